Background: an optimization exercise with open tools, aiming at small area. Do not read the settings as production practice. At most, simulation tests tie the RTL to the original design; equivalence was not proved. The runs stand in the order in which they began. Some may have run side by side, so a run need not build on the results above it, and the first need not be the original design. Not every run is shown, and edits may drop behaviour that the tests do not exercise. Function not checked in runs 1 and 2: the RTL went through the layout flow alone. Power is estimated from default activity; no workload was simulated.

### constraint.sdc
create_clock -name core_clock -period 12.0 [get_ports {clk}]
set_input_delay 2.4000 -clock core_clock [delete_from_list [all_inputs] [get_ports {clk}]]
set_output_delay 2.4000 -clock core_clock [all_outputs]
set_load 0.01 [all_outputs]
### config.mk
export PLATFORM = sky130hd
export DESIGN_NAME = keechain_fsc
export DESIGN_NICKNAME = keechain_fsc
export VERILOG_FILES = /design/flow/design.v
export SDC_FILE = /design/flow/constraint.sdc
export NUM_CORES = 8
export LEC_CHECK = 0
export CAP_MARGIN = 35
export CORE_MARGIN = 2
export CORE_UTILIZATION = 32
export PLACE_DENSITY = 0.5
export SLEW_MARGIN = 20
### design.v
module keechain_fsc (
    input  wire        clk,
    input  wire        rst,         
    input  wire        reg_sel,
    input  wire        reg_we,
    input  wire [11:0] reg_addr,
    input  wire [31:0] reg_wdata,
    output reg  [31:0] reg_rdata,
    input  wire        rx_valid,
    input  wire [7:0]  rx_data,
    output reg         rx_take,
    output reg         tx_valid,
    output reg  [7:0]  tx_data,
    input  wire        expired,
    output wire        busy,
    output wire        done
);
    localparam [7:0]  MAGIC_B      = 8'hBA;
    localparam [7:0]  VERSION      = 8'h01;
    localparam [3:0]  HLEN         = 4'd11;        
    localparam [9:0]  FRAME_OVH    = 10'd13;       
    localparam [31:0] CFG_VALUE    = 32'hBABA0104;
    localparam [2:0] PH_IDLE = 3'd0;
    localparam [2:0] PH_SYNC = 3'd1;
    localparam [2:0] PH_HDR  = 3'd2;
    localparam [2:0] PH_BODY = 3'd3;
    localparam [2:0] PH_CALC = 3'd4;
    localparam [2:0] PH_EMIT = 3'd5;
    localparam [3:0] ST_OK       = 4'd0;
    localparam [3:0] ST_TIMEOUT  = 4'd1;
    localparam [3:0] ST_CRC      = 4'd2;
    localparam [3:0] ST_LEN_EXC  = 4'd3;
    localparam [3:0] ST_MALFORM  = 4'd4;
    localparam [3:0] ST_ILLEGAL  = 4'd7;
    localparam [11:0] A_CMD        = 12'h200;
    localparam [11:0] A_STATUS     = 12'h201;
    localparam [11:0] A_CFG        = 12'h202;
    localparam [11:0] A_CSUM       = 12'h203;
    localparam [11:0] A_CSUM_POS   = 12'h204;
    localparam [11:0] A_TX_META    = 12'h205;
    localparam [11:0] A_TX_TYPE    = 12'h206;
    localparam [11:0] A_TX_LEN     = 12'h207;
    localparam [11:0] A_RX_VERSION = 12'h208;
    localparam [11:0] A_RX_META    = 12'h209;
    localparam [11:0] A_RX_TYPE    = 12'h20A;
    localparam [11:0] A_RX_LEN     = 12'h20B;
    localparam [11:0] A_RX_LEN_HI  = 12'h20C;
    localparam [11:0] A_RX_CSUM    = 12'h20D;
    reg [2:0]  phase;
    reg        win_n;
    reg [7:0]  win_b;
    reg [3:0]  hidx;
    reg [8:0]  cnt;
    reg [8:0]  eidx;
    reg [31:0] acc;
    reg [1:0]  pos;
    reg [31:0] rxlen;
    reg        st_done;
    reg        st_rx_valid;
    reg        st_ovr;
    reg [3:0]  st_code;
    reg [7:0]  tx_meta;
    reg [7:0]  tx_type;
    reg [31:0] tx_len;
    reg [7:0]  rx_version;
    reg [7:0]  rx_meta;
    reg [7:0]  rx_type;
    reg [31:0] rx_csum;
    reg [7:0]  txbuf [0:255];
    reg [7:0]  rxbuf [0:255];
    wire host_rd   = reg_sel & ~reg_we;
    wire host_wr   = reg_sel &  reg_we;
    wire is_idle   = (phase == PH_IDLE);
    wire enc_busy  = (phase == PH_CALC) || (phase == PH_EMIT);
    wire dec_phase = (phase == PH_SYNC) || (phase == PH_HDR) || (phase == PH_BODY);
    wire dispatch  = host_wr && is_idle && (reg_addr == A_CMD);
    wire [3:0] op  = reg_wdata[3:0];
    wire [7:0] arg = reg_wdata[15:8];
    wire addr_txbuf = (reg_addr[11:8] == 4'h0);
    wire addr_rxbuf = (reg_addr[11:8] == 4'h1);
    wire addr_txreg = addr_txbuf || (reg_addr == A_TX_META) ||
                      (reg_addr == A_TX_TYPE) || (reg_addr == A_TX_LEN);
    assign busy = (phase != PH_IDLE);
    assign done = st_done;
    function [31:0] acc_byte(input [31:0] a, input [7:0] b, input [1:0] p);
        acc_byte = a ^ ({24'd0, b} << p);
    endfunction
    always @(*) begin
        reg_rdata = 32'd0;
        if (!rst && host_rd) begin
            if (addr_txbuf)
                reg_rdata = {24'd0, txbuf[reg_addr[7:0]]};
            else if (addr_rxbuf)
                reg_rdata = {24'd0, rxbuf[reg_addr[7:0]]};
            else begin
                case (reg_addr)
                    A_STATUS:     reg_rdata = {21'd0, phase, st_code, st_ovr,
                                               st_rx_valid, st_done, busy};
                    A_CFG:        reg_rdata = CFG_VALUE;
                    A_CSUM:       reg_rdata = acc;
                    A_CSUM_POS:   reg_rdata = {30'd0, pos};
                    A_TX_META:    reg_rdata = {24'd0, tx_meta};
                    A_TX_TYPE:    reg_rdata = {24'd0, tx_type};
                    A_TX_LEN:     reg_rdata = tx_len;
                    A_RX_VERSION: reg_rdata = {24'd0, rx_version};
                    A_RX_META:    reg_rdata = {24'd0, rx_meta};
                    A_RX_TYPE:    reg_rdata = {24'd0, rx_type};
                    A_RX_LEN:     reg_rdata = rxlen;
                    A_RX_LEN_HI:  reg_rdata = 32'd0;
                    A_RX_CSUM:    reg_rdata = rx_csum;
                    default:      reg_rdata = 32'd0;
                endcase
            end
        end
    end
    wire [8:0] content_idx = eidx - 9'd13;     
    reg [7:0] frame_byte;
    always @(*) begin
        case (eidx)
            9'd0:    frame_byte = MAGIC_B;
            9'd1:    frame_byte = MAGIC_B;
            9'd2:    frame_byte = VERSION;
            9'd3:    frame_byte = tx_meta;
            9'd4:    frame_byte = tx_type;
            9'd5:    frame_byte = tx_len[31:24];
            9'd6:    frame_byte = tx_len[23:16];
            9'd7:    frame_byte = tx_len[15:8];
            9'd8:    frame_byte = tx_len[7:0];
            9'd9:    frame_byte = acc[31:24];
            9'd10:   frame_byte = acc[23:16];
            9'd11:   frame_byte = acc[15:8];
            9'd12:   frame_byte = acc[7:0];
            default: frame_byte = txbuf[content_idx[7:0]];
        endcase
    end
    always @(*) begin
        rx_take  = !rst && dec_phase && !expired && rx_valid;
        tx_valid = !rst && (phase == PH_EMIT);
        tx_data  = tx_valid ? frame_byte : 8'h00;
    end
    always @(posedge clk) begin
        if (!rst && host_wr && addr_txbuf && !enc_busy)
            txbuf[reg_addr[7:0]] <= reg_wdata[7:0];
    end
    always @(posedge clk) begin
        if (!rst && phase == PH_BODY && !expired && rx_valid)
            rxbuf[cnt[7:0]] <= rx_data;
    end
    wire [7:0]  calc_byte = txbuf[cnt[7:0]];
    wire [31:0] acc_rx    = acc_byte(acc, rx_data, pos);
    wire [9:0]  cnt_inc   = {1'b0, cnt} + 10'd1;
    wire [9:0]  eidx_inc  = {1'b0, eidx} + 10'd1;
    always @(posedge clk) begin
        if (rst) begin
            phase       <= PH_IDLE;
            win_n       <= 1'b0;
            win_b       <= 8'h00;
            hidx        <= 4'd0;
            cnt         <= 9'd0;
            eidx        <= 9'd0;
            acc         <= 32'd0;
            pos         <= 2'd0;
            rxlen       <= 32'd0;
            st_done     <= 1'b0;
            st_rx_valid <= 1'b0;
            st_ovr      <= 1'b0;
            st_code     <= ST_OK;
            tx_meta     <= 8'h00;
            tx_type     <= 8'h00;
            tx_len      <= 32'd0;
            rx_version  <= 8'h00;
            rx_meta     <= 8'h00;
            rx_type     <= 8'h00;
            rx_csum     <= 32'd0;
        end else begin
            if (host_wr && !dispatch) begin
                if (addr_txreg) begin
                    if (enc_busy)
                        st_ovr <= 1'b1;
                    else if (reg_addr == A_TX_META)
                        tx_meta <= reg_wdata[7:0];
                    else if (reg_addr == A_TX_TYPE)
                        tx_type <= reg_wdata[7:0];
                    else if (reg_addr == A_TX_LEN)
                        tx_len <= reg_wdata;
                end else if (reg_addr == A_CMD) begin
                    st_ovr <= 1'b1;
                end else if (reg_addr == A_STATUS) begin
                    if (reg_wdata[3])
                        st_ovr <= 1'b0;
                end
            end
            case (phase)
                PH_IDLE: begin
                    if (dispatch) begin
                        case (op)
                            4'h0: ;  
                            4'h1: begin  
                                win_n       <= 1'b0;
                                win_b       <= 8'h00;
                                hidx        <= 4'd0;
                                cnt         <= 9'd0;
                                rxlen       <= 32'd0;
                                rx_version  <= 8'h00;
                                rx_meta     <= 8'h00;
                                rx_type     <= 8'h00;
                                rx_csum     <= 32'd0;
                                acc         <= 32'd0;
                                pos         <= 2'd0;
                                st_done     <= 1'b0;
                                st_rx_valid <= 1'b0;
                                st_code     <= ST_OK;
                                phase       <= PH_SYNC;
                            end
                            4'h2: begin  
                                if (tx_len > 32'd256) begin
                                    st_done <= 1'b1;
                                    st_code <= ST_LEN_EXC;
                                end else begin
                                    acc     <= 32'd0;
                                    pos     <= 2'd0;
                                    cnt     <= 9'd0;
                                    eidx    <= 9'd0;
                                    st_done <= 1'b0;
                                    st_code <= ST_OK;
                                    phase   <= (tx_len == 32'd0) ? PH_EMIT : PH_CALC;
                                end
                            end
                            4'h3: begin  
                                acc     <= 32'd0;
                                pos     <= 2'd0;
                                st_done <= 1'b1;
                                st_code <= ST_OK;
                            end
                            4'h4: begin  
                                acc     <= acc_byte(acc, arg, pos);
                                pos     <= pos + 2'd1;
                                st_done <= 1'b1;
                                st_code <= ST_OK;
                            end
                            default: begin  
                                st_done <= 1'b1;
                                st_code <= ST_ILLEGAL;
                            end
                        endcase
                    end
                end
                PH_SYNC: begin
                    if (expired) begin
                        st_done <= 1'b1;
                        st_code <= ST_TIMEOUT;
                        phase   <= PH_IDLE;
                    end else if (rx_valid) begin
                        if (win_n && win_b == MAGIC_B && rx_data == MAGIC_B) begin
                            win_n <= 1'b0;
                            win_b <= 8'h00;
                            hidx  <= 4'd0;
                            phase <= PH_HDR;
                        end else begin
                            win_n <= 1'b1;
                            win_b <= rx_data;
                        end
                    end
                end
                PH_HDR: begin
                    if (expired) begin
                        st_done <= 1'b1;
                        st_code <= ST_TIMEOUT;
                        phase   <= PH_IDLE;
                    end else if (rx_valid) begin
                        case (hidx)
                            4'd0:  rx_version     <= rx_data;
                            4'd1:  rx_meta        <= rx_data;
                            4'd2:  rx_type        <= rx_data;
                            4'd3:  rxlen[31:24]   <= rx_data;
                            4'd4:  rxlen[23:16]   <= rx_data;
                            4'd5:  rxlen[15:8]    <= rx_data;
                            4'd6:  rxlen[7:0]     <= rx_data;
                            4'd7:  rx_csum[31:24] <= rx_data;
                            4'd8:  rx_csum[23:16] <= rx_data;
                            4'd9:  rx_csum[15:8]  <= rx_data;
                            default: rx_csum[7:0] <= rx_data;
                        endcase
                        if (hidx == HLEN - 4'd1) begin
                            if (rxlen == 32'd0) begin
                                st_done <= 1'b1;
                                st_code <= ST_MALFORM;
                                phase   <= PH_IDLE;
                            end else if (rxlen > 32'd256) begin
                                st_done <= 1'b1;
                                st_code <= ST_LEN_EXC;
                                phase   <= PH_IDLE;
                            end else begin
                                cnt   <= 9'd0;
                                phase <= PH_BODY;
                            end
                        end else begin
                            hidx <= hidx + 4'd1;
                        end
                    end
                end
                PH_BODY: begin
                    if (expired) begin
                        st_done <= 1'b1;
                        st_code <= ST_TIMEOUT;
                        phase   <= PH_IDLE;
                    end else if (rx_valid) begin
                        acc <= acc_rx;
                        pos <= pos + 2'd1;
                        cnt <= cnt_inc[8:0];
                        if ({22'd0, cnt_inc} == rxlen) begin
                            st_done <= 1'b1;
                            phase   <= PH_IDLE;
                            if (acc_rx == rx_csum) begin
                                st_rx_valid <= 1'b1;
                                st_code     <= ST_OK;
                            end else begin
                                st_code     <= ST_CRC;
                            end
                        end
                    end
                end
                PH_CALC: begin
                    acc <= acc_byte(acc, calc_byte, pos);
                    pos <= pos + 2'd1;
                    cnt <= cnt_inc[8:0];
                    if ({22'd0, cnt_inc} == tx_len) begin
                        eidx  <= 9'd0;
                        phase <= PH_EMIT;
                    end
                end
                PH_EMIT: begin
                    eidx <= eidx_inc[8:0];
                    if ({22'd0, eidx_inc} == {22'd0, FRAME_OVH} + tx_len) begin
                        st_done <= 1'b1;
                        st_code <= ST_OK;
                        phase   <= PH_IDLE;
                    end
                end
                default: phase <= PH_IDLE;
            endcase
        end
    end
endmodule
### run.sh
#!/bin/bash
# synth_recipe.tcl (not shown) runs the flow's synth.tcl, then flattens the netlist and writes it again
# the make line also repeats each setting of config.mk as NAME=value (left out here)
make -C /OpenROAD-flow-scripts/flow DESIGN_CONFIG=/design/flow/config.mk WORK_HOME=/design/flow/orfs CLKGATE_MAP_FILE= SYNTH_SCRIPT=/design/flow/synth_recipe.tcl finish
==> results.sh, run 1 <==
export IMPL_dieWidth_um=803.1
export IMPL_yosysWarningCount=1
export IMPL_stdcell_area_mm2=0.2348
export IMPL_p_clk_frac=0.448
export IMPL_routed_wl_um=775300
export IMPL_cp_max_fo=77
export IMPL_max_freq_ghz=0.09783
export IMPL_busiest_layer="met2"
export IMPL_post_cts_setup_buffers=0
export IMPL_vias=122400
export IMPL_first_pass_iters=8
export IMPL_synth_seq_cells=4314
export IMPL_ir_drop_mv=0.1342
export IMPL_clk_path_buf_depth=4
export IMPL_synth_ff_type="edfxtp_1"
export IMPL_use_met1=0.3033
export IMPL_hold_viol=0
export IMPL_status="timing/DRC/antenna clean"
export IMPL_finalCritPeriodShare=0.8519
export IMPL_whs_ns=0.4577
export IMPL_async_flop_share=0
export IMPL_utilization=0.3689
export IMPL_p_sw_frac=0.2213
export IMPL_slew_headroom=0.2613
export IMPL_final_instance_count_excl_fill=19790
export IMPL_power_internal_mw=25.36
export IMPL_grt_setup_unrepaired="false"
export IMPL_synthTopCellsByArea="edfxtp_1 60%, mux4_2 27%, dfxtp_1 2.1%"
export IMPL_switchingPower_mw=7.206
export IMPL_critPathMaxStageDelay_ns=0.67
export IMPL_powerDensity_mw_per_mm2=138.7
export IMPL_synth_avg_cell_area_um2=19.51
export IMPL_htree_levels=5
export IMPL_clk_pin_slew_ns=0.06
export IMPL_drv_cap=0
export IMPL_grt_pass1_vias=120100
export IMPL_tightestPinTransition_ns=1.077
export IMPL_grt_max_degree=161
export IMPL_combPwrFrac=0.047
export IMPL_fin_setup_tns_ns=0
export IMPL_synth_cells=10480
export IMPL_fp_dieArea_mm2=0.6449
export IMPL_grtUsageMet3=0.06402
export IMPL_cts_tree="done"
export IMPL_grt_remaining_overflow=0
export IMPL_grt_use_total=0.2333
export IMPL_dpl_cell_count=18840
export IMPL_grtUsageMet2=0.3631
export IMPL_grt_pass1_wl_um=1049000
export IMPL_crit_type="in -> out"
export IMPL_final_layout_size_suffix_gt1_frac=0.3680
export IMPL_dp_hpwl_um=512500
export IMPL_endpoint_kind="output port"
export IMPL_skew_ns=0.04928
export IMPL_insertion_delay_ns=1.06
export IMPL_synth_top_area_cell="edfxtp_1"
export IMPL_cts_resized=0
export IMPL_synth_top_area_frac=0.6020
export IMPL_slowest_stage="nor4_1"
export IMPL_placed_area_mm2=0.2188
export IMPL_crit_arrival_ns=7.82
export IMPL_yosys_cell_types_count=95
export IMPL_netlist_area_mm2=0.2043
export IMPL_fin_nets=11020
export IMPL_cp_required_ns=9.60
export IMPL_setup_viol=0
export IMPL_coreArea_mm2=0.6364
export IMPL_area_delta_synth_final_pct=14.91
export IMPL_drcViolationCount=0
export IMPL_vias_per_cell=6.187
export IMPL_gp_congestion=0.9457
export IMPL_start_util=0.3211
export IMPL_antenna_found_initial=65
export IMPL_leakage_nw=70.70
export IMPL_critical_path_buf_inv_count=6
export IMPL_fp_row_count=293
export IMPL_path_cells="buf_16 -> buf_12 -> buf_12 -> mux4_2 -> mux4_2 -> o22ai_1 -> or4_1 -> nor4_1 -> o21ai_2 -> buf_4 -> a31oi_1 -> buf_4 -> clkdlybuf4s50_1"
export IMPL_io_buffers=101
export IMPL_cts_sink_count=4314
export IMPL_critPathLaunchType="primary input"
export IMPL_antenna_left=0
export IMPL_finalCriticalPeriod_ns=10.22
export IMPL_yosysMostFrequentCell="edfxtp_1"
export IMPL_hold_buffers=0
export IMPL_synth_edf_count=4096
export IMPL_cts_root_buf="clkbuf_16"
export IMPL_cts_buffers_inserted=453
export IMPL_first_iter_violations=18140
export IMPL_slew_violations=0
export IMPL_synth_common_cells="4096 x edfxtp_1, 2483 x mux4_2, 806 x nor2_1, 423 x clkbuf_1, 336 x nand2_1"
export IMPL_seq_area_frac_synth=0.6233
export IMPL_hold_class="reg -> reg"
export IMPL_wl_per_cell_um=39.18
export IMPL_io_pins=102
export IMPL_dieHeight_um=803.1
export IMPL_seq_power_share=0.505
export IMPL_path_delay_family="buffers and inverters"
## metal layers
metal,vias to the layer above,routed length [um]
met4,48,43960
met5,-,560
met3,1593,80830
met2,8227,357200
li1,46040,-
met1,66530,292700
## stage by stage
step | setup slack, ns | power [mW]
2_1_floorplan | 4.221 | 17.53
3_3_place_gp | 1.105 | 18.26
3_5_place_dp | 1.708 | 18.30
4_1_cts | 1.695 | 32.75
5_1_grt | 1.502 | 33.36
6_report | 1.778 | 32.57
## cell usage in the layout, fill, tap and decap left out, types with 61 or more instances in the layout
cell             instances
edfxtp_1              4096
mux4_2                2483
nor2_1                 777
buf_4                  664
clkbuf_16              461
nand2_1                306
mux2i_1                298
dfxtp_1                208
a21oi_1                157
a22oi_1                114
clkinv_1                95
clkinv_2                95
o22ai_1                 79
xnor2_1                 75
clkdlybuf4s50_1         75
nand3_1                 68
clkbuf_1                62
o21ai_0                 61
## registers in the layout, summed over array words and instances, names as in the netlist, 2 cells and up, named ones only
| name | flops |
|---|---|
| win_b | 8 |
| phase | 3 |
| hidx | 4 |
| acc | 32 |
| rx_csum | 32 |
| eidx | 9 |
| rx_type | 8 |
| rxlen | 32 |
| rx_version | 8 |
| cnt | 9 |
| txbuf | 2048 |
| rxbuf | 2048 |
| tx_len | 32 |
| tx_meta | 8 |
| tx_type | 8 |
| rx_meta | 8 |
| pos | 2 |
| st_code | 3 |
## tightest hold or removal path, cell delays in order, from the launching register on
cell	delay [ns]
dfxtp_1	0.31
nand2_1	0.05
a21oi_1	0.05
## path summary, 6_finish.rpt
check / depth (start not counted) / end / startpoint / slack, ns
min reg2reg: 2 / win_b[4] / win_b[4] / 0.46
max: 13 / reg_rdata[7] / reg_addr[0] / 1.78
min: 2 / win_b[4] / win_b[4] / 0.46
max reg2reg: 11 / acc[4] / flop / 5.91
## power by group through the flow
stage,Clock [mW],Sequential (mW),Combinational [mW]
5_1_grt,15.3,16.4,1.58
6_report,14.6,16.5,1.53
4_1_cts,14.8,16.5,1.52
2_1_floorplan,0,16.8,0.745
3_3_place_gp,0,16.8,1.48
3_5_place_dp,0,16.8,1.52
## layout make-up
type | count | area [um^2]
Clock inverter | 313 | 3282
Antenna cell | 43 | 107.6
Clock buffer | 531 | 11880
Sequential cell | 4314 | 127400
Inverter | 30 | 120.1
Tap cell | 8407 | 10520
Fill cell | 57810 | 401600
Multi-Input combinational cell | 5270 | 73320
Timing Repair Buffer | 880 | 8170
## logic make-up after synthesis
| family | count (synthesis) | share of synthesized area |
|---|---|---|
| flip-flops | 4314 | 0.6233 |
| multiplexers | 2837 | 0.2914 |
| adder cells (fa/ha/maj) | 15 | 0.0009185 |
| AO/OA/AOI/OAI | 725 | 0.02461 |
| AND/OR/NAND/NOR | 1579 | 0.03430 |
| buffers and inverters | 891 | 0.02004 |
| XOR/XNOR | 114 | 0.005425 |
==> run 2, diff against run 1 <==
==> design.v (replaced) <==
module kc_aoi3 (
    input  wire       s0,
    input  wire       s1,
    input  wire       s2,
    input  wire [7:0] d0,
    input  wire [7:0] d1,
    input  wire [7:0] d2,
    output wire [7:0] yn
);
    assign yn = ~(({8{s0}} & d0) | ({8{s1}} & d1) | ({8{s2}} & d2));
endmodule
module kc_dec256 (
    input  wire [7:0]   idx,
    input  wire         en,
    output wire [255:0] sel
);
    wire [15:0] lo = en ? (16'd1 << idx[3:0]) : 16'd0;
    wire [15:0] hi = 16'd1 << idx[7:4];
    genvar i;
    generate
        for (i = 0; i < 256; i = i + 1) begin : g
            assign sel[i] = lo[i % 16] & hi[i / 16];
        end
    endgenerate
endmodule
module kc_rd256 (
    input  wire [255:0]  sel,
    input  wire [2047:0] mem,
    output wire [7:0]    q
);
    wire [8*86-1:0] yn;
    genvar i;
    generate
        for (i = 0; i < 85; i = i + 1) begin : g
            kc_aoi3 u (
                .s0(sel[3*i]), .s1(sel[3*i+1]), .s2(sel[3*i+2]),
                .d0(mem[8*(3*i)+:8]), .d1(mem[8*(3*i+1)+:8]), .d2(mem[8*(3*i+2)+:8]),
                .yn(yn[8*i+:8])
            );
        end
    endgenerate
    assign yn[8*85+:8] = ~({8{sel[255]}} & mem[8*255+:8]);
    reg [7:0] acc;
    integer j;
    always @(*) begin
        acc = 8'd0;
        for (j = 0; j < 86; j = j + 1)
            acc = acc | ~yn[8*j+:8];
    end
    assign q = acc;
endmodule
module keechain_fsc (
    input  wire        clk,
    input  wire        rst,         
    input  wire        reg_sel,
    input  wire        reg_we,
    input  wire [11:0] reg_addr,
    input  wire [31:0] reg_wdata,
    output reg  [31:0] reg_rdata,
    input  wire        rx_valid,
    input  wire [7:0]  rx_data,
    output reg         rx_take,
    output reg         tx_valid,
    output reg  [7:0]  tx_data,
    input  wire        expired,
    output wire        busy,
    output wire        done
);
    localparam [7:0]  MAGIC_B      = 8'hBA;
    localparam [31:0] CFG_VALUE    = 32'hBABA0104;
    localparam [2:0] PH_IDLE = 3'd0;
    localparam [2:0] PH_SYNC = 3'd1;
    localparam [2:0] PH_HDR  = 3'd2;
    localparam [2:0] PH_BODY = 3'd3;
    localparam [2:0] PH_CALC = 3'd4;
    localparam [2:0] PH_EMIT = 3'd5;
    localparam [2:0] ST_OK       = 3'd0;
    localparam [2:0] ST_TIMEOUT  = 3'd1;
    localparam [2:0] ST_CRC      = 3'd2;
    localparam [2:0] ST_LEN_EXC  = 3'd3;
    localparam [2:0] ST_MALFORM  = 3'd4;
    localparam [2:0] ST_ILLEGAL  = 3'd7;
    localparam [11:0] A_CMD        = 12'h200;
    localparam [11:0] A_STATUS     = 12'h201;
    reg [2:0]  phase;
    reg        emit_body;    
    reg        win_ba;       
    reg [3:0]  hidx;         
    reg [7:0]  cnt;          
    reg [10:0] acc;          
    reg [1:0]  pos;
    reg [31:0] rxlen;
    reg        st_done;
    reg        st_rx_valid;
    reg        st_ovr;
    reg [2:0]  st_code;
    reg [7:0]  tx_meta;
    reg [7:0]  tx_type;
    reg [31:0] tx_len;
    reg [7:0]  rx_version;
    reg [7:0]  rx_meta;
    reg [7:0]  rx_type;
    reg [31:0] rx_csum;
    reg [2047:0] txbuf;
    reg [2047:0] rxbuf;
    wire host_rd   = reg_sel & ~reg_we;
    wire host_wr   = reg_sel &  reg_we;
    wire is_idle   = (phase == PH_IDLE);
    wire enc_busy  = (phase == PH_CALC) || (phase == PH_EMIT);
    wire dec_phase = (phase == PH_SYNC) || (phase == PH_HDR) || (phase == PH_BODY);
    wire is_cmd    = (reg_addr == A_CMD);
    wire dispatch  = host_wr && is_idle && is_cmd;
    wire [3:0] op  = reg_wdata[3:0];
    wire [7:0] arg = reg_wdata[15:8];
    wire addr_txbuf = (reg_addr[11:8] == 4'h0);
    wire addr_rxbuf = (reg_addr[11:8] == 4'h1);
    wire addr_regs  = (reg_addr[11:4] == 8'h20);
    wire a_meta     = addr_regs && (reg_addr[3:0] == 4'h5);
    wire a_type     = addr_regs && (reg_addr[3:0] == 4'h6);
    wire a_len      = addr_regs && (reg_addr[3:0] == 4'h7);
    wire addr_txreg = addr_txbuf || a_meta || a_type || a_len;
    wire tx_wr_ok   = !rst && host_wr && !enc_busy;
    assign busy = !is_idle;
    assign done = st_done;
    wire rx_byte = !expired && rx_valid;              
    wire body_wr = !rst && (phase == PH_BODY) && rx_byte;
    wire [255:0] tx_wsel, rx_wsel, host_rsel, seq_rsel;
    kc_dec256 u_dec_txw (.idx(reg_addr[7:0]), .en(tx_wr_ok && addr_txbuf), .sel(tx_wsel));
    kc_dec256 u_dec_rxw (.idx(cnt),           .en(body_wr),                .sel(rx_wsel));
    kc_dec256 u_dec_hr  (.idx(reg_addr[7:0]), .en(1'b1),                   .sel(host_rsel));
    kc_dec256 u_dec_sr  (.idx(cnt),           .en(1'b1),                   .sel(seq_rsel));
    wire [7:0] host_tx_q, host_rx_q, seq_q;
    kc_rd256 u_rd_htx (.sel(host_rsel), .mem(txbuf), .q(host_tx_q));
    kc_rd256 u_rd_hrx (.sel(host_rsel), .mem(rxbuf), .q(host_rx_q));
    kc_rd256 u_rd_seq (.sel(seq_rsel),  .mem(txbuf), .q(seq_q));
    genvar gi;
    generate
        for (gi = 0; gi < 256; gi = gi + 1) begin : g_buf
            always @(posedge clk) begin
                if (tx_wsel[gi])
                    txbuf[8*gi+:8] <= reg_wdata[7:0];
                if (rx_wsel[gi])
                    rxbuf[8*gi+:8] <= rx_data;
            end
        end
    endgenerate
    always @(*) begin
        reg_rdata = 32'd0;
        if (!rst && host_rd) begin
            if (addr_txbuf)
                reg_rdata = {24'd0, host_tx_q};
            else if (addr_rxbuf)
                reg_rdata = {24'd0, host_rx_q};
            else if (addr_regs) begin
                case (reg_addr[3:0])
                    4'h1: reg_rdata = {21'd0, phase, 1'b0, st_code, st_ovr,
                                       st_rx_valid, st_done, busy};
                    4'h2: reg_rdata = CFG_VALUE;
                    4'h3: reg_rdata = {21'd0, acc};
                    4'h4: reg_rdata = {30'd0, pos};
                    4'h5: reg_rdata = {24'd0, tx_meta};
                    4'h6: reg_rdata = {24'd0, tx_type};
                    4'h7: reg_rdata = tx_len;
                    4'h8: reg_rdata = {24'd0, rx_version};
                    4'h9: reg_rdata = {24'd0, rx_meta};
                    4'hA: reg_rdata = {24'd0, rx_type};
                    4'hB: reg_rdata = rxlen;
                    4'hD: reg_rdata = rx_csum;
                    default: reg_rdata = 32'd0;
                endcase
            end
        end
    end
    reg [7:0] head_byte;
    always @(*) begin
        case (hidx)
            4'd0:    head_byte = MAGIC_B;
            4'd1:    head_byte = MAGIC_B;
            4'd2:    head_byte = 8'h01;
            4'd3:    head_byte = tx_meta;
            4'd4:    head_byte = tx_type;
            4'd5:    head_byte = tx_len[31:24];
            4'd6:    head_byte = tx_len[23:16];
            4'd7:    head_byte = tx_len[15:8];
            4'd8:    head_byte = tx_len[7:0];
            4'd11:   head_byte = {5'd0, acc[10:8]};
            4'd12:   head_byte = acc[7:0];
            default: head_byte = 8'h00;
        endcase
    end
    always @(*) begin
        rx_take  = !rst && dec_phase && rx_byte;
        tx_valid = !rst && (phase == PH_EMIT);
        tx_data  = !tx_valid ? 8'h00 : (emit_body ? seq_q : head_byte);
    end
    wire [7:0]  acc_in  = (phase == PH_CALC) ? seq_q : rx_data;
    wire [10:0] acc_nx  = acc ^ ({3'd0, acc_in} << pos);
    wire [8:0]  cnt_inc = {1'b0, cnt} + 9'd1;
    wire        rx_last = (cnt_inc == rxlen[8:0]);
    wire        tx_last = (cnt_inc == tx_len[8:0]);
    always @(posedge clk) begin
        if (rst) begin
            phase       <= PH_IDLE;
            win_ba      <= 1'b0;
            acc         <= 11'd0;
            pos         <= 2'd0;
            rxlen       <= 32'd0;
            st_done     <= 1'b0;
            st_rx_valid <= 1'b0;
            st_ovr      <= 1'b0;
            st_code     <= ST_OK;
            tx_meta     <= 8'h00;
            tx_type     <= 8'h00;
            tx_len      <= 32'd0;
            rx_version  <= 8'h00;
            rx_meta     <= 8'h00;
            rx_type     <= 8'h00;
            rx_csum     <= 32'd0;
        end else begin
            if (host_wr && !dispatch) begin
                if (addr_txreg) begin
                    if (enc_busy)
                        st_ovr <= 1'b1;
                    else if (a_meta)
                        tx_meta <= reg_wdata[7:0];
                    else if (a_type)
                        tx_type <= reg_wdata[7:0];
                    else if (a_len)
                        tx_len <= reg_wdata;
                end else if (is_cmd) begin
                    st_ovr <= 1'b1;
                end else if (reg_addr == A_STATUS) begin
                    if (reg_wdata[3])
                        st_ovr <= 1'b0;
                end
            end
            case (phase)
                PH_IDLE: begin
                    if (dispatch) begin
                        case (op)
                            4'h0: ;  
                            4'h1: begin  
                                win_ba      <= 1'b0;
                                hidx        <= 4'd0;
                                rxlen       <= 32'd0;
                                rx_version  <= 8'h00;
                                rx_meta     <= 8'h00;
                                rx_type     <= 8'h00;
                                rx_csum     <= 32'd0;
                                acc         <= 11'd0;
                                pos         <= 2'd0;
                                st_done     <= 1'b0;
                                st_rx_valid <= 1'b0;
                                st_code     <= ST_OK;
                                phase       <= PH_SYNC;
                            end
                            4'h2: begin  
                                if (tx_len > 32'd256) begin
                                    st_done <= 1'b1;
                                    st_code <= ST_LEN_EXC;
                                end else begin
                                    acc       <= 11'd0;
                                    pos       <= 2'd0;
                                    cnt       <= 8'd0;
                                    hidx      <= 4'd0;
                                    emit_body <= 1'b0;
                                    st_done   <= 1'b0;
                                    st_code   <= ST_OK;
                                    phase     <= (tx_len[8:0] == 9'd0) ? PH_EMIT : PH_CALC;
                                end
                            end
                            4'h3: begin  
                                acc     <= 11'd0;
                                pos     <= 2'd0;
                                st_done <= 1'b1;
                                st_code <= ST_OK;
                            end
                            4'h4: begin  
                                acc     <= acc ^ ({3'd0, arg} << pos);
                                pos     <= pos + 2'd1;
                                st_done <= 1'b1;
                                st_code <= ST_OK;
                            end
                            default: begin  
                                st_done <= 1'b1;
                                st_code <= ST_ILLEGAL;
                            end
                        endcase
                    end
                end
                PH_SYNC: begin
                    if (expired) begin
                        st_done <= 1'b1;
                        st_code <= ST_TIMEOUT;
                        phase   <= PH_IDLE;
                    end else if (rx_valid) begin
                        if (win_ba && rx_data == MAGIC_B) begin
                            win_ba <= 1'b0;
                            phase  <= PH_HDR;
                        end else begin
                            win_ba <= (rx_data == MAGIC_B);
                        end
                    end
                end
                PH_HDR: begin
                    if (expired) begin
                        st_done <= 1'b1;
                        st_code <= ST_TIMEOUT;
                        phase   <= PH_IDLE;
                    end else if (rx_valid) begin
                        case (hidx)
                            4'd0:  rx_version     <= rx_data;
                            4'd1:  rx_meta        <= rx_data;
                            4'd2:  rx_type        <= rx_data;
                            4'd3:  rxlen[31:24]   <= rx_data;
                            4'd4:  rxlen[23:16]   <= rx_data;
                            4'd5:  rxlen[15:8]    <= rx_data;
                            4'd6:  rxlen[7:0]     <= rx_data;
                            4'd7:  rx_csum[31:24] <= rx_data;
                            4'd8:  rx_csum[23:16] <= rx_data;
                            4'd9:  rx_csum[15:8]  <= rx_data;
                            default: rx_csum[7:0] <= rx_data;
                        endcase
                        if (hidx == 4'd10) begin
                            if (rxlen == 32'd0) begin
                                st_done <= 1'b1;
                                st_code <= ST_MALFORM;
                                phase   <= PH_IDLE;
                            end else if (rxlen > 32'd256) begin
                                st_done <= 1'b1;
                                st_code <= ST_LEN_EXC;
                                phase   <= PH_IDLE;
                            end else begin
                                cnt   <= 8'd0;
                                phase <= PH_BODY;
                            end
                        end else begin
                            hidx <= hidx + 4'd1;
                        end
                    end
                end
                PH_BODY: begin
                    if (expired) begin
                        st_done <= 1'b1;
                        st_code <= ST_TIMEOUT;
                        phase   <= PH_IDLE;
                    end else if (rx_valid) begin
                        acc <= acc_nx;
                        pos <= pos + 2'd1;
                        cnt <= cnt_inc[7:0];
                        if (rx_last) begin
                            st_done <= 1'b1;
                            phase   <= PH_IDLE;
                            if (rx_csum[31:11] == 21'd0 && acc_nx == rx_csum[10:0]) begin
                                st_rx_valid <= 1'b1;
                                st_code     <= ST_OK;
                            end else begin
                                st_code     <= ST_CRC;
                            end
                        end
                    end
                end
                PH_CALC: begin
                    acc <= acc_nx;
                    pos <= pos + 2'd1;
                    cnt <= cnt_inc[7:0];
                    if (tx_last) begin
                        hidx  <= 4'd0;
                        phase <= PH_EMIT;
                    end
                end
                PH_EMIT: begin
                    if (!emit_body) begin
                        hidx <= hidx + 4'd1;
                        if (hidx == 4'd12) begin
                            cnt       <= 8'd0;
                            emit_body <= 1'b1;
                            if (tx_len[8:0] == 9'd0) begin
                                st_done <= 1'b1;
                                st_code <= ST_OK;
                                phase   <= PH_IDLE;
                            end
                        end
                    end else begin
                        cnt <= cnt_inc[7:0];
                        if (tx_last) begin
                            st_done <= 1'b1;
                            st_code <= ST_OK;
                            phase   <= PH_IDLE;
                        end
                    end
                end
                default: phase <= PH_IDLE;
            endcase
        end
    end
endmodule
--- a/config.mk
+++ b/config.mk
@@ -9,4 +9,5 @@
 export CORE_MARGIN = 2
-export CORE_UTILIZATION = 32
-export PLACE_DENSITY = 0.5
+export CORE_UTILIZATION = 55
+export PLACE_DENSITY = 0.65
 export SLEW_MARGIN = 20
+export SYNTH_HIERARCHICAL = 1
==> run 2 against run 1 <==
Effect of this change: still clean; routed wire length shrank 17%; combinational power fell by 52%; sequential cell count decreased by 46; design area is 17% lower; largest power group unchanged; highest routed layer unchanged.
==> results.sh, run 2 <==
export IMPL_status="timing/DRC/antenna clean"
export IMPL_grt_pass1_vias=112300
export IMPL_seqCellArea_mm2=0.1266
export IMPL_skew_ns=0.05438
export IMPL_drv_cap=0
export IMPL_synthTopCellsByArea="edfxtp_1 73%, a222oi_1 12%, nor3_1 3.0%"
export IMPL_post_cts_setup_buffers=0
export IMPL_min_delay_start="tx_type[7]"
export IMPL_io_pins=102
export IMPL_crit_type="in -> out"
export IMPL_netlist_area_mm2=0.1692
export IMPL_dieWidth_um=558.6
export IMPL_clk_pin_slew_ns=0.06
export IMPL_synth_ff_type="edfxtp_1"
export IMPL_r2r_slack_ns=3.89
export IMPL_finalCriticalPeriod_ns=11.54
export IMPL_utilization=0.6409
export IMPL_first_iter_violations=32330
export IMPL_dp_hpwl_um=430300
export IMPL_leakage_nw=60.92
export IMPL_endpoint_kind="output port"
export IMPL_hold_buffers=0
export IMPL_whs_ns=0.4878
export IMPL_grt_use_total=0.3989
export IMPL_hold_path_endpoint="tx_type[7]"
export IMPL_area_delta_synth_final_pct=15.86
export IMPL_reg2regPathDepth=16
export IMPL_ir_drop_mv=0.1471
export IMPL_hold_class="reg -> reg"
export IMPL_grt_max_degree=160
export IMPL_cp_required_ns=9.60
export IMPL_fin_nets=10930
export IMPL_max_freq_ghz=0.08669
export IMPL_fp_dieArea_mm2=0.3120
export IMPL_grt_pass1_wl_um=871700
export IMPL_synth_top_area_frac=0.7294
export IMPL_fin_setup_tns_ns=0
export IMPL_cts_root_buf="clkbuf_16"
export IMPL_crit_arrival_ns=9.14
export IMPL_final_layout_size_suffix_gt1_frac=0.2062
export IMPL_wl_per_cell_um=41.71
export IMPL_fp_row_count=203
export IMPL_yosysWarningCount=8
export IMPL_cts_tree="done"
export IMPL_cp_max_fo=20
export IMPL_dieHeight_um=558.6
export IMPL_multi_input_area_mm2=0.04068
export IMPL_htree_levels=5
export IMPL_synth_seq_cells=4268
export IMPL_synth_cells=10190
export IMPL_dpl_cell_count=14400
export IMPL_coreArea_mm2=0.3058
export IMPL_powerDensity_mw_per_mm2=156.9
export IMPL_cts_resized=0
export IMPL_antenna_found_initial=43
export IMPL_cts_sink_count=4268
export IMPL_clk_path_buf_depth=4
export IMPL_insertion_delay_ns=1.00
export IMPL_first_pass_iters=15
export IMPL_seq_area_frac_synth=0.7482
export IMPL_yosys_cell_types_count=87
export IMPL_drcViolationCount=0
export IMPL_finalCritPeriodShare=0.9613
export IMPL_synth_avg_cell_area_um2=16.60
export IMPL_setup_viol=0
export IMPL_start_util=0.5532
export IMPL_yosysMostFrequentCell="edfxtp_1"
export IMPL_final_cell_mix="4109 x edfxtp_1, 2054 x a222oi_1, 623 x nor3_1"
export IMPL_fill_cells=21370
export IMPL_async_flop_share=0
export IMPL_final_instance_count_excl_fill=15350
export IMPL_stdcell_area_mm2=0.1960
export IMPL_synth_common_cells="4109 x edfxtp_1, 2054 x a222oi_1, 1001 x nor3_1, 510 x clkbuf_2, 492 x nand4_1"
export IMPL_power_total_mw=30.76
export IMPL_synth_edf_count=4109
export IMPL_slew_headroom=0.08742
export IMPL_gp_congestion=1.044
export IMPL_critPathLaunchType="primary input"
export IMPL_tightestPinTransition_ns=1.369
export IMPL_vias=121800
export IMPL_r2r_end="st_code[1]"
export IMPL_antenna_left=0
export IMPL_vias_per_cell=7.936
export IMPL_io_buffers=101
export IMPL_cts_buffers_inserted=423
export IMPL_grt_remaining_overflow=0
export IMPL_grt_setup_unrepaired="false"
export IMPL_slew_violations=0
export IMPL_hold_viol=0
export IMPL_placed_area_mm2=0.1806
export IMPL_place_worst_setup_slack_ns=0.8874
export IMPL_min_path_cells=2
export IMPL_routed_wl_um=640100
export IMPL_synth_top_area_cell="edfxtp_1"
export IMPL_worst_slack_ns=0.4649
export IMPL_timing_rr_start="cnt[0]"
export IMPL_final_common_cell="edfxtp_1"
[run 2: cell count changes in the layout (fill, tap and decap cells not counted), sizes merged, moves of 59 or more]
cell	previous run	this run
a222oi	13	2054
a22oi	114	41
buf	787	1070
dfxtp	218	159
mux2i	299	125
mux4	2483	7
nand2	336	196
nand4	28	513
nor2	809	200
nor3	65	1042
o22ai	80	9
[run 2: Yosys stat by module (local to each module, per instance)]
module / flip-flops and latches / cell area, um^2 / cells inside / times used
keechain_fsc: 4268 / 134000 / 5483 / 1
kc_dec256: 0 / 1893 / 365 / 4
kc_rd256: 0 / 1535 / 232 / 3
kc_aoi3: 0 / 90.09 / 10 / 255
[run 2: logic make-up after synthesis]
kind of cell    after synthesis  synth area share
compound gates             2430            0.1361
xor+xnor                     46          0.002788
fa+ha+maj                     5         0.0003698
buf+inv                     974           0.02635
flops                      4268            0.7482
mux                         142          0.009039
other cells                   1        0.00002217
simple gates               2323           0.07713
[run 2: final cells by class]
type,instances,area share
flip-flops and latches,4268,0.6458
multi-input cells,4954,0.2076
clock buffers,490,0.05644
repair buffers,1203,0.04669
well taps,4100,0.02617
clock inverters,292,0.01671
inverters,18,0.0003447
diodes,21,0.0002681
[run 2: critical path, cell delays in order]
cell	delay, ns
clkdlybuf4s50_1	0.93
nand2_4	0.81
buf_4	0.55
nor3_2	0.10
buf_4	0.22
a222oi_1	0.82
nand4_1	0.31
or4_1	0.68
nor4_2	0.90
nand4_1	0.24
o21ai_0	0.23
a21oi_1	0.14
clkdlybuf4s50_1	0.69
[run 2: power breakdown]
| group | switching, mW | total [mW] | internal (mW) |
|---|---|---|---|
| combinational | 0.620 | 0.735 | 0.115 |
| sequential | 0.000275 | 16.3 | 16.3 |
| clock | 5.78 | 13.7 | 7.93 |
| total | 6.40 | 30.8 | 24.4 |
[run 2: worst max path at each step]
stage	start	end	slack [ns]	cells after the start
after floorplan	reg_addr[6]	reg_rdata[1]	4.47	12
after global placement	reg_addr[1]	reg_rdata[3]	0.81	11
after detailed placement	reg_addr[1]	reg_rdata[3]	0.89	12
after CTS	reg_addr[1]	reg_rdata[3]	0.86	13
after global routing	reg_addr[1]	reg_rdata[3]	0.56	12
final	reg_addr[1]	reg_rdata[3]	0.46	13
[run 2: layer usage]
layer  track usage  vias to the layer above  part of all wire
met1        0.5345                    61060              0.35
met2        0.5812                    11350              0.43
li1              -                    47500                 -
met4        0.2188                       18             0.067
met3        0.1260                     1864              0.15
met5      0.001389                        -           0.00018
==> run 3, diff against run 2 <==
==> design.v (replaced) <==
module kc_aoi3 (
    input  wire s0,
    input  wire s1,
    input  wire s2,
    input  wire d0,
    input  wire d1,
    input  wire d2,
    output wire yn
);
    assign yn = ~((s0 & d0) | (s1 & d1) | (s2 & d2));
endmodule
module kc_nor2 (
    input  wire a,
    input  wire b,
    output wire y
);
    assign y = ~(a | b);
endmodule
module kc_dec256 (
    input  wire [7:0]   idx,
    input  wire         en,
    output wire [255:0] sel
);
    wire [15:0] lo_n = ~(en ? (16'd1 << idx[3:0]) : 16'd0);
    wire [15:0] hi_n = ~(16'd1 << idx[7:4]);
    genvar i;
    generate
        for (i = 0; i < 256; i = i + 1) begin : g
            kc_nor2 u (.a(lo_n[i % 16]), .b(hi_n[i / 16]), .y(sel[i]));
        end
    endgenerate
endmodule
module kc_nand2 (
    input  wire a,
    input  wire b,
    output wire y
);
    assign y = ~(a & b);
endmodule
module kc_hold (
    input  wire q,
    input  wire hold,
    input  wire load,
    input  wire d,
    output wire y
);
    assign y = (q & hold) | (d & load);
endmodule
module kc_wdec256 (
    input  wire [7:0]   idx,
    input  wire         en,
    output wire [255:0] ld,
    output wire [255:0] hd
);
    wire [15:0] lo   = en ? (16'd1 << idx[3:0]) : 16'd0;
    wire [15:0] hi   = 16'd1 << idx[7:4];
    wire [15:0] lo_n = ~lo;
    wire [15:0] hi_n = ~hi;
    genvar i;
    generate
        for (i = 0; i < 256; i = i + 1) begin : g
            kc_nor2  u_l (.a(lo_n[i % 16]), .b(hi_n[i / 16]), .y(ld[i]));
            kc_nand2 u_h (.a(lo[i % 16]),   .b(hi[i / 16]),   .y(hd[i]));
        end
    endgenerate
endmodule
module kc_rd256 (
    input  wire [255:0]  sel,
    input  wire [2047:0] mem,
    output wire [7:0]    q
);
    wire [8*86-1:0] yn;
    genvar i, b;
    generate
        for (i = 0; i < 85; i = i + 1) begin : g
            for (b = 0; b < 8; b = b + 1) begin : gb
                kc_aoi3 u (
                    .s0(sel[3*i]), .s1(sel[3*i+1]), .s2(sel[3*i+2]),
                    .d0(mem[8*(3*i)+b]), .d1(mem[8*(3*i+1)+b]), .d2(mem[8*(3*i+2)+b]),
                    .yn(yn[8*i+b])
                );
            end
        end
    endgenerate
    assign yn[8*85+:8] = ~({8{sel[255]}} & mem[8*255+:8]);
    reg [7:0] acc;
    integer j;
    always @(*) begin
        acc = 8'd0;
        for (j = 0; j < 86; j = j + 1)
            acc = acc | ~yn[8*j+:8];
    end
    assign q = acc;
endmodule
module keechain_fsc (
    input  wire        clk,
    input  wire        rst,         
    input  wire        reg_sel,
    input  wire        reg_we,
    input  wire [11:0] reg_addr,
    input  wire [31:0] reg_wdata,
    output reg  [31:0] reg_rdata,
    input  wire        rx_valid,
    input  wire [7:0]  rx_data,
    output wire        rx_take,
    output wire        tx_valid,
    output wire [7:0]  tx_data,
    input  wire        expired,
    output wire        busy,
    output wire        done
);
    localparam [7:0]  MAGIC_B   = 8'hBA;
    localparam [31:0] CFG_VALUE = 32'hBABA0104;
    localparam [2:0] PH_IDLE = 3'd0;
    localparam [2:0] PH_SYNC = 3'd1;
    localparam [2:0] PH_HDR  = 3'd2;
    localparam [2:0] PH_BODY = 3'd3;
    localparam [2:0] PH_CALC = 3'd4;
    localparam [2:0] PH_EMIT = 3'd5;
    localparam [2:0] ST_OK      = 3'd0;
    localparam [2:0] ST_TIMEOUT = 3'd1;
    localparam [2:0] ST_CRC     = 3'd2;
    localparam [2:0] ST_LEN_EXC = 3'd3;
    localparam [2:0] ST_MALFORM = 3'd4;
    localparam [2:0] ST_ILLEGAL = 3'd7;
    reg [2:0]  phase;
    reg        emit_body;    
    reg        win_ba;       
    reg [3:0]  hidx;         
    reg [7:0]  cnt;          
    reg [10:0] acc;          
    reg [1:0]  pos;
    reg        st_done;
    reg        st_rx_valid;
    reg        st_ovr;
    reg [2:0]  st_code;      
    reg [7:0]  tx_meta;
    reg [7:0]  tx_type;
    reg [31:0] tx_len;
    reg [87:0] rx_hdr;       
    reg [2047:0] txbuf;
    reg [2047:0] rxbuf;
    wire [7:0]  rx_version = rx_hdr[7:0];
    wire [7:0]  rx_meta    = rx_hdr[15:8];
    wire [7:0]  rx_type    = rx_hdr[23:16];
    wire [31:0] rxlen      = {rx_hdr[31:24], rx_hdr[39:32], rx_hdr[47:40], rx_hdr[55:48]};
    wire [31:0] rx_csum    = {rx_hdr[63:56], rx_hdr[71:64], rx_hdr[79:72], rx_hdr[87:80]};
    wire is_idle = (phase == PH_IDLE);
    wire is_sync = (phase == PH_SYNC);
    wire is_hdr  = (phase == PH_HDR);
    wire is_body = (phase == PH_BODY);
    wire is_calc = (phase == PH_CALC);
    wire is_emit = (phase == PH_EMIT);
    wire enc_busy  = is_calc | is_emit;
    wire dec_phase = is_sync | is_hdr | is_body;
    wire host_rd = reg_sel & ~reg_we;
    wire host_wr = reg_sel &  reg_we;
    wire addr_txbuf = (reg_addr[11:8] == 4'h0);
    wire addr_rxbuf = (reg_addr[11:8] == 4'h1);
    wire addr_regs  = (reg_addr[11:4] == 8'h20);
    wire a_cmd      = addr_regs && (reg_addr[3:0] == 4'h0);
    wire a_status   = addr_regs && (reg_addr[3:0] == 4'h1);
    wire a_meta     = addr_regs && (reg_addr[3:0] == 4'h5);
    wire a_type     = addr_regs && (reg_addr[3:0] == 4'h6);
    wire a_len      = addr_regs && (reg_addr[3:0] == 4'h7);
    wire addr_txreg = addr_txbuf || a_meta || a_type || a_len;
    wire dispatch = host_wr && is_idle && a_cmd;
    wire [3:0] op  = reg_wdata[3:0];
    wire [7:0] arg = reg_wdata[15:8];
    wire op_decode = dispatch && (op == 4'h1);
    wire op_encode = dispatch && (op == 4'h2);
    wire op_clear  = dispatch && (op == 4'h3);
    wire op_acc    = dispatch && (op == 4'h4);
    wire op_ill    = dispatch && (op[3] | (op[2] & (op[1] | op[0])));    
    wire tx_len_big = (|tx_len[31:9]) | (tx_len[8] & (|tx_len[7:0]));
    wire tx_len_0   = ~(|tx_len[8:0]);       
    wire enc_ok     = op_encode & ~tx_len_big;
    wire rx_byte  = !expired && rx_valid;    
    wire hdr_wr   = is_hdr  & rx_byte;
    wire body_wr  = is_body & rx_byte;
    wire timeout  = dec_phase & expired;
    assign busy = !is_idle;
    assign done = st_done;
    wire tx_wr_ok = !rst && host_wr && !enc_busy;
    wire [255:0] tx_ld, tx_hd, rx_ld, rx_hd, htx_rsel, hrx_rsel, seq_rsel;
    kc_wdec256 u_dec_txw (.idx(reg_addr[7:0]), .en(tx_wr_ok && addr_txbuf), .ld(tx_ld), .hd(tx_hd));
    kc_wdec256 u_dec_rxw (.idx(cnt),           .en(!rst && body_wr),        .ld(rx_ld), .hd(rx_hd));
    kc_dec256 u_dec_htr (.idx(reg_addr[7:0]), .en(1'b1),                   .sel(htx_rsel));
    kc_dec256 u_dec_hrr (.idx(reg_addr[7:0]), .en(1'b1),                   .sel(hrx_rsel));
    kc_dec256 u_dec_sr  (.idx(cnt),           .en(1'b1),                   .sel(seq_rsel));
    wire [7:0] host_tx_q, host_rx_q, seq_q;
    kc_rd256 u_rd_htx (.sel(htx_rsel), .mem(txbuf), .q(host_tx_q));
    kc_rd256 u_rd_hrx (.sel(hrx_rsel), .mem(rxbuf), .q(host_rx_q));
    kc_rd256 u_rd_seq (.sel(seq_rsel),  .mem(txbuf), .q(seq_q));
    wire [2047:0] txbuf_nx, rxbuf_nx;
    genvar gi, gb;
    generate
        for (gi = 0; gi < 256; gi = gi + 1) begin : g_buf
            for (gb = 0; gb < 8; gb = gb + 1) begin : g_bit
                kc_hold u_t (.q(txbuf[8*gi+gb]), .hold(tx_hd[gi]), .load(tx_ld[gi]),
                             .d(reg_wdata[gb]), .y(txbuf_nx[8*gi+gb]));
                kc_hold u_r (.q(rxbuf[8*gi+gb]), .hold(rx_hd[gi]), .load(rx_ld[gi]),
                             .d(rx_data[gb]), .y(rxbuf_nx[8*gi+gb]));
            end
        end
    endgenerate
    always @(posedge clk) begin
        txbuf <= txbuf_nx;
        rxbuf <= rxbuf_nx;
    end
    always @(*) begin
        reg_rdata = 32'd0;
        if (!rst && host_rd) begin
            if (addr_txbuf)
                reg_rdata = {24'd0, host_tx_q};
            else if (addr_rxbuf)
                reg_rdata = {24'd0, host_rx_q};
            else if (addr_regs) begin
                case (reg_addr[3:0])
                    4'h1: reg_rdata = {21'd0, phase, 1'b0, st_code, st_ovr,
                                       st_rx_valid, st_done, busy};
                    4'h2: reg_rdata = CFG_VALUE;
                    4'h3: reg_rdata = {21'd0, acc};
                    4'h4: reg_rdata = {30'd0, pos};
                    4'h5: reg_rdata = {24'd0, tx_meta};
                    4'h6: reg_rdata = {24'd0, tx_type};
                    4'h7: reg_rdata = tx_len;
                    4'h8: reg_rdata = {24'd0, rx_version};
                    4'h9: reg_rdata = {24'd0, rx_meta};
                    4'hA: reg_rdata = {24'd0, rx_type};
                    4'hB: reg_rdata = rxlen;
                    4'hD: reg_rdata = rx_csum;
                    default: reg_rdata = 32'd0;
                endcase
            end
        end
    end
    reg [7:0] head_byte;
    always @(*) begin
        case (hidx)
            4'd0:    head_byte = MAGIC_B;
            4'd1:    head_byte = MAGIC_B;
            4'd2:    head_byte = 8'h01;
            4'd3:    head_byte = tx_meta;
            4'd4:    head_byte = tx_type;
            4'd5:    head_byte = tx_len[31:24];
            4'd6:    head_byte = tx_len[23:16];
            4'd7:    head_byte = tx_len[15:8];
            4'd8:    head_byte = tx_len[7:0];
            4'd11:   head_byte = {5'd0, acc[10:8]};
            4'd12:   head_byte = acc[7:0];
            default: head_byte = 8'h00;
        endcase
    end
    assign rx_take  = !rst && dec_phase && rx_byte;
    assign tx_valid = !rst && is_emit;
    assign tx_data  = !tx_valid ? 8'h00 : (emit_body ? seq_q : head_byte);
    wire [7:0]  acc_in  = is_calc ? seq_q : is_body ? rx_data : arg;
    wire [10:0] acc_nx  = acc ^ ({3'd0, acc_in} << pos);
    wire acc_zero = rst | op_decode | enc_ok | op_clear;
    wire acc_step = op_acc | body_wr | is_calc;
    always @(posedge clk) begin
        if (acc_zero | acc_step) begin
            acc <= acc_zero ? 11'd0 : acc_nx;
            pos <= acc_zero ? 2'd0 : pos + 2'd1;
        end
    end
    wire [31:0] tx_d = rst ? 32'd0 : reg_wdata;
    wire tx_reg_wr = host_wr & ~enc_busy;
    always @(posedge clk) begin
        if (rst | (tx_reg_wr & a_meta)) tx_meta <= tx_d[7:0];
        if (rst | (tx_reg_wr & a_type)) tx_type <= tx_d[7:0];
        if (rst | (tx_reg_wr & a_len))  tx_len  <= tx_d;
    end
    wire hdr_zero = rst | op_decode;
    wire [7:0] hdr_d = hdr_zero ? 8'd0 : rx_data;
    genvar gh;
    generate
        for (gh = 0; gh < 11; gh = gh + 1) begin : g_hdr
            always @(posedge clk)
                if (hdr_zero | (hdr_wr & (hidx == gh)))
                    rx_hdr[8*gh+:8] <= hdr_d;
        end
    endgenerate
    wire [8:0] cnt_inc = {1'b0, cnt} + 9'd1;
    wire rx_last  = (cnt_inc == rxlen[8:0]);
    wire tx_last  = (cnt_inc == tx_len[8:0]);
    wire head_end = is_emit & ~emit_body & (hidx == 4'd12);
    wire hdr_end  = hdr_wr & (hidx == 4'd10);
    wire rxlen_0   = ~(|rxlen);
    wire rxlen_big = (|rxlen[31:9]) | (rxlen[8] & (|rxlen[7:0]));
    wire is_magic = (rx_data == MAGIC_B);
    always @(posedge clk) begin
        if (is_idle)
            hidx <= 4'd0;
        else if (hdr_wr | (is_emit & ~emit_body))
            hidx <= hidx + 4'd1;
        if (!(is_body | is_calc | (is_emit & emit_body)))
            cnt <= 8'd0;
        else if (body_wr | is_calc | is_emit)
            cnt <= cnt_inc[7:0];
        emit_body <= is_emit & (emit_body | (hidx == 4'd12));
        if (!is_sync)
            win_ba <= 1'b0;
        else if (rx_byte)
            win_ba <= is_magic & ~win_ba;
    end
    wire body_end = body_wr & rx_last;
    wire crc_ok   = (rx_csum[31:11] == 21'd0) && (acc_nx == rx_csum[10:0]);
    wire emit_end = is_emit & (emit_body ? tx_last : (hidx == 4'd12) & tx_len_0);
    wire fin_ok  = op_clear | op_acc | emit_end | (body_end & crc_ok);
    wire fin_any = op_clear | op_acc | op_ill | (op_encode & tx_len_big) |
                   timeout | (hdr_end & (rxlen_0 | rxlen_big)) | body_end | emit_end;
    reg [2:0] code_nx;
    always @(*) begin
        if (op_ill)                         code_nx = ST_ILLEGAL;
        else if (op_encode | is_emit)       code_nx = tx_len_big & ~is_emit ? ST_LEN_EXC : ST_OK;
        else if (timeout)                   code_nx = ST_TIMEOUT;
        else if (is_hdr)                    code_nx = rxlen_0 ? ST_MALFORM : ST_LEN_EXC;
        else if (is_body)                   code_nx = crc_ok ? ST_OK : ST_CRC;
        else                                code_nx = ST_OK;
    end
    always @(posedge clk) begin
        if (rst) begin
            phase       <= PH_IDLE;
            st_done     <= 1'b0;
            st_rx_valid <= 1'b0;
            st_ovr      <= 1'b0;
            st_code     <= ST_OK;
        end else begin
            if (host_wr & ((addr_txreg & enc_busy) | (a_cmd & ~is_idle)))
                st_ovr <= 1'b1;
            else if (host_wr & a_status & reg_wdata[3])
                st_ovr <= 1'b0;
            if (op_decode)
                st_rx_valid <= 1'b0;
            else if (body_end & crc_ok)
                st_rx_valid <= 1'b1;
            if (op_decode | enc_ok)
                st_done <= 1'b0;
            else if (fin_any)
                st_done <= 1'b1;
            if (op_decode | enc_ok | fin_any)
                st_code <= code_nx;
            if (fin_any)
                phase <= PH_IDLE;
            else if (op_decode)
                phase <= PH_SYNC;
            else if (enc_ok)
                phase <= tx_len_0 ? PH_EMIT : PH_CALC;
            else if (is_sync & rx_byte & is_magic & win_ba)
                phase <= PH_HDR;
            else if (hdr_end)
                phase <= PH_BODY;
            else if (is_calc & tx_last)
                phase <= PH_EMIT;
        end
    end
endmodule
--- a/config.mk
+++ b/config.mk
@@ -7,6 +7,8 @@
 export LEC_CHECK = 0
-export CAP_MARGIN = 35
+export CAP_MARGIN = 20
 export CORE_MARGIN = 2
 export CORE_UTILIZATION = 55
-export PLACE_DENSITY = 0.65
+export CTS_CLUSTER_DIAMETER = 80
+export CTS_CLUSTER_SIZE = 25
+export PLACE_DENSITY = 0.68
 export SLEW_MARGIN = 20
==> run 3 against run 2 <==
Effect of this change: the layout now fails its checks (setup timing); non-clock buffer count down 738; synthesized area down 4.3%; design area down 9.2%; cell count up 23%; critical path depth down 1; sequential power down 12%; critical path type unchanged; critical endpoint is now reg_rdata[6].
==> results.sh, run 3 <==
export IMPL_final_instance_count_excl_fill=18820
export IMPL_dieHeight_um=546.5
export IMPL_grt_pass1_wl_um=1086000
export IMPL_synth_mux_area_frac=0.001917
export IMPL_endpoint_kind="output port"
export IMPL_cp_required_ns=9.60
export IMPL_final_cell_mix="4113 x dfxtp_1, 4104 x a22o_1, 2055 x a222oi_1"
export IMPL_area_delta_synth_final_pct=9.914
export IMPL_gp_congestion=1.115
export IMPL_synth_ff_type="dfxtp_1"
export IMPL_worst_slack_ns=-0.1006
export IMPL_synth_common_cells="4119 x dfxtp_1, 4104 x a22o_1, 2055 x a222oi_1, 1436 x nor2_1, 710 x nand2_1"
export IMPL_start_util=0.5518
export IMPL_cts_buffers_inserted=212
export IMPL_first_iter_violations=41320
export IMPL_dieWidth_um=546.5
export IMPL_fill_cells=23750
export IMPL_dp_hpwl_um=528900
export IMPL_drcViolationCount=0
export IMPL_antenna_left=0
export IMPL_grt_max_degree=136
export IMPL_crit_arrival_ns=9.70
export IMPL_wl_per_cell_um=41.56
export IMPL_whs_ns=0.4939
export IMPL_async_flop_share=0
export IMPL_synthTopCellsByArea="dfxtp_1 51%, a22o_1 22%, a222oi_1 13%"
export IMPL_routed_wl_um=782300
export IMPL_fp_dieArea_mm2=0.2986
export IMPL_finalCriticalPeriod_ns=12.10
export IMPL_fin_nets=14790
export IMPL_antenna_found_initial=73
export IMPL_fp_row_count=199
export IMPL_utilization=0.6065
export IMPL_final_common_cell="dfxtp_1"
export IMPL_htree_levels=4
export IMPL_grt_use_total=0.4941
export IMPL_synth_compound_area_frac=0.3614
export IMPL_dpl_cell_count=18430
export IMPL_yosysWarningCount=8
export IMPL_cts_sink_count=4268
export IMPL_placed_area_mm2=0.1711
export IMPL_drv_cap=0
export IMPL_fin_setup_tns_ns=-0.1108
export IMPL_vias_per_cell=8.504
export IMPL_post_cts_setup_buffers=0
export IMPL_synth_top_area_cell="dfxtp_1"
export IMPL_yosysMostFrequentCell="dfxtp_1"
export IMPL_synth_xor_area_share=0.003278
export IMPL_cts_root_buf="clkbuf_16"
export IMPL_slew_headroom=0.06656
export IMPL_hold_class="reg -> reg"
export IMPL_cp_max_fo=30
export IMPL_synth_cells=14120
export IMPL_final_layout_size_suffix_gt1_frac=0.06068
export IMPL_stdcell_area_mm2=0.1779
export IMPL_grt_pass1_vias=143200
export IMPL_max_freq_ghz=0.08264
export IMPL_place_worst_setup_slack_ns=0.4907
export IMPL_skew_ns=0.05840
export IMPL_status="finished with violations"
export IMPL_tightestPinTransition_ns=1.400
export IMPL_cts_resized=0
export IMPL_finalCritPeriodShare=1.008
export IMPL_yosys_cell_types_count=87
export IMPL_coreArea_mm2=0.2933
export IMPL_io_buffers=101
export IMPL_critPathLaunchType="primary input"
export IMPL_synth_fa_ha_area_frac=0.0003865
export IMPL_vias=160100
export IMPL_slew_violations=0
export IMPL_leakage_nw=61.24
export IMPL_synth_edf_count=149
export IMPL_first_pass_iters=21
export IMPL_grt_remaining_overflow=0
export IMPL_powerDensity_mw_per_mm2=132.4
export IMPL_clk_pin_slew_ns=0.09
export IMPL_synth_top_area_frac=0.5095
export IMPL_grt_setup_unrepaired="false"
export IMPL_synth_seq_cells=4268
export IMPL_synth_comb_area_leader="compound AO/OA/AOI/OAI gates"
export IMPL_insertion_delay_ns=0.96
export IMPL_cts_tree="done"
export IMPL_crit_type="in -> out"
export IMPL_netlist_area_mm2=0.1618
export IMPL_hold_viol=0
export IMPL_hold_buffers=0
export IMPL_clk_path_buf_depth=4
export IMPL_failed_checks="setup timing"
export IMPL_seq_area_frac_synth=0.5371
export IMPL_io_pins=102
export IMPL_ir_drop_mv=0.1748
export IMPL_synthSimpleGateAreaFrac=0.09231
export IMPL_setup_viol=2
export IMPL_synth_avg_cell_area_um2=11.46
export IMPL_power_total_mw=23.56
run 3: cell types whose count changed in the layout (fill, tap and decap cells not counted), moves of 381 or more:
cell	delta
edfxtp_1	-3960
a22o_1	+4097
nand2_1	+515
nor3_1	-594
dfxtp_1	+3954
nor3_2	-381
nor2_1	+1210
run 3: path summary, 6_finish.rpt:
| path | start | to | slack, ns | cells after the start |
|---|---|---|---|---|
| max reg2reg | cnt[7] | st_code[1] | 3.74 | 19 |
| max | reg_addr[5] | reg_rdata[6] | -0.10 | 12 |
| min reg2reg | rxbuf[1454] | rxbuf[1454] | 0.49 | 1 |
| min | rxbuf[1454] | rxbuf[1454] | 0.49 | 1 |
run 3: area by class of cell:
cell class              count  area (um^2)  area share
diodes                     89        222.7    0.001252
clock buffers             243         5659     0.03181
clock inverters            56        784.5    0.004410
inverters                  24        97.59   0.0005486
multi-input cells        9759        75400      0.4239
flip-flops and latches   4268        86940      0.4887
well taps                3919         4903     0.02756
repair buffers            465         3882     0.02182
run 3: worst max-delay path, cell delays in order:
cell,delay [ns]
buf_2,0.83
nor2_1,0.28
nand2_1,0.91
nor2_1,0.34
a222oi_1,0.59
nand4_1,0.27
or4_1,0.73
a2111oi_2,1.09
nand4_1,0.63
o21ai_1,0.73
a21oi_1,0.29
clkdlybuf4s50_1,0.55
run 3: where the power goes:
group	switching (mW)	internal, mW
Clock	4.90	3.56
Combinational	0.615	0.112
Sequential	0.0789	14.3
Total	5.60	18.0
run 3: per-module statistics from Yosys (local to each module, per instance):
module	copies in the design	cell area (um^2)	flip-flops and latches
kc_hold	4096	8.758	0
kc_wdec256	2	483.0	0
kc_nor2	1280	3.754	0
kc_dec256	3	269.0	0
kc_nand2	512	3.754	0
kc_aoi3	2040	10.01	0
keechain_fsc	1	92450	4268
kc_rd256	3	1535	0
run 3: kinds of logic (layout without fill, tap and decap cells):
kind of cell,Yosys count,after routing
flops,4268,4268
mux,27,27
fa+ha+maj,5,5
xor+xnor,59,59
simple gates,3203,3203
other cells,1,113
compound gates,6441,6441
buf+inv,119,788
run 3: metal layers:
metal	wire, um	track usage	vias up
met4	80990	0.4081	32
met5	591	0.01058	-
met3	120500	0.1745	3859
li1	-	-	63140
met1	268800	0.6118	77430
met2	311500	0.6864	15610
==> run 4, diff against run 3 <==
--- a/design.v
+++ b/design.v
@@ -1,9 +1,9 @@
-module kc_aoi3 (
-    input  wire s0,
-    input  wire s1,
-    input  wire s2,
-    input  wire d0,
-    input  wire d1,
-    input  wire d2,
-    output wire yn
+module kc_aoi3 #(parameter N = 1) (
+    input  wire [N-1:0] s0,
+    input  wire [N-1:0] s1,
+    input  wire [N-1:0] s2,
+    input  wire [N-1:0] d0,
+    input  wire [N-1:0] d1,
+    input  wire [N-1:0] d2,
+    output wire [N-1:0] yn
 );
@@ -11,6 +11,6 @@
 endmodule
-module kc_nor2 (
-    input  wire a,
-    input  wire b,
-    output wire y
+module kc_nor2 #(parameter N = 1) (
+    input  wire [N-1:0] a,
+    input  wire [N-1:0] b,
+    output wire [N-1:0] y
 );
@@ -18,2 +18,28 @@
 endmodule
+module kc_nand2 #(parameter N = 1) (
+    input  wire [N-1:0] a,
+    input  wire [N-1:0] b,
+    output wire [N-1:0] y
+);
+    assign y = ~(a & b);
+endmodule
+module kc_ao221 #(parameter N = 1) (
+    input  wire [N-1:0] a,
+    input  wire [N-1:0] sa,
+    input  wire [N-1:0] b,
+    input  wire [N-1:0] sb,
+    input  wire [N-1:0] c,
+    output wire [N-1:0] y
+);
+    assign y = (a & sa) | (b & sb) | c;
+endmodule
+module kc_hold #(parameter N = 1) (
+    input  wire [N-1:0] q,
+    input  wire [N-1:0] hold,
+    input  wire [N-1:0] load,
+    input  wire [N-1:0] d,
+    output wire [N-1:0] y
+);
+    assign y = (q & hold) | (d & load);
+endmodule
 module kc_dec256 (
@@ -25,42 +51,28 @@
     wire [15:0] hi_n = ~(16'd1 << idx[7:4]);
+    wire [255:0] lo_r = {16{lo_n}};
+    wire [255:0] hi_r;
     genvar i;
     generate
-        for (i = 0; i < 256; i = i + 1) begin : g
-            kc_nor2 u (.a(lo_n[i % 16]), .b(hi_n[i / 16]), .y(sel[i]));
+        for (i = 0; i < 16; i = i + 1) begin : g
+            assign hi_r[16*i+:16] = {16{hi_n[i]}};
         end
     endgenerate
+    kc_nor2 #(256) u (.a(lo_r), .b(hi_r), .y(sel));
 endmodule
-module kc_nand2 (
-    input  wire a,
-    input  wire b,
-    output wire y
-);
-    assign y = ~(a & b);
-endmodule
-module kc_hold (
-    input  wire q,
-    input  wire hold,
-    input  wire load,
-    input  wire d,
-    output wire y
-);
-    assign y = (q & hold) | (d & load);
-endmodule
-module kc_wdec256 (
+module kc_hdec256 (
     input  wire [7:0]   idx,
     input  wire         en,
-    output wire [255:0] ld,
     output wire [255:0] hd
 );
-    wire [15:0] lo   = en ? (16'd1 << idx[3:0]) : 16'd0;
-    wire [15:0] hi   = 16'd1 << idx[7:4];
-    wire [15:0] lo_n = ~lo;
-    wire [15:0] hi_n = ~hi;
+    wire [15:0] lo = en ? (16'd1 << idx[3:0]) : 16'd0;
+    wire [15:0] hi = 16'd1 << idx[7:4];
+    wire [255:0] lo_r = {16{lo}};
+    wire [255:0] hi_r;
     genvar i;
     generate
-        for (i = 0; i < 256; i = i + 1) begin : g
-            kc_nor2  u_l (.a(lo_n[i % 16]), .b(hi_n[i / 16]), .y(ld[i]));
-            kc_nand2 u_h (.a(lo[i % 16]),   .b(hi[i / 16]),   .y(hd[i]));
+        for (i = 0; i < 16; i = i + 1) begin : g
+            assign hi_r[16*i+:16] = {16{hi[i]}};
         end
     endgenerate
+    kc_nand2 #(256) u (.a(lo_r), .b(hi_r), .y(hd));
 endmodule
@@ -71,24 +83,16 @@
 );
-    wire [8*86-1:0] yn;
-    genvar i, b;
+    wire [679:0] s0, s1, s2, d0, d1, d2, yn;
+    genvar b;
     generate
-        for (i = 0; i < 85; i = i + 1) begin : g
-            for (b = 0; b < 8; b = b + 1) begin : gb
-                kc_aoi3 u (
-                    .s0(sel[3*i]), .s1(sel[3*i+1]), .s2(sel[3*i+2]),
-                    .d0(mem[8*(3*i)+b]), .d1(mem[8*(3*i+1)+b]), .d2(mem[8*(3*i+2)+b]),
-                    .yn(yn[8*i+b])
-                );
-            end
+        for (b = 0; b < 8; b = b + 1) begin : g
+            assign s0[85*b+:85] = sel[84:0];
+            assign s1[85*b+:85] = sel[169:85];
+            assign s2[85*b+:85] = sel[254:170];
+            assign d0[85*b+:85] = mem[256*b+:85];
+            assign d1[85*b+:85] = mem[256*b+85+:85];
+            assign d2[85*b+:85] = mem[256*b+170+:85];
+            assign q[b] = ~(&yn[85*b+:85]) | (sel[255] & mem[256*b+255]);
         end
     endgenerate
-    assign yn[8*85+:8] = ~({8{sel[255]}} & mem[8*255+:8]);
-    reg [7:0] acc;
-    integer j;
-    always @(*) begin
-        acc = 8'd0;
-        for (j = 0; j < 86; j = j + 1)
-            acc = acc | ~yn[8*j+:8];
-    end
-    assign q = acc;
+    kc_aoi3 #(680) u (.s0(s0), .s1(s1), .s2(s2), .d0(d0), .d1(d1), .d2(d2), .yn(yn));
 endmodule
@@ -101,3 +105,3 @@
     input  wire [31:0] reg_wdata,
-    output reg  [31:0] reg_rdata,
+    output wire [31:0] reg_rdata,
     input  wire        rx_valid,
@@ -140,3 +144,3 @@
     reg [87:0] rx_hdr;       
-    reg [2047:0] txbuf;
+    reg [2047:0] txbuf;      
     reg [2047:0] rxbuf;
@@ -184,5 +188,8 @@
     wire tx_wr_ok = !rst && host_wr && !enc_busy;
-    wire [255:0] tx_ld, tx_hd, rx_ld, rx_hd, htx_rsel, hrx_rsel, seq_rsel;
-    kc_wdec256 u_dec_txw (.idx(reg_addr[7:0]), .en(tx_wr_ok && addr_txbuf), .ld(tx_ld), .hd(tx_hd));
-    kc_wdec256 u_dec_rxw (.idx(cnt),           .en(!rst && body_wr),        .ld(rx_ld), .hd(rx_hd));
+    wire       tx_we = tx_wr_ok && addr_txbuf;
+    wire [7:0] txd   = reg_wdata[7:0] & {8{tx_we}};
+    wire [255:0] tx_hd, rx_ld, rx_hd, htx_rsel, hrx_rsel, seq_rsel;
+    kc_hdec256 u_dec_txw (.idx(reg_addr[7:0]), .en(tx_we), .hd(tx_hd));
+    kc_dec256  u_dec_rxl (.idx(cnt),           .en(!rst && body_wr),        .sel(rx_ld));
+    kc_hdec256 u_dec_rxh (.idx(cnt),           .en(!rst && body_wr),        .hd(rx_hd));
     kc_dec256 u_dec_htr (.idx(reg_addr[7:0]), .en(1'b1),                   .sel(htx_rsel));
@@ -195,13 +202,14 @@
     wire [2047:0] txbuf_nx, rxbuf_nx;
-    genvar gi, gb;
+    wire [2047:0] txd_p, rxd_p;
+    genvar gb;
     generate
-        for (gi = 0; gi < 256; gi = gi + 1) begin : g_buf
-            for (gb = 0; gb < 8; gb = gb + 1) begin : g_bit
-                kc_hold u_t (.q(txbuf[8*gi+gb]), .hold(tx_hd[gi]), .load(tx_ld[gi]),
-                             .d(reg_wdata[gb]), .y(txbuf_nx[8*gi+gb]));
-                kc_hold u_r (.q(rxbuf[8*gi+gb]), .hold(rx_hd[gi]), .load(rx_ld[gi]),
-                             .d(rx_data[gb]), .y(rxbuf_nx[8*gi+gb]));
-            end
+        for (gb = 0; gb < 8; gb = gb + 1) begin : g_plane
+            assign txd_p[256*gb+:256] = {256{txd[gb]}};
+            assign rxd_p[256*gb+:256] = {256{rx_data[gb]}};
         end
     endgenerate
+    kc_hold #(2048) u_hold_tx (.q(txbuf), .hold({8{tx_hd}}), .load({8{htx_rsel}}),
+                               .d(txd_p), .y(txbuf_nx));
+    kc_hold #(2048) u_hold_rx (.q(rxbuf), .hold({8{rx_hd}}), .load({8{rx_ld}}),
+                               .d(rxd_p), .y(rxbuf_nx));
     always @(posedge clk) begin
@@ -210,29 +218,31 @@
     end
+    wire rd_ok = !rst && host_rd;
+    wire rd_tx = rd_ok && addr_txbuf;
+    wire rd_rx = rd_ok && addr_rxbuf;
+    reg [31:0] reg_q;
     always @(*) begin
-        reg_rdata = 32'd0;
-        if (!rst && host_rd) begin
-            if (addr_txbuf)
-                reg_rdata = {24'd0, host_tx_q};
-            else if (addr_rxbuf)
-                reg_rdata = {24'd0, host_rx_q};
-            else if (addr_regs) begin
-                case (reg_addr[3:0])
-                    4'h1: reg_rdata = {21'd0, phase, 1'b0, st_code, st_ovr,
-                                       st_rx_valid, st_done, busy};
-                    4'h2: reg_rdata = CFG_VALUE;
-                    4'h3: reg_rdata = {21'd0, acc};
-                    4'h4: reg_rdata = {30'd0, pos};
-                    4'h5: reg_rdata = {24'd0, tx_meta};
-                    4'h6: reg_rdata = {24'd0, tx_type};
-                    4'h7: reg_rdata = tx_len;
-                    4'h8: reg_rdata = {24'd0, rx_version};
-                    4'h9: reg_rdata = {24'd0, rx_meta};
-                    4'hA: reg_rdata = {24'd0, rx_type};
-                    4'hB: reg_rdata = rxlen;
-                    4'hD: reg_rdata = rx_csum;
-                    default: reg_rdata = 32'd0;
-                endcase
-            end
+        reg_q = 32'd0;
+        if (rd_ok && addr_regs) begin
+            case (reg_addr[3:0])
+                4'h1: reg_q = {21'd0, phase, 1'b0, st_code, st_ovr,
+                               st_rx_valid, st_done, busy};
+                4'h2: reg_q = CFG_VALUE;
+                4'h3: reg_q = {21'd0, acc};
+                4'h4: reg_q = {30'd0, pos};
+                4'h5: reg_q = {24'd0, tx_meta};
+                4'h6: reg_q = {24'd0, tx_type};
+                4'h7: reg_q = tx_len;
+                4'h8: reg_q = {24'd0, rx_version};
+                4'h9: reg_q = {24'd0, rx_meta};
+                4'hA: reg_q = {24'd0, rx_type};
+                4'hB: reg_q = rxlen;
+                4'hD: reg_q = rx_csum;
+                default: reg_q = 32'd0;
+            endcase
         end
     end
+    wire [7:0] rd_lo;
+    kc_ao221 #(8) u_rd_out (.a(host_tx_q), .sa({8{rd_tx}}), .b(host_rx_q), .sb({8{rd_rx}}),
+                            .c(reg_q[7:0]), .y(rd_lo));
+    assign reg_rdata = {reg_q[31:8], rd_lo};
     reg [7:0] head_byte;
--- a/config.mk
+++ b/config.mk
@@ -13,2 +13,3 @@
 export PLACE_DENSITY = 0.68
+export SETUP_SLACK_MARGIN = 1.2
 export SLEW_MARGIN = 20
==> run 4 against run 3 <==
Effect of this change: the run now finishes clean; register-to-register slack got worse by 0.65 ns; sequential share of layout area about the same; cell count down 0.91%; via count down 0.71%; sequential power barely moved; fmax increased by 7.7%; synthesized cell count decreased by 2.1%; hold slack barely moved; critical path type unchanged; largest power group unchanged; highest routed layer unchanged.
==> results.sh, run 4 <==
export IMPL_gp_congestion=1.078
export IMPL_fin_nets=14660
export IMPL_grt_max_degree=151
export IMPL_clk_pin_slew_ns=0.09
export IMPL_final_layout_size_suffix_gt1_frac=0.07468
export IMPL_grt_setup_unrepaired="true"
export IMPL_wl_per_cell_um=41.11
export IMPL_leakage_nw=61.59
export IMPL_timing_rr_start="cnt[4]"
export IMPL_cts_buffers_inserted=203
export IMPL_hold_class="reg -> reg"
export IMPL_final_cell_mix="4114 x dfxtp_1, 4106 x a22o_1, 2060 x a222oi_1"
export IMPL_status="timing/DRC/antenna clean"
export IMPL_routed_wl_um=766700
export IMPL_hold_viol=0
export IMPL_io_buffers=101
export IMPL_synth_seq_cells=4268
export IMPL_grt_remaining_overflow=0
export IMPL_r2r_slack_ns=3.09
export IMPL_yosysMostFrequentCell="dfxtp_1"
export IMPL_async_flop_share=0
export IMPL_synth_edf_count=149
export IMPL_io_pins=102
export IMPL_setup_viol=0
export IMPL_critPathLaunchType="primary input"
export IMPL_grt_pass1_wl_um=1062000
export IMPL_placed_area_mm2=0.1709
export IMPL_final_common_cell="dfxtp_1"
export IMPL_utilization=0.6114
export IMPL_grt_pass1_vias=142500
export IMPL_worst_slack_ns=0.7601
export IMPL_skew_ns=0.05170
export IMPL_crit_type="in -> out"
export IMPL_first_pass_iters=17
export IMPL_cp_required_ns=9.60
export IMPL_powerDensity_mw_per_mm2=130.1
export IMPL_yosys_cell_types_count=91
export IMPL_worstSetupEndpoint="reg_rdata[0]"
export IMPL_dp_hpwl_um=515900
export IMPL_power_total_mw=23.13
export IMPL_antenna_found_initial=92
export IMPL_endpoint_kind="output port"
export IMPL_antenna_left=0
export IMPL_synthTopCellsByArea="dfxtp_1 51%, a22o_1 22%, a222oi_1 13%"
export IMPL_synth_top_area_frac=0.5127
export IMPL_cts_root_buf="clkbuf_16"
export IMPL_grt_use_total=0.4866
export IMPL_crit_arrival_ns=8.84
export IMPL_synth_top_area_cell="dfxtp_1"
export IMPL_tightestPinTransition_ns=1.375
export IMPL_seq_area_frac_synth=0.5405
export IMPL_coreArea_mm2=0.2908
export IMPL_vias_per_cell=8.521
export IMPL_dieWidth_um=544.7
export IMPL_area_delta_synth_final_pct=10.56
export IMPL_cts_tree="done"
export IMPL_fp_dieArea_mm2=0.2967
export IMPL_stdcell_area_mm2=0.1778
export IMPL_drcViolationCount=0
export IMPL_fp_row_count=198
export IMPL_dieHeight_um=544.7
export IMPL_fill_cells=23460
export IMPL_clk_path_buf_depth=4
export IMPL_start_util=0.5530
export IMPL_startpoint="reg_addr[2]"
export IMPL_netlist_area_mm2=0.1608
export IMPL_insertion_delay_ns=0.99
export IMPL_max_freq_ghz=0.08897
export IMPL_first_iter_violations=41850
export IMPL_place_worst_setup_slack_ns=0.4330
export IMPL_hold_buffers=0
export IMPL_htree_levels=4
export IMPL_fin_setup_tns_ns=0
export IMPL_finalCriticalPeriod_ns=11.24
export IMPL_synth_common_cells="4119 x dfxtp_1, 4106 x a22o_1, 2060 x a222oi_1, 1183 x nor2_1, 691 x nand2_1"
export IMPL_cp_max_fo=26
export IMPL_synth_avg_cell_area_um2=11.63
export IMPL_r2r_end="st_code[1]"
export IMPL_finalCritPeriodShare=0.9367
export IMPL_drv_cap=0
export IMPL_slew_violations=0
export IMPL_synth_ff_type="dfxtp_1"
export IMPL_ir_drop_mv=0.1651
export IMPL_reg2regPathDepth=16
export IMPL_synth_cells=13830
export IMPL_yosysWarningCount=7
export IMPL_cts_sink_count=4268
export IMPL_slew_headroom=0.08076
export IMPL_vias=158900
run 4: cell count changes after synthesis, moves of 9 or more:
| cell | delta |
|---|---|
| nor2_1 | -253 |
| buf_4 | +25 |
| and2_1 | +19 |
| nand2_1 | -19 |
| o21ai_0 | -17 |
| nand3_1 | -14 |
| xor2_1 | -13 |
| clkbuf_1 | -11 |
| nor2b_1 | -10 |
| a22oi_1 | -9 |
run 4: metrics by stage:
stage | cells | hold slack (ns)
after floorplan | 13850 | 0.4410
after global routing | 18570 | 0.5054
after global placement | 18260 | 0.4643
after detailed placement | 18270 | 0.4636
final | 18650 | 0.4943
after CTS | 18540 | 0.4916
run 4: area by class of cell:
| class | instances | area, um^2 | share of cell area |
|---|---|---|---|
| sequential | 4268 | 86940 | 0.4890 |
| multi-input combinational | 9451 | 74290 | 0.4178 |
| clock buffer | 229 | 5394 | 0.03034 |
| timing repair buffer | 645 | 5361 | 0.03015 |
| tap | 3900 | 4880 | 0.02744 |
| clock inverter | 42 | 603.1 | 0.003392 |
| antenna | 90 | 225.2 | 0.001267 |
| inverter | 27 | 111.4 | 0.0006263 |
run 4: Yosys stat by module (local to each module, per instance), a selection:
module,area [um^2],copies in the design,cells inside,flops+latches
kc_rd256,1535,3,232,0
kc_dec256,269.0,4,50,0
kc_hdec256,220.2,2,45,0
keechain_fsc,92560,1,5162,4268
run 4: where the power goes:
part	internal (mW)	switching (mW)	leakage [nW]
combinational	0.109	0.444	24.0
sequential	14.3	0.0529	34.6
clock	3.44	4.80	2.95
total	17.8	5.29	61.6
run 4: routing by layer:
metal  vias to the layer above  track usage  wire length [um]
li1                      62410            -                 -
met1                     77510       0.6159            271700
met2                     15440       0.6621            303400
met3                      3489       0.2010            124600
met4                        78       0.3494             66140
met5                         -      0.01039               887
run 4: kinds of logic (layout without fill, tap and decap cells):
group / Yosys count / in the layout / share of synthesized area
DFF: 4268 / 4268 / 0.5405
AOI/OAI and AO/OA: 6446 / 6446 / 0.3646
adders and majority gates: 5 / 5 / 0.0003890
muxes: 20 / 20 / 0.001533
other: 1 / 114 / 0.00002332
and+or+nand+nor: 2910 / 2910 / 0.08570
xor gates and xnor gates: 46 / 46 / 0.003026
buffers and inverters: 132 / 943 / 0.004139
run 4: how the worst min path moves through the flow:
| stage | from | endpoint | cells past startpoint | slack (ns) |
|---|---|---|---|---|
| after global placement | rxbuf[566] | rxbuf[566] | 1 | 0.46 |
| final | rxbuf[1980] | rxbuf[1980] | 1 | 0.49 |
| after floorplan | st_rx_valid | st_rx_valid | 1 | 0.44 |
| after detailed placement | st_rx_valid | st_rx_valid | 1 | 0.46 |
| after CTS | st_rx_valid | st_rx_valid | 1 | 0.49 |
| after global routing | rxbuf[195] | rxbuf[195] | 1 | 0.51 |
run 4: repair_timing:
action                     4_1_cts  5_1_grt
gates resized for setup         34       29
pin swaps                        5       18
setup buffers                    3        7
setup endpoints to repair        8        8
run 4: worst max-delay path, cell delays in order:
cell             delay, ns
buf_4                 0.46
or4_4                 0.55
buf_4                 0.45
nor2_1                0.34
a222oi_1              1.17
buf_4                 0.28
nand4_1               0.17
or4_1                 0.72
a2111oi_2             0.47
nand4_1               0.60
a221o_1               0.60
clkdlybuf4s50_1       0.53

==> separate check: timing with driven ports <==
No port has a modelled driver above. Below, the same layouts with a new extraction and two added sets of constraints. Step 1 assumes that a clkbuf_16 drives the clock port and a buf_2 every other input. Step 2 adds t to the input delays and takes it off the output delays; t is the mean of the earliest and latest rising clock arrival at the registers after step 1. Input paths then give back, and output paths get back, about the clock's delay inside the block. a / b / c = ideal / step 1 / step 2; a / b = the first two.
| run | shift t [ns] | setup WS [ns] | hold WS [ns] | cell pins on the clock port's net |
|---|---|---|---|---|
| run 1 | 1.175 | 1.778 / 1.648 / 1.690 | 0.458 / 0.458 / 0.458 | 1 |
| run 2 | 1.076 | 0.465 / 0.433 / 0.433 | 0.488 / 0.488 / 0.488 | 1 |
| run 3 | 1.067 | -0.101 / -0.167 / -0.167 | 0.494 / 0.494 / 0.494 | 1 |
| run 4 | 1.072 | 0.760 / 0.733 / 0.733 | 0.494 / 0.494 / 0.494 | 1 |
For run 1, which loses most, drivers alone change the setup slack by -0.130 ns; drivers and shift together by -0.088 ns.
